Background: an optimization exercise with open tools, aiming at small area. Do not read the settings as production practice. In this exercise RTL edits were held to simulation tests only and were not proved equivalent to the original. The runs stand in the order in which they began. Some may have run side by side, so a run need not build on the results above it, and the first need not be the original design. The series may have gaps, and a smaller design here may also do less where the tests do not look. Power figures rest on the tool's default switching activity, not on a simulated workload.

## design/flow/run.sh

```bash
#!/bin/bash
# synth_recipe.tcl (not shown) runs the flow's synth.tcl, then flattens the netlist and writes it again
# the make line also repeats each setting of config.mk as NAME=value (left out here)
make -C /OpenROAD-flow-scripts/flow DESIGN_CONFIG=/design/flow/config.mk WORK_HOME=/design/flow/orfs CLKGATE_MAP_FILE= SYNTH_SCRIPT=/design/flow/synth_recipe.tcl finish
```

## design/flow/constraint.sdc

```tcl
create_clock -name core_clock -period 8.0 [get_ports {clk}]
set_input_delay 1.6000 -clock core_clock [delete_from_list [all_inputs] [get_ports {clk}]]
set_output_delay 1.6000 -clock core_clock [all_outputs]
set_load 0.01 [all_outputs]
```

## design/flow/design.v

```verilog
module rbfsm_rx (
    input  wire        clk,
    input  wire        rst,
    input  wire        push_valid,
    input  wire [7:0]  push_data,
    output wire        push_ready,
    input  wire        cmd_valid,
    input  wire [7:0]  cmd_cap,
    output wire        busy,
    output reg         res_valid,
    output wire [3:0]  res_code,
    output wire [7:0]  res_val,
    output wire [15:0] res_crc,
    output wire        dout_valid,
    output wire [7:0]  dout_data,
    output wire [6:0]  rb_len,
    output reg  [15:0] corrupt_count
);
    localparam [1:0] S_IDLE = 2'd0;
    localparam [1:0] S_LAP1 = 2'd1;
    localparam [1:0] S_LAP2 = 2'd2;
    localparam [1:0] S_FIN  = 2'd3;
    reg  [511:0] sr;        
    reg  [6:0]   len;       
    reg  [5:0]   rot;       
    reg  [1:0]   state;
    reg          act;       
    reg          done;      
    reg          esc;       
    reg  [7:0]   c;         
    reg  [7:0]   d1;        
    reg  [7:0]   d2;        
    reg  [15:0]  crc;       
    wire rotating = state[0] ^ state[1];
    assign busy       = (state != S_IDLE);
    assign push_ready = !busy && !len[6];
    assign rb_len     = len;
    wire do_push = push_valid && push_ready;
    wire do_cmd  = cmd_valid && !busy;
    wire [7:0] raw  = sr[511:504];
    wire       is7E = (raw == 8'h7E);
    wire       is7D = (raw == 8'h7D);
    wire [6:0] rl    = {1'b0, rot} + len;
    wire       inwin = rl[6];
    wire       work  = rotating && inwin && !done;
    wire skip = (state == S_LAP1) && !act && is7E;
    wire emit = (state == S_LAP2) && work && (esc || (!is7D && !is7E));
    wire [7:0] emit_byte = raw ^ {2'b00, esc, 5'b00000};
    assign dout_valid = emit;
    assign dout_data  = emit_byte;
    reg [15:0] crc_next;
    integer b;
    always @* begin
        crc_next = crc ^ {d2, 8'h00};
        for (b = 0; b < 8; b = b + 1) begin
            if (crc_next[15])
                crc_next = {crc_next[14:0], 1'b0} ^ 16'h1021;
            else
                crc_next = {crc_next[14:0], 1'b0};
        end
    end
    wire       two = |c[6:1];
    wire       ok  = two && (crc == {d1, d2});
    wire ts  = c[7];
    wire dec = !ts;
    assign res_code = {1'b0,
                       !(done && dec && ok),
                       (done && dec) ? !ok : !done,
                       (done && dec) ? !ok : done};
    assign res_val  = {1'b0, ok ? (c[6:0] - 7'd2) : c[6:0]};
    assign res_crc  = {d1, d2};
    always @(posedge clk) begin
        if (do_push || rotating)
            sr <= {sr[503:0], rotating ? raw : push_data};
    end
    always @(posedge clk) begin
        if (rst) begin
            state         <= S_IDLE;
            len           <= 7'd0;
            rot           <= 6'd0;
            res_valid     <= 1'b0;
            corrupt_count <= 16'd0;
        end else begin
            res_valid <= 1'b0;
            if (do_push)
                len <= len + 7'd1;
            if (rotating)
                rot <= rot + 6'd1;
            case (state)
            S_IDLE: begin
                if (do_cmd) begin
                    state <= S_LAP1;
                    act   <= 1'b0;
                    done  <= 1'b0;
                    esc   <= 1'b0;
                    c     <= cmd_cap[7] ? 8'd0 : {1'b0, ~cmd_cap[6:0]};
                end
            end
            S_LAP1: begin
                if (work) begin
                    if (skip) begin
                        len <= len - 7'd1;
                    end else begin
                        act <= 1'b1;
                        if (is7E) begin
                            done <= 1'b1;
                            esc  <= 1'b0;
                        end else if (esc) begin
                            esc <= 1'b0;
                        end else begin
                            c <= c + 8'd1;
                            if (is7D)
                                esc <= 1'b1;
                        end
                    end
                end
                if (rot == 6'd63) begin
                    if ((done || (work && !skip && is7E)) && !c[7]) begin
                        state <= S_LAP2;
                        done  <= 1'b0;
                        esc   <= 1'b0;
                        c     <= 8'd0;
                        crc   <= 16'hFFFF;
                    end else begin
                        state     <= S_IDLE;
                        res_valid <= 1'b1;
                    end
                end
            end
            S_LAP2: begin
                if (work) begin
                    len <= len - 7'd1;
                    if (is7E) begin
                        done <= 1'b1;
                        esc  <= 1'b0;
                    end else if (esc) begin
                        esc <= 1'b0;
                    end else if (is7D) begin
                        esc <= 1'b1;
                    end
                end
                if (emit) begin
                    d1 <= emit_byte;
                    d2 <= d1;
                    c  <= c + 8'd1;
                    if (two)
                        crc <= crc_next;
                end
                if (rot == 6'd63)
                    state <= S_FIN;
            end
            S_FIN: begin
                if (c[6:0] == 7'd1) begin
                    d1 <= 8'h00;
                    d2 <= d1;
                end
                if (!ok)
                    corrupt_count <= corrupt_count + 16'd1;
                res_valid <= 1'b1;
                state     <= S_IDLE;
            end
            endcase
        end
    end
endmodule
```

## design/flow/config.mk

```make
export PLATFORM = sky130hd
export DESIGN_NAME = rbfsm_rx
export DESIGN_NICKNAME = rbfsm_rx
export VERILOG_FILES = /design/flow/design.v
export SDC_FILE = /design/flow/constraint.sdc
export NUM_CORES = 4
export LEC_CHECK = 0
export CAP_MARGIN = 20
export CORE_MARGIN = 2
export CORE_UTILIZATION = 40
export SLEW_MARGIN = 20
```

==> results of run 1 <==
[kinds of logic (layout without fill, tap and decap cells)]
logic type	Yosys count	count (layout)	share of synthesized area (%)
buffers and inverters	52	213	1.25
AO/OA/AOI/OAI	82	82	2.95
multiplexers	11	11	0.607
XOR/XNOR	60	60	2.63
flip-flops	587	587	86.6
adder cells (fa/ha/maj)	17	17	1.06
AND/OR/NAND/NOR	189	189	4.89
other	1	3	0.0188
[state kept, by name, summed over array words and instances (netlist names), named ones only]
signal / flops
act: 1
c: 8
corrupt_count: 16
crc: 16
d1: 8
d2: 8
done: 1
esc: 1
len: 7
res_valid: 1
rot: 6
sr: 512
state: 1
[worst max-delay path by stage]
stage	start	end	slack, ps	cells past startpoint
after floorplan	push_valid	sr[0]$_DFFE_PP_	2290	2
after global placement	len[4]$_SDFF_PP0_	dout_valid	3460	7
after detailed placement	len[4]$_SDFF_PP0_	dout_valid	3420	7
after CTS	len[4]$_SDFF_PP0_	dout_valid	2760	7
after global routing	len[4]$_SDFF_PP0_	dout_valid	2550	7
final	len[4]$_SDFF_PP0_	dout_valid	2840	7
[synthesized netlist by cell type, types with 4 or more instances]
master      n
clkbuf_1   16
nor3_1      9
buf_4      11
nor2_1     45
nor2b_1    11
edfxtp_1  555
nand2b_1    9
a31oi_1     5
a21oi_1    18
nand3_1    15
inv_1      20
xor2_1     18
or3_1      11
nand2_1    40
nand4_1    18
ha_1       17
o21ai_0    18
mux2_2      9
o31ai_1     4
and2_1      9
dfxtp_1    32
xnor2_1    42
[power breakdown]
part / leakage (nW) / internal (W) / switching (W) / total (W)
Clock: 0.924 / 0.00160 / 0.00111 / 0.00271
Sequential: 5.26 / 0.00426 / 0.000199 / 0.00446
Combinational: 1.28 / 0.0000982 / 0.000341 / 0.000439
Total: 7.46 / 0.00596 / 0.00165 / 0.00761
[through the flow]
stage | instances | setup slack [ps] | cell area, µm²
global placement | 1721 | 3460 | 21600
detailed placement | 1721 | 3420 | 21600
CTS | 1823 | 2760 | 23500
floorplan | 1000 | 2290 | 20000
global route | 1825 | 2550 | 23500
finish | 1826 | 2840 | 23500
[per-layer routing]
layer	track usage, %	vias to the layer above	routed length (µm)
met4	3.94	0	668
li1	-	4056	-
met2	15.2	178	12000
met5	0	-	0
met1	17.6	4330	15400
met3	3.05	50	1580
[final cells by class]
type	count	area [µm²]	area share, %
inverter	20	75.1	0.319
clock inverter	34	418	1.78
timing repair buffer	91	932	3.96
clock buffer	68	1500	6.37
tap	664	831	3.53
antenna	1	2.50	0.0106
multi-input combinational	361	2450	10.4
sequential	587	17300	73.6
==> flow_summary.toml, run 1 <==
[power]
cellLeakagePower_nw = 7.46
vdd_drop_max_mv = 0.168
p_per_area_nw_per_um2 = 324
finalPower_w = 0.00761

[cts]
clk_path_buf_depth = 3
clockRootBuffer = "clkbuf_16"
insertion_delay_ps = 600
cts.sinks = 587
cts_resized = 0
htreeDepth = 2
clkTransAtPathRegs_ps = 60
hold_buffers = 0
cts_setup_buffers = 0
cts_tree = "done"
cts_buffers = 55

[detailed_routing]
drc = 0
drt-total-wl_mm = 29.6
via_per_inst = 4.72
dr.pass1.iters = 5
vias = 8614
post_drt_wl_per_cell_um = 16.2
ant_nets = 0
drt_iter0_markers = 857

[sta]
setup_viol_count_final = 0
clock.fmax_ghz = 0.194
rsz0062_at_grt = "false"
fin_setup_tns_ps = 0
timing.final.crit_share_pct = 64.5
skew_ps = 16.9
relSlewSlack_pct = 47.1
whs_ps = 407
worst_pin_slew_ps = 793
period_needed_ps = 5160
report.final.slew_viol_count = 0
hold_viol_final = 0

[synth]
ys_seq_area_share_pct = 86.6
ys_seq_elements = 587
synthTopCellsByArea = "edfxtp_1 83%, dfxtp_1 3.2%, xnor2_1 1.8%"
synth-warning-count = 1
synth_flop_cell = "edfxtp_1"
synth_enable_flop_cells = 555
syn_area_per_cell_um2 = 20.0
synth_top_area_share_pct = 83.4
ys_types = 69
yosys.area.top_type = "edfxtp_1"
ys_async_sr_fraction_pct = 0
synth_area_um2 = 20000
synth_cells = 999

[cells_and_area]
nFillCells = 4020
nNetsFinal = 1153
final_common_cell = "edfxtp_1"
drive_above_1_share_pct = 10.7
final_cell_mix = "555 x edfxtp_1, 80 x clkdlybuf4s50_1, 58 x clkbuf_16, 45 x nor2_1, 42 x xnor2_1"
syn2layout_area_growth_pct = 17.7
final_core_util_pct = 47.8

[setup_path]
worstSetupEndpointType = "primary output"
crit_required_ps = 6400
arrival_ps = 3560
ff2ff_setup_slack_ps = 4410
path_buf_inv = 1
crit_type = "register to primary output"
startpoint_type = "register"
r2r-end = "crc[4]$_SDFFCE_PN1P_"
crit_fanout = 11
r2r_cells = 9
critPathMaxStageDelay_ps = 610
r2r-start = "len[4]$_SDFF_PP0_"
path_cells = "ha_1, and3_4, a221o_1, o21ai_4, nand3_1, nor3b_1, clkdlybuf4s50_1"
cp_top_family = "simple AND/OR/NAND/NOR gates"
cp_slowest_cell = "clkdlybuf4s50_1"

[grt]
antenna_found_initial = 1
grt_max_degree = 227
grt_pass1_vias = 8241
gr-usage-all-layers_pct = 11.3
grt_pass1_wl_mm = 45.7
grt.overflow.total = 0

[hold_path]
hold_path_end = "sr[37]$_DFFE_PP_"
min_from = "sr[29]$_DFFE_PP_"
hp-class = "register to register"
min_delay_path_depth = 0

[floorplanning]
row_count = 81
dieArea_um2 = 51800
die_w_um = 228
start_util_pct = 40.7
ios = 83
fp.dieH_um = 228
coreArea_um2 = 49200

[placed_design]
io_buffers = 80
dp_hpwl_mm = 15.9
finalWeightedCongestion = 0.823

[run_status]
outcome = "complete, no violations"

[run]
cap_violations = 0
==> inputs of run 2 (changes only) <==
--- a/design/flow/config.mk
+++ b/design/flow/config.mk
@@ -7,5 +7,6 @@
 export LEC_CHECK = 0
 export CAP_MARGIN = 20
 export CORE_MARGIN = 2
-export CORE_UTILIZATION = 40
+export CORE_UTILIZATION = 60
+export CTS_BUF_LIST = sky130_fd_sc_hd__clkbuf_4
 export SLEW_MARGIN = 20
==> run 2 against run 1 <==
Compared with the run above: still clean on timing, DRC and antenna; area after synthesis unchanged; maximum frequency decreased by 2.8%; worst setup slack got worse by 150 ps; combinational power fell by 3%.
==> flow_summary.toml, run 2 <==
[power]
clock_power_share_pct = 32.6
seqPwrFrac_pct = 61.5
power.switching_w = 0.00164
p_per_area_nw_per_um2 = 314
p_sw_share_pct = 22.6
cellLeakagePower_nw = 7.59
vdd_drop_max_mv = 0.230
p_int_w = 0.00562
combPwrFrac_pct = 5.9

[floorplanning]
die_w_um = 187
row_count = 66
coreArea_um2 = 32700
fp.dieH_um = 187
ios = 83
dieArea_um2 = 34800
start_util_pct = 61.1

[hold_path]
hp-class = "register to register"
min_delay_path_depth = 0
min_from = "sr[342]$_DFFE_PP_"

[grt]
grt_pass1_vias = 8645
grt_busiest_layer = "met1"
antenna_found_initial = 1
groute.layer.met1.usage_pct = 27.4
grtUsageMet3_pct = 5.72
grt_max_degree = 192
grt.overflow.total = 0
grt_pass1_wl_mm = 45.8
grt_use_met2_pct = 21.0
gr-usage-all-layers_pct = 17.0

[setup_path]
critPathCapture = "dout_valid"
crit_required_ps = 6400
r2r_cells = 9
crit_fanout = 11
arrival_ps = 3710
crit_type = "register to primary output"
cp-startpoint = "len[4]$_SDFF_PP0_"
startpoint_type = "register"
r2r-start = "len[4]$_SDFF_PP0_"
r2r-end = "crc[14]$_SDFFCE_PN1P_"
worstSetupEndpointType = "primary output"
ff2ff_setup_slack_ps = 4360

[synth]
synth_area_um2 = 20000
ys_async_sr_fraction_pct = 0
synth_commonest_cells = "555 x edfxtp_1, 45 x nor2_1, 42 x xnor2_1"
synth_flop_cell = "edfxtp_1"
syn_area_per_cell_um2 = 20.0
ys_types = 69
yosys.area.top_type = "edfxtp_1"
synth_cells = 999
ys_seq_area_share_pct = 86.6
synth_enable_flop_cells = 555
synth-warning-count = 1
yosysMostFrequentCell = "edfxtp_1"
ys_seq_elements = 587
synthTopCellsByArea = "edfxtp_1 83%, dfxtp_1 3.2%, xnor2_1 1.8%"
synth_top_area_share_pct = 83.4

[cts]
cts.sinks = 587
cts_buffers = 144
clk_path_buf_depth = 3
hold_buffers = 0
cts_resized = 0
insertion_delay_ps = 810
clockRootBuffer = "clkbuf_4"
htreeDepth = 4
clkTransAtPathRegs_ps = 70
cts_setup_buffers = 0
cts_tree = "done"

[cells_and_area]
largest_reg_flops = 512
syn2layout_area_growth_pct = 15.5
nFillCells = 2149
final_core_util_pct = 70.6
drive_above_1_share_pct = 19.7
seq_area_um2 = 17300
reg_top3 = "sr: 512 flops, corrupt_count: 16 flops, crc: 16 flops"
final_cell_mix = "555 x edfxtp_1, 201 x clkbuf_4, 80 x clkdlybuf4s50_1, 45 x nor2_1, 42 x xnor2_1"
largest-register = "sr"
multiInputGateArea_um2 = 2450
nNetsFinal = 1242
final_common_cell = "edfxtp_1"

[sta]
fin_setup_tns_ps = 0
setup_slack_ps = 2690
rsz0062_at_grt = "false"
hold_viol_final = 0
whs_ps = 395
relSlewSlack_pct = 34.3
worst_pin_slew_ps = 986
period_needed_ps = 5310
clock.fmax_ghz = 0.188
report.final.slew_viol_count = 0
timing.final.crit_share_pct = 66.4
skew_ps = 45.4
setup_viol_count_final = 0

[detailed_routing]
via_per_inst = 5.21
vias = 9102
dr.pass1.iters = 5
drc = 0
drt_iter0_markers = 695
drt-total-wl_mm = 29.4
post_drt_wl_per_cell_um = 16.8
ant_nets = 0

[run_status]
outcome = "complete, no violations"

[placed_design]
finalWeightedCongestion = 0.849
dp_hpwl_mm = 14.9
pre_cts_ws_ps = 3530
io_buffers = 80

[run]
cap_violations = 0
==> run 2: cell count changes in the layout (fill, tap and decap cells not counted), moves of 3 or more <==
cell	change
clkinv_1	+17
clkbuf_1	-9
clkbuf_16	-58
bufinv_16	-5
clkbuf_4	+201
clkinvlp_4	-3
clkinv_2	-4
inv_2	+6
==> run 2: worst min-delay path by stage <==
| stage | slack, ps | to |
|---|---|---|
| floorplan | 400 | sr[100]$_DFFE_PP_ |
| global placement | 400 | sr[415]$_DFFE_PP_ |
| detailed placement | 400 | sr[101]$_DFFE_PP_ |
| CTS | 390 | sr[447]$_DFFE_PP_ |
| global route | 400 | sr[35]$_DFFE_PP_ |
| finish | 400 | sr[350]$_DFFE_PP_ |
==> run 2: cells by family (layout without fill, tap and decap cells) <==
group           after synthesis  in the layout  synth area share [%]
mux                          11             11                 0.607
buf+inv                      52            354                  1.25
compound gates               82             82                  2.95
xor+xnor                     60             60                  2.63
simple gates                189            189                  4.89
fa+ha+maj                    17             17                  1.06
other cells                   1              4                0.0188
flops                       587            587                  86.6
==> run 2: critical path: stages (launching register included) <==
cell	delay, ps
dfxtp_1	500
ha_1	310
and3_4	190
a221o_1	380
o21ai_4	230
nand3_1	380
nor3b_1	310
clkdlybuf4s50_1	620
==> run 2: cell type report <==
type                    instances  share of cell area (%)
diodes                          2                  0.0217
inverters                      20                   0.325
multi-input cells             361                    10.6
well taps                     442                    2.40
clock buffers                 201                    6.54
clock inverters                42                    1.11
flip-flops and latches        587                    75.0
repair buffers                 91                    4.01
==> run 2: power by group through the flow <==
stage	logic (W)	registers [W]	clock network, W
6_report	0.000426	0.00446	0.00237
5_1_grt	0.000477	0.00452	0.00263
4_1_cts	0.000429	0.00447	0.00247
3_5_place_dp	0.000431	0.00450	0
3_3_place_gp	0.000422	0.00451	0
2_1_floorplan	0.000300	0.00451	0
==> run 2: per-layer routing <==
layer,up-vias,part of all wire (%)
li1,4332,-
met1,4463,52
met2,254,41
met3,53,5.8
met4,0,2.0
met5,-,0
==> run 2: metrics by stage <==
stage	instances	cell area, µm²	power [W]
after floorplan	1000	20000	0.00481
after global placement	1499	21300	0.00493
after detailed placement	1500	21300	0.00493
after CTS	1743	23100	0.00737
after global routing	1745	23100	0.00763
final	1746	23100	0.00726
==> inputs of run 3 (changes only) <==
--- a/design/flow/config.mk
+++ b/design/flow/config.mk
@@ -8,5 +8,6 @@
 export CAP_MARGIN = 20
 export CORE_MARGIN = 2
 export CORE_UTILIZATION = 60
-export CTS_BUF_LIST = sky130_fd_sc_hd__clkbuf_4
+export CTS_BUF_LIST = sky130_fd_sc_hd__clkbuf_2
+export CTS_CLUSTER_SIZE = 20
 export SLEW_MARGIN = 20
==> run 3 against run 2 <==
Compared with the run above: largest power group unchanged; global-route usage barely moved; worst hold slack got worse by 4.6 ps; count of clock-buffer cells in the layout fell by 9; via count fell by 0.87%; area after synthesis did not move; still clean on timing, DRC and antenna; sequential cell count did not move; clock skew rose by 19 ps; critical endpoint unchanged; highest routed layer unchanged.
==> flow_summary.toml, run 3 <==
[cts]
cts_resized = 0
cts.sinks = 587
insertion_delay_ps = 1010
cts_buffers = 139
htreeDepth = 4
hold_buffers = 0
clkTransAtPathRegs_ps = 110
clk_path_buf_depth = 3
cts_setup_buffers = 0
cts_tree = "done"
clockRootBuffer = "clkbuf_2"

[setup_path]
ff2ff_setup_slack_ps = 4340
crit_required_ps = 6400
crit_fanout = 11
cp_slowest_cell = "clkdlybuf4s50_1"
worstSetupEndpointType = "primary output"
r2r_cells = 9
r2r-end = "crc[14]$_SDFFCE_PN1P_"
r2r-start = "len[4]$_SDFF_PP0_"
startpoint_type = "register"
arrival_ps = 3940
path_cells = "ha_1, and3_4, a221o_1, o21ai_4, nand3_1, nor3b_1, clkdlybuf4s50_1"
crit_type = "register to primary output"
critPathMaxStageDelay_ps = 620

[detailed_routing]
drt_iter0_markers = 657
via_per_inst = 5.20
dr.pass1.iters = 7
vias = 9023
post_drt_wl_per_cell_um = 16.8
drc = 0
drt-total-wl_mm = 29.2
ant_nets = 0

[sta]
report.final.slew_viol_count = 0
timing.final.crit_share_pct = 69.2
worst_pin_slew_ps = 1110
period_needed_ps = 5540
rsz0062_at_grt = "false"
setup_slack_ps = 2460
clock.fmax_ghz = 0.181
relSlewSlack_pct = 25.7
setup_viol_count_final = 0
fin_setup_tns_ps = 0
hold_viol_final = 0
skew_ps = 64.0
whs_ps = 390

[floorplanning]
row_count = 66
fp.dieH_um = 187
coreArea_um2 = 32700
dieArea_um2 = 34800
ios = 83
die_w_um = 187
start_util_pct = 61.1

[synth]
synth_commonest_cells = "555 x edfxtp_1, 45 x nor2_1, 42 x xnor2_1"
yosys.area.top_type = "edfxtp_1"
synth_cells = 999
ys_seq_area_share_pct = 86.6
ys_seq_elements = 587
synth-warning-count = 1
ys_types = 69
synth_top_area_share_pct = 83.4
synthTopCellsByArea = "edfxtp_1 83%, dfxtp_1 3.2%, xnor2_1 1.8%"
syn_area_per_cell_um2 = 20.0
synth_area_um2 = 20000
synth_enable_flop_cells = 555
synth_flop_cell = "edfxtp_1"
ys_async_sr_fraction_pct = 0
yosysMostFrequentCell = "edfxtp_1"

[grt]
grt_max_degree = 192
gr-usage-all-layers_pct = 17.0
antenna_found_initial = 2
grt.overflow.total = 0
grt_pass1_wl_mm = 45.7
grt_pass1_vias = 8674

[cells_and_area]
final_cell_mix = "555 x edfxtp_1, 192 x clkbuf_2, 80 x clkdlybuf4s50_1, 45 x nor2_1, 42 x xnor2_1"
nNetsFinal = 1237
reg_top3 = "sr: 512 flops, corrupt_count: 16 flops, crc: 16 flops"
final_common_cell = "edfxtp_1"
largest-register = "sr"
largest_reg_flops = 512
final_core_util_pct = 69.1
drive_above_1_share_pct = 18.9
nFillCells = 2248
syn2layout_area_growth_pct = 13.1
seq_area_um2 = 17300
multiInputGateArea_um2 = 2450

[power]
p_per_area_nw_per_um2 = 301
vdd_drop_max_mv = 0.201
cellLeakagePower_nw = 7.48
finalPower_w = 0.00681

[placed_design]
io_buffers = 80
finalWeightedCongestion = 0.849
dp_hpwl_mm = 14.9
pre_cts_ws_ps = 3530

[hold_path]
min_delay_path_depth = 0
hp-class = "register to register"
hold_path_end = "sr[121]$_DFFE_PP_"
min_from = "sr[113]$_DFFE_PP_"

[run_status]
outcome = "complete, no violations"

[run]
cap_violations = 0
[run 3: logic make-up after synthesis]
logic type	after synthesis	synth area share, %
flops	587	86.6
buf+inv	52	1.25
other cells	1	0.0188
mux	11	0.607
compound gates	82	2.95
fa+ha+maj	17	1.06
xor+xnor	60	2.63
simple gates	189	4.89
[run 3: layout make-up]
| type | instances | area share, % |
|---|---|---|
| Antenna cell | 2 | 0.0221 |
| Clock buffer | 192 | 4.25 |
| Clock inverter | 40 | 1.44 |
| Inverter | 20 | 0.332 |
| Multi-Input combinational cell | 361 | 10.9 |
| Sequential cell | 587 | 76.6 |
| Tap cell | 442 | 2.45 |
| Timing Repair Buffer | 91 | 4.09 |
[run 3: worst max path at each step]
stage	start	end	cells after the start
2_1_floorplan	push_valid	sr[0]$_DFFE_PP_	2
3_3_place_gp	push_valid	sr[136]$_DFFE_PP_	4
3_5_place_dp	push_valid	sr[136]$_DFFE_PP_	4
4_1_cts	len[4]$_SDFF_PP0_	dout_valid	7
5_1_grt	len[4]$_SDFF_PP0_	dout_valid	7
6_report	len[4]$_SDFF_PP0_	dout_valid	7
[run 3: worst max-delay path: cells and delay by family, from the launching register on]
kind	cells	cell delay [ps]
simple gates	3	870
buf+inv	1	620
compound gates	2	610
flops	1	520
fa+ha+maj	1	310
[run 3: metrics by stage]
stage / instances / area, µm²
final: 1735 / 22600
after global routing: 1735 / 22600
after CTS: 1732 / 22600
after detailed placement: 1500 / 21300
after global placement: 1499 / 21300
after floorplan: 1000 / 20000
[run 3: power by group]
part | switching [W] | internal [W]
sequential | 0.000197 | 0.00426
combinational | 0.000332 | 0.0000959
clock | 0.00109 | 0.000838
[run 3: metal layers]
layer / up-vias / routed length, µm / track usage (%)
met5: - / 0 / 0
met4: 0 / 624 / 8.09
met3: 56 / 1660 / 5.45
met2: 255 / 11800 / 21.1
met1: 4413 / 15100 / 27.2
li1: 4299 / - / -
==> inputs of run 4 (changes only) <==
==> design/flow/design.v (replaced) <==
module rbfsm_rx (
    input  wire        clk,
    input  wire        rst,
    input  wire        push_valid,
    input  wire [7:0]  push_data,
    output wire        push_ready,
    input  wire        cmd_valid,
    input  wire [7:0]  cmd_cap,
    output wire        busy,
    output reg         res_valid,
    output wire [3:0]  res_code,
    output wire [7:0]  res_val,
    output wire [15:0] res_crc,
    output wire        dout_valid,
    output wire [7:0]  dout_data,
    output wire [6:0]  rb_len,
    output reg  [15:0] corrupt_count
);
    localparam [1:0] S_IDLE = 2'd0;
    localparam [1:0] S_LAP1 = 2'd1;
    localparam [1:0] S_LAP2 = 2'd2;
    localparam [1:0] S_FIN  = 2'd3;
    reg  [511:0] sr;        
    reg  [6:0]   len;       
    reg          win;       
    reg  [5:0]   rot;       
    reg  [1:0]   state;
    reg          done;      
    reg          esc;       
    reg  [2:0]   bc;        
    reg  [7:0]   c;         
    reg  [15:0]  crc;       
    reg          bad;       
    wire lap1 = (state == S_LAP1);
    wire lap2 = (state == S_LAP2);
    wire fin  = (state == S_FIN);
    assign busy       = (state != S_IDLE);
    assign push_ready = !busy && !len[6];
    assign rb_len     = len;
    wire do_push = push_valid && push_ready;
    wire do_cmd  = cmd_valid && !busy;
    wire [7:0] raw  = sr[511:504];
    wire       is7E = (raw == 8'h7E);
    wire       is7D = (raw == 8'h7D);
    wire [7:0] nx1  = sr[503:496];    
    wire [7:0] nx2  = sr[495:488];
    wire [7:0] nx3  = sr[487:480];
    wire       inwin = win || len[6];
    wire       work  = inwin && !done;
    wire act  = win && (len != 7'd0);
    wire skip = !act && is7E;
    wire last  = (bc == 3'd7);
    wire emitc = esc || (!is7D && !is7E);
    wire [7:0] emit_byte = raw ^ {2'b00, esc, 5'b00000};
    wire       ebit = emit_byte[~bc];
    wire       two  = !c[7];     
    wire tail2 = (esc && is7E) || (nx1 == 8'h7E) || (nx2 == 8'h7E) ||
                 ((nx1 == 8'h7D) && (nx3 == 8'h7E));
    wire step = lap1 || (lap2 && (!work || last));    
    wire cons = work && (lap1 ? skip : last);         
    assign dout_valid = lap2 && work && emitc && (bc == 3'd0);
    assign dout_data  = emit_byte;
    wire emit_en = lap2 && work && emitc;
    wire zero    = fin && !two && (rot[5:3] == 3'd0);
    wire rotm    = (emit_en && tail2) || zero;
    wire crc_en  = lap1 || emit_en || zero;
    wire inb     = ebit && lap2;
    wire fb = (crc[15] ^ ebit) && !lap1 && !rotm;
    wire [15:0] crc_next = {crc[14:12], crc[11] ^ fb, crc[10:8],
                            rotm ? inb : crc[7], crc[6:5], crc[4] ^ fb,
                            crc[3:0], lap1 || (rotm ? crc[15] : fb)};
    wire ok = two && !bad;
    wire dec = done && !c[7];
    assign res_code = {1'b0, !(dec && ok), dec ? !ok : !done, dec ? !ok : done};
    assign res_val  = {1'b0, c[6:0]};
    assign res_crc  = crc;
    always @(posedge clk) begin
        if (do_push || step)
            sr <= {sr[503:0], busy ? raw : push_data};
        if (do_cmd)
            bad <= 1'b0;
        else if ((emit_en && tail2 && (crc[7] ^ ebit)) || zero)
            bad <= 1'b1;
        if (crc_en)
            crc <= crc_next;
    end
    always @(posedge clk) begin
        if (rst) begin
            state         <= S_IDLE;
            len           <= 7'd0;
            rot           <= 6'd0;
            res_valid     <= 1'b0;
            corrupt_count <= 16'd0;
        end else begin
            res_valid <= 1'b0;
            if (do_push) begin
                len <= len + 7'd1;
            end else if (step) begin
                if (!inwin && rot == 6'd63)
                    len <= 7'd0;                  
                else if (!win && len[6])
                    len <= {6'd0, !cons};         
                else if (!cons)
                    len <= len + 7'd1;
                if (len[6])
                    win <= 1'b1;
            end
            if (step || fin)
                rot <= rot + 6'd1;
            case (state)
            S_IDLE: begin
                if (do_cmd) begin
                    state <= S_LAP1;
                    win   <= 1'b0;
                    done  <= 1'b0;
                    esc   <= 1'b0;
                    bc    <= 3'd0;
                    c     <= cmd_cap[7] ? 8'd0 : {1'b0, ~cmd_cap[6:0]};
                end
            end
            S_LAP1: begin
                if (work) begin
                    if (!skip) begin
                        if (is7E) begin
                            done <= 1'b1;
                            esc  <= 1'b0;
                        end else if (esc) begin
                            esc <= 1'b0;
                        end else begin
                            c <= c + 8'd1;
                            if (is7D)
                                esc <= 1'b1;
                        end
                    end
                end
                if (rot == 6'd63) begin
                    if ((done || (work && !skip && is7E)) && !c[7]) begin
                        state <= S_LAP2;
                        win   <= 1'b0;
                        done  <= 1'b0;
                        esc   <= 1'b0;
                        c     <= 8'hFE;
                    end else begin
                        state     <= S_IDLE;
                        res_valid <= 1'b1;
                    end
                end
            end
            S_LAP2: begin
                if (work) begin
                    bc <= bc + 3'd1;
                    if (last) begin
                        if (emitc)
                            c <= c + 8'd1;
                        if (is7E) begin
                            done <= 1'b1;
                            esc  <= 1'b0;
                        end else if (esc) begin
                            esc <= 1'b0;
                        end else if (is7D) begin
                            esc <= 1'b1;
                        end
                    end
                end
                if (step && rot == 6'd63)
                    state <= S_FIN;
            end
            S_FIN: begin
                if (rot[5:1] == 5'b11111 && !ok)
                    c <= c + 8'd1;
                if (rot == 6'd63) begin
                    if (!ok)
                        corrupt_count <= corrupt_count + 16'd1;
                    res_valid <= 1'b1;
                    state     <= S_IDLE;
                end
            end
            endcase
        end
    end
endmodule
==> design/flow/flow/run.sh (new file) <==
#!/bin/bash
# Standard layout, except: an area-oriented ABC script for the logic,
# smaller port buffers, and CTS without dummy loads and with clkbuf_8.
set -euo pipefail
HERE=$(pwd)
{ head -n 1 synth_recipe.tcl; cat flow/abc_override.tcl; tail -n +2 synth_recipe.tcl; } > flow_synth.tcl
export FLOW_ABC_SCRIPT=$HERE/flow/area.abc
sed "s#SYNTH_SCRIPT=[^ ]*#SYNTH_SCRIPT=$HERE/flow_synth.tcl#" standard.sh > flow_standard.sh
grep -q "SYNTH_SCRIPT=$HERE/flow_synth.tcl" flow_standard.sh
cat >> config.mk <<'EOF'
export BUFFER_PORTS_ARGS = -buffer_cell sky130_fd_sc_hd__buf_1
export CTS_ARGS = -sink_clustering_enable -repair_clock_nets -dont_use_dummy_load -buf_list sky130_fd_sc_hd__clkbuf_8 -root_buf sky130_fd_sc_hd__clkbuf_8 -tree_buf sky130_fd_sc_hd__clkbuf_8 -sink_clustering_size 20 -sink_clustering_max_diameter 60
EOF
bash flow_standard.sh > standard.log 2>&1
==> design/flow/flow/abc_override.tcl (new file) <==
# Map the logic with an area-oriented ABC script (flow/area.abc) in place
# of ORFS's delay-oriented one; the flip-flops are mapped before this step
# and stay as the standard synthesis makes them.
proc abc {args} {
  set i [lsearch -exact $args -script]
  if { $i >= 0 } { lset args [expr {$i + 1}] $::env(FLOW_ABC_SCRIPT) }
  yosys abc {*}$args
}
==> design/flow/flow/area.abc (new file) <==
strash
ifraig
scorr
dc2
strash
dch -f
map -a
strash
dch -f
map -a
topo
==> design/flow/standard.sh (new file) <==
#!/bin/bash
# synth_recipe.tcl (not shown) runs the flow's synth.tcl, then flattens the netlist and writes it again
# the make line also repeats each setting of config.mk as NAME=value (left out here)
make -C /OpenROAD-flow-scripts/flow DESIGN_CONFIG=/design/flow/config.mk WORK_HOME=/design/flow/orfs CLKGATE_MAP_FILE= SYNTH_SCRIPT=/design/flow/synth_recipe.tcl "${@:-finish}"
--- a/design/flow/config.mk
+++ b/design/flow/config.mk
@@ -8,6 +8,6 @@
 export CAP_MARGIN = 20
 export CORE_MARGIN = 2
 export CORE_UTILIZATION = 60
-export CTS_BUF_LIST = sky130_fd_sc_hd__clkbuf_2
-export CTS_CLUSTER_SIZE = 20
 export SLEW_MARGIN = 20
+export BUFFER_PORTS_ARGS = -buffer_cell sky130_fd_sc_hd__buf_1
+export CTS_ARGS = -sink_clustering_enable -repair_clock_nets -dont_use_dummy_load -buf_list sky130_fd_sc_hd__clkbuf_8 -root_buf sky130_fd_sc_hd__clkbuf_8 -tree_buf sky130_fd_sc_hd__clkbuf_8 -sink_clustering_size 20 -sink_clustering_max_diameter 60
removed: design/flow/run.sh
==> run 4 against run 3 <==
Compared with the run above: still clean on timing, DRC and antenna; first-iteration DRC count grew 23%; sequential cell count shrank 12; synthesized cell count shrank 4.6%; maximum frequency grew 35%; total power grew 25%; utilization shrank 4.9 points; cell count shrank 16%; area after synthesis shrank 5.4%; non-clock buffer count shrank 5; clock power shrank 37%; critical path type unchanged; largest cell class unchanged.
==> flow_summary.toml, run 4 <==
[cts]
clk_path_buf_depth = 3
cts_setup_buffers = 0
cts.sinks = 575
clkTransAtPathRegs_ps = 100
htreeDepth = 2
cts_tree = "done"
hold_buffers = 0
insertion_delay_ps = 570
clockRootBuffer = "clkbuf_8"
cts_buffers = 37
cts_resized = 0

[synth]
syn_area_per_cell_um2 = 19.8
ys_types = 29
synth_xor_area_share_pct = 0.232
synth_area_um2 = 18900
ys_seq_elements = 575
ys_async_sr_fraction_pct = 0
synth_compound_area_share_pct = 3.29
synth.area.mux_share_pct = 0
synth_flop_cell = "edfxtp_1"
synth_top_area_share_pct = 86.1
synth_enable_flop_cells = 542
synthAdderAreaFrac_pct = 0.794
yosysMostFrequentCell = "edfxtp_1"
synthSimpleGateAreaFrac_pct = 3.68
synth_cells = 953
ys_seq_area_share_pct = 89.6
synthTopCellsByArea = "edfxtp_1 86%, dfxtp_1 3.5%, clkinv_1 1.3%"
synth_comb_area_leader = "simple AND/OR/NAND/NOR gates"
synth-warning-count = 1
synth_commonest_cells = "542 x edfxtp_1, 66 x clkinv_1, 52 x nor2_1"
yosys.area.top_type = "edfxtp_1"

[detailed_routing]
drc = 0
ant_nets = 0
vias = 7848
drt-total-wl_mm = 25.3
drt_iter0_markers = 811
post_drt_wl_per_cell_um = 17.4
dr.pass1.iters = 5
via_per_inst = 5.41

[floorplanning]
coreArea_um2 = 31300
row_count = 65
fp.dieH_um = 182
die_w_um = 182
start_util_pct = 60.4
dieArea_um2 = 33000
ios = 83

[cells_and_area]
largest-register = "sr"
largest_reg_flops = 512
nNetsFinal = 1083
drive_above_1_share_pct = 4.96
syn2layout_area_growth_pct = 6.37
final_area_um2 = 20100
final_cell_mix = "542 x edfxtp_1, 80 x buf_1, 66 x clkinv_1, 52 x nor2_1, 42 x nand2_1"
antenna_cells = 0
final_common_cell = "edfxtp_1"
reg_top3 = "sr: 512 flops, corrupt_count: 16 flops, crc: 16 flops"

[setup_path]
arrival_ps = 2490
crit_fanout = 24
worstSetupEndpointType = "primary output"
startpoint_type = "register"
crit_type = "register to primary output"
crit_required_ps = 6400

[run_status]
outcome = "complete, no violations"

[sta]
relSlewSlack_pct = 31.2
worst_pin_slew_ps = 1030
rsz0062_at_grt = "false"
setup_viol_count_final = 0
skew_ps = 67.6
fin_setup_tns_ps = 0
hold_viol_final = 0
timing.final.crit_share_pct = 51.1
period_needed_ps = 4090
report.final.slew_viol_count = 0
clock.fmax_ghz = 0.245

[hold_path]
hp-class = "register to register"

[power]
vdd_drop_max_mv = 0.273
cellLeakagePower_nw = 6.57
p_per_area_nw_per_um2 = 423

[grt]
grt.overflow.total = 0
gr-usage-all-layers_pct = 15.4
grt_max_degree = 206
antenna_found_initial = 0
grt_pass1_vias = 7265
grt_pass1_wl_mm = 39.6

[placed_design]
finalWeightedCongestion = 0.837
post_dp_cell_area_um2 = 19600
io_buffers = 80
dp_hpwl_mm = 13.8

[run]
cap_violations = 0
[run 4: cell types whose count changed after synthesis, moves of 16 or more]
cell	delta
xnor2_1	-41
inv_1	-20
o21ai_0	+22
clkinv_1	+66
a21oi_1	+22
clkbuf_1	-16
nor3_1	+19
buf_4	+17
[run 4: report_power, final]
| part | internal [W] | switching (W) | total, W |
|---|---|---|---|
| logic | 0.000207 | 0.000948 | 0.00116 |
| registers | 0.00562 | 0.000523 | 0.00614 |
| clock network | 0.000420 | 0.000787 | 0.00121 |
[run 4: worst max-delay path, stage by stage (launching register included)]
cell and delay (ps):
dfxtp_1 350, clkinv_1 70, ha_1 650, clkinv_1 480, nor2_1 240, buf_1 190
[run 4: cells by family after synthesis]
family / after synthesis
AOI/OAI and AO/OA: 110
xor gates and xnor gates: 5
adders and majority gates: 12
buffers and inverters: 94
DFF: 575
other: 1
and+or+nand+nor: 156
[run 4: through the flow]
stage | setup WS, ps | std cells | util, % | hold slack [ps] | power, W
finish | 3910 | 1451 | 64.2 | 395 | 0.00850
global route | 3560 | 1451 | 64.2 | 403 | 0.00897
CTS | 3830 | 1450 | 64.1 | 396 | 0.00860
detailed placement | 3770 | 1413 | 62.5 | 405 | 0.00735
global placement | 3870 | 1413 | 62.5 | 401 | 0.00734
floorplan | 1470 | 954 | - | 400 | 0.00704
[run 4: layout make-up]
class / instances / area (µm²)
well taps: 402 / 503
fillers: 2121 / 11200
clock buffers: 37 / 509
repair buffers: 86 / 382
flip-flops and latches: 575 / 16900
inverters: 66 / 248
multi-input cells: 285 / 1540
[run 4: path summary, 6_finish.rpt]
kind | from | end | slack, ps | cells after the start
hold reg to reg | sr[427]$_DFFE_PP_ | sr[435]$_DFFE_PP_ | 390 | 0
setup reg to reg | state[0]$_SDFFE_PP0P_ | sr[237]$_DFFE_PP_ | 3930 | 7
setup / recovery | state[0]$_SDFFE_PP0P_ | push_ready | 3910 | 5
hold / removal | sr[427]$_DFFE_PP_ | sr[435]$_DFFE_PP_ | 390 | 0
[run 4: routing by layer]
metal  global-route usage, %  vias up  wire length, µm
li1                        -     3752                -
met1                    26.3     3900            13300
met2                    20.4      151            10300
met3                    3.01       45             1200
met4                    4.26        0              531
met5                       0        -                0
==> inputs of run 5 (changes only) <==
--- a/design/flow/design.v
+++ b/design/flow/design.v
@@ -18,8 +18,8 @@
 );
     localparam [1:0] S_IDLE = 2'd0;
     localparam [1:0] S_LAP1 = 2'd1;
-    localparam [1:0] S_LAP2 = 2'd2;
-    localparam [1:0] S_FIN  = 2'd3;
+    localparam [1:0] S_LAP2 = 2'd3;
+    localparam [1:0] S_FIN  = 2'd2;
     reg  [511:0] sr;        
     reg  [6:0]   len;       
     reg          win;       
==> design/flow/flow/area.abc (replaced) <==
strash
ifraig
scorr
dc2
strash
&get -n
&dch -f
&nf -R 1000
&put
mfs2
strash
&get -n
&dch -f
&nf -R 1000
&put
topo
==> run 5 against run 4 <==
Compared with the run above: still clean; combinational power shrank about 30%; clock skew shrank 12 ps; maximum frequency shrank 5.9%; worst setup slack lost 260 ps; sequential power shrank 5.9%; sequential cell count is the same; die area shrank 0.18%; via count grew 0.43%; non-clock buffer count is the same; highest routed layer unchanged.
==> flow_summary.toml, run 5 <==
[synth]
ys_seq_elements = 575
synth_commonest_cells = "542 x edfxtp_1, 39 x a21oi_1, 39 x nor2_1"
ys_types = 42
synth_compound_area_share_pct = 2.68
syn_area_per_cell_um2 = 21.3
ys_async_sr_fraction_pct = 0
yosysMostFrequentCell = "edfxtp_1"
synth_comb_area_leader = "simple AND/OR/NAND/NOR gates"
synth_flop_cell = "edfxtp_1"
synth.area.mux_share_pct = 0.981
synthTopCellsByArea = "edfxtp_1 86%, dfxtp_1 3.5%, buf_4 1.1%"
ys_seq_area_share_pct = 89.7
synth_top_area_share_pct = 86.2
synth_enable_flop_cells = 542
synth_cells = 888
synthSimpleGateAreaFrac_pct = 3.84
synth-warning-count = 1
synth_area_um2 = 18900
yosys.area.top_type = "edfxtp_1"
synth_xor_area_share_pct = 0.603
synthAdderAreaFrac_pct = 0.795

[sta]
setup_viol_count_final = 0
worst_pin_slew_ps = 920
whs_ps = 395
hold_viol_final = 0
timing.final.crit_share_pct = 54.3
skew_ps = 55.2
rsz0062_at_grt = "false"
relSlewSlack_pct = 37.8
fin_setup_tns_ps = 0
period_needed_ps = 4350
report.final.slew_viol_count = 0
clock.fmax_ghz = 0.230

[grt]
grt.overflow.total = 0
grt_pass1_vias = 7491
gr-usage-all-layers_pct = 15.9
grt_pass1_wl_mm = 40.9
grt_max_degree = 154
antenna_found_initial = 0

[cts]
clockRootBuffer = "clkbuf_8"
cts_buffers = 38
hold_buffers = 0
clk_path_buf_depth = 3
htreeDepth = 2
cts_resized = 0
cts.sinks = 575
clkTransAtPathRegs_ps = 110
insertion_delay_ps = 570
cts_setup_buffers = 0
cts_tree = "done"

[hold_path]
min_from = "sr[36]$_DFFE_PP_"
hp-class = "register to register"
hold_path_end = "sr[44]$_DFFE_PP_"
min_delay_path_depth = 0

[setup_path]
critPathMaxStageDelay_ps = 810
worstSetupEndpointType = "primary output"
crit_type = "register to primary output"
startpoint_type = "register"
path_buf_inv = 1
ff2ff_setup_slack_ps = 4150
crit_fanout = 6
cp_top_family = "simple AND/OR/NAND/NOR gates"
r2r-end = "sr[170]$_DFFE_PP_"
cp_slowest_cell = "nor4b_1"
path_cells = "nand4b_1, nor4b_1, nor2b_1, nor4_1, nand2_1, nor2_1, buf_1"
arrival_ps = 2750
crit_required_ps = 6400
r2r_cells = 7
r2r-start = "state[0]$_SDFFE_PP0P_"

[floorplanning]
start_util_pct = 61.4
coreArea_um2 = 30700
fp.dieH_um = 181
dieArea_um2 = 32900
ios = 83
row_count = 64
die_w_um = 181

[cells_and_area]
final_cell_mix = "542 x edfxtp_1, 80 x buf_1, 39 x nor2_1, 39 x a21oi_1, 38 x clkbuf_8"
final_common_cell = "edfxtp_1"
largest-register = "sr"
nNetsFinal = 1019
final_area_um2 = 20100
final_core_util_pct = 65.3
drive_above_1_share_pct = 4.87
largest_reg_flops = 512
antenna_cells = 0
syn2layout_area_growth_pct = 6.35
reg_top3 = "sr: 512 flops, corrupt_count: 16 flops, crc: 16 flops"

[placed_design]
finalWeightedCongestion = 0.892
post_dp_cell_area_um2 = 19500
io_buffers = 80
dp_hpwl_mm = 14.5

[detailed_routing]
drt_iter0_markers = 743
via_per_inst = 5.71
vias = 7882
drc = 0
drt-total-wl_mm = 26.3
post_drt_wl_per_cell_um = 19.1
dr.pass1.iters = 4
ant_nets = 0

[power]
vdd_drop_max_mv = 0.222
cellLeakagePower_nw = 6.64
p_per_area_nw_per_um2 = 390

[run_status]
outcome = "complete, no violations"

[run]
cap_violations = 0
run 5: power breakdown:
part	total (W)	internal, W	switching (W)	leakage, nW
Combinational	0.000813	0.000161	0.000652	0.782
Sequential	0.00578	0.00529	0.000492	5.59
Clock	0.00123	0.000430	0.000796	0.273
run 5: cell families (layout without fill, tap and decap cells):
kind of cell / Yosys count / in the layout
buf+inv: 40 / 136
flops: 575 / 575
compound gates: 86 / 86
xor+xnor: 13 / 13
other cells: 1 / 2
fa+ha+maj: 12 / 12
mux: 15 / 15
simple gates: 146 / 146
run 5: final cells by class:
class / instances / area (µm²)
Sequential cell: 575 / 16900
Timing Repair Buffer: 86 / 365
Tap cell: 396 / 495
Fill cell: 2052 / 10700
Clock buffer: 38 / 523
Inverter: 12 / 45.0
Multi-Input combinational cell: 274 / 1710
run 5: routing by layer:
layer  GRT usage (%)  vias to the layer above  routed length (µm)
met5               0                        -                   0
met4            5.04                        0                 616
met3            3.41                       58                1630
met2            22.1                      242               11400
met1            25.4                     3986               12700
li1                -                     3596                   -
run 5: stage by stage:
| stage | power (W) | setup slack [ps] | std cells |
|---|---|---|---|
| 4_1_cts | 0.00792 | 3590 | 1381 |
| 3_3_place_gp | 0.00661 | 4180 | 1343 |
| 2_1_floorplan | 0.00636 | 2370 | 889 |
| 5_1_grt | 0.00822 | 3380 | 1381 |
| 6_report | 0.00782 | 3650 | 1381 |
| 3_5_place_dp | 0.00664 | 3960 | 1343 |
run 5: worst max-delay path by stage:
stage                     startpoint                end  slack, ps  depth (start not counted)
2_1_floorplan             push_valid    sr[0]$_DFFE_PP_       2370                          2
3_3_place_gp              push_valid  sr[193]$_DFFE_PP_       4180                          4
3_5_place_dp   state[0]$_SDFFE_PP0P_  sr[265]$_DFFE_PP_       3960                          7
4_1_cts            sr[511]$_DFFE_PP_         dout_valid       3590                          7
5_1_grt            sr[511]$_DFFE_PP_         dout_valid       3380                          7
6_report           sr[511]$_DFFE_PP_         dout_valid       3650                          7
==> inputs of run 6 (changes only) <==
--- a/design/flow/flow/run.sh
+++ b/design/flow/flow/run.sh
@@ -9,6 +9,6 @@
 grep -q "SYNTH_SCRIPT=$HERE/flow_synth.tcl" flow_standard.sh
 cat >> config.mk <<'EOF'
 export BUFFER_PORTS_ARGS = -buffer_cell sky130_fd_sc_hd__buf_1
-export CTS_ARGS = -sink_clustering_enable -repair_clock_nets -dont_use_dummy_load -buf_list sky130_fd_sc_hd__clkbuf_8 -root_buf sky130_fd_sc_hd__clkbuf_8 -tree_buf sky130_fd_sc_hd__clkbuf_8 -sink_clustering_size 20 -sink_clustering_max_diameter 60
+export CTS_ARGS = -sink_clustering_enable -dont_use_dummy_load -repair_clock_nets -buf_list sky130_fd_sc_hd__clkbuf_8 -root_buf sky130_fd_sc_hd__clkbuf_8 -tree_buf sky130_fd_sc_hd__clkbuf_8 -sink_clustering_size 20 -sink_clustering_max_diameter 60 -balance_levels
 EOF
 bash flow_standard.sh > standard.log 2>&1
==> design/flow/config.mk (replaced) <==
export PLATFORM = sky130hd
export DESIGN_NAME = rbfsm_rx
export DESIGN_NICKNAME = rbfsm_rx
export VERILOG_FILES = /design/flow/design.v
export SDC_FILE = /design/flow/constraint.sdc
export NUM_CORES = 4
export LEC_CHECK = 0
export CAP_MARGIN = 20
export CORE_MARGIN = 2
export CORE_UTILIZATION = 60
export SLEW_MARGIN = 20
export BUFFER_PORTS_ARGS = -buffer_cell sky130_fd_sc_hd__buf_1
export CTS_ARGS = -sink_clustering_enable -dont_use_dummy_load -repair_clock_nets -buf_list sky130_fd_sc_hd__clkbuf_8 -root_buf sky130_fd_sc_hd__clkbuf_8 -tree_buf sky130_fd_sc_hd__clkbuf_8 -sink_clustering_size 20 -sink_clustering_max_diameter 60 -balance_levels
==> run 6 against run 5 <==
Compared with the run above: sequential power about the same; highest routed layer unchanged; utilization stayed put; global-route usage is the same; still clean on timing, DRC and antenna; count of clock-buffer cells in the layout stayed put; synthesized cell count unchanged; worst setup slack stayed put; via count stayed put.
==> flow_summary.toml, run 6 <==
[run_status]
outcome = "complete, no violations"

[cts]
cts.sinks = 575
cts_resized = 0
htreeDepth = 2
cts_setup_buffers = 0
insertion_delay_ps = 570
hold_buffers = 0
cts_tree = "done"
clk_path_buf_depth = 3
cts_buffers = 38
clkTransAtPathRegs_ps = 110
clockRootBuffer = "clkbuf_8"

[synth]
ys_types = 42
synth-warning-count = 1
yosys.area.top_type = "edfxtp_1"
synthTopCellsByArea = "edfxtp_1 86%, dfxtp_1 3.5%, buf_4 1.1%"
ys_seq_area_share_pct = 89.7
synth_area_um2 = 18900
synth_flop_cell = "edfxtp_1"
synth_commonest_cells = "542 x edfxtp_1, 39 x a21oi_1, 39 x nor2_1"
ys_seq_elements = 575
yosysMostFrequentCell = "edfxtp_1"
synth_top_area_share_pct = 86.2
synth_cells = 888
syn_area_per_cell_um2 = 21.3
synth_enable_flop_cells = 542
ys_async_sr_fraction_pct = 0

[detailed_routing]
drt_iter0_markers = 743
via_per_inst = 5.71
drt-total-wl_mm = 26.3
dr.pass1.iters = 4
ant_nets = 0
vias = 7882
drc = 0
post_drt_wl_per_cell_um = 19.1

[hold_path]
hp-class = "register to register"

[floorplanning]
coreArea_um2 = 30700
row_count = 64
die_w_um = 181
ios = 83
start_util_pct = 61.4
fp.dieH_um = 181
dieArea_um2 = 32900

[setup_path]
startpoint_type = "register"
path_cells = "nand4b_1, nor4b_1, nor2b_1, nor4_1, nand2_1, nor2_1, buf_1"
crit_required_ps = 6400
critPathMaxStageDelay_ps = 810
cp_top_family = "simple AND/OR/NAND/NOR gates"
path_buf_inv = 1
crit_type = "register to primary output"
crit_fanout = 6
cp_slowest_cell = "nor4b_1"
arrival_ps = 2750
worstSetupEndpointType = "primary output"

[sta]
timing.final.crit_share_pct = 54.3
report.final.slew_viol_count = 0
rsz0062_at_grt = "false"
hold_viol_final = 0
worst_pin_slew_ps = 920
period_needed_ps = 4350
relSlewSlack_pct = 37.8
fin_setup_tns_ps = 0
clock.fmax_ghz = 0.230
setup_viol_count_final = 0
skew_ps = 55.2

[power]
p_sw_share_pct = 24.8
seqPwrFrac_pct = 73.9
p_int_w = 0.00588
finalPower_w = 0.00782
cellLeakagePower_nw = 6.64
p_per_area_nw_per_um2 = 390
combPwrFrac_pct = 10.4
clock_power_share_pct = 15.7
vdd_drop_max_mv = 0.222
power.switching_w = 0.00194

[grt]
grt.overflow.total = 0
gr-usage-all-layers_pct = 15.9
grt_pass1_vias = 7491
grt_pass1_wl_mm = 40.9
antenna_found_initial = 0
grt_max_degree = 154

[cells_and_area]
syn2layout_area_growth_pct = 6.35
reg_top3 = "sr: 512 flops, corrupt_count: 16 flops, crc: 16 flops"
final_area_um2 = 20100
drive_above_1_share_pct = 4.87
final_common_cell = "edfxtp_1"
nNetsFinal = 1019
largest-register = "sr"
final_cell_mix = "542 x edfxtp_1, 80 x buf_1, 39 x nor2_1, 39 x a21oi_1, 38 x clkbuf_8"
largest_reg_flops = 512
antenna_cells = 0

[placed_design]
finalWeightedCongestion = 0.892
io_buffers = 80
dp_hpwl_mm = 14.5
post_dp_cell_area_um2 = 19500

[run]
cap_violations = 0
run 6: cell counts after synthesis:
Identical to the previous run, type by type.
run 6: worst reg2reg max path: stages (launching register included):
cell and delay, ps:
dfxtp_1 340, clkinv_1 90, ha_1 710, clkinv_1 400
nor2_1 290, nand2_1 210, nand2_8 520, buf_4 880
run 6: through the flow:
stage | cells | setup WS, ps | util (%) | hold WS (ps)
2_1_floorplan | 889 | 2370 | - | 400
3_3_place_gp | 1343 | 4180 | 63.5 | 400
3_5_place_dp | 1343 | 3960 | 63.5 | 405
4_1_cts | 1381 | 3590 | 65.2 | 404
5_1_grt | 1381 | 3380 | 65.3 | 406
6_report | 1381 | 3650 | 65.3 | 395
run 6: path summary, 6_finish.rpt:
path / cells after the start / slack (ps) / start / end
worst max-delay path: 7 / 3650 / sr[511]$_DFFE_PP_ / dout_valid
worst min-delay path: 0 / 400 / sr[36]$_DFFE_PP_ / sr[44]$_DFFE_PP_
worst max register to register: 7 / 4150 / state[0]$_SDFFE_PP0P_ / sr[170]$_DFFE_PP_
worst min register to register: 0 / 400 / sr[36]$_DFFE_PP_ / sr[44]$_DFFE_PP_
run 6: power groups by stage:
stage               sequential [W]  combinational, W  clock, W
finish                     0.00578          0.000813   0.00123
global route               0.00591          0.000914   0.00140
CTS                        0.00581          0.000822   0.00129
detailed placement         0.00581          0.000830         0
global placement           0.00581          0.000798         0
floorplan                  0.00574          0.000622         0
run 6: kinds of logic (layout without fill, tap and decap cells):
| family | count (synthesis) | in the layout | share of synthesized area (%) |
|---|---|---|---|
| multiplexers | 15 | 15 | 0.981 |
| XOR/XNOR | 13 | 13 | 0.603 |
| AO/OA/AOI/OAI | 86 | 86 | 2.68 |
| buffers and inverters | 40 | 136 | 1.35 |
| flip-flops | 575 | 575 | 89.7 |
| other | 1 | 2 | 0.0199 |
| adder cells (fa/ha/maj) | 12 | 12 | 0.795 |
| AND/OR/NAND/NOR | 146 | 146 | 3.84 |
run 6: area by class of cell:
| class | count | area [µm²] |
|---|---|---|
| Clock buffer | 38 | 523 |
| Fill cell | 2052 | 10700 |
| Inverter | 12 | 45.0 |
| Multi-Input combinational cell | 274 | 1710 |
| Sequential cell | 575 | 16900 |
| Tap cell | 396 | 495 |
| Timing Repair Buffer | 86 | 365 |
run 6: routing by layer:
layer	part of all wire (%)	wire length [µm]	track usage (%)	up-vias
met5	0	0	0	-
met4	2.3	616	5.04	0
met3	6.2	1630	3.41	58
met2	43	11400	22.1	242
met1	48	12700	25.4	3986
li1	-	-	-	3596
==> inputs of run 7 (changes only) <==
--- a/design/flow/flow/run.sh
+++ b/design/flow/flow/run.sh
@@ -9,6 +9,6 @@
 grep -q "SYNTH_SCRIPT=$HERE/flow_synth.tcl" flow_standard.sh
 cat >> config.mk <<'EOF'
 export BUFFER_PORTS_ARGS = -buffer_cell sky130_fd_sc_hd__buf_1
-export CTS_ARGS = -sink_clustering_enable -dont_use_dummy_load -repair_clock_nets -buf_list sky130_fd_sc_hd__clkbuf_8 -root_buf sky130_fd_sc_hd__clkbuf_8 -tree_buf sky130_fd_sc_hd__clkbuf_8 -sink_clustering_size 20 -sink_clustering_max_diameter 60 -balance_levels
+export CTS_ARGS = -sink_clustering_enable -dont_use_dummy_load -buf_list sky130_fd_sc_hd__clkbuf_8 -root_buf sky130_fd_sc_hd__clkbuf_8 -tree_buf sky130_fd_sc_hd__clkbuf_8 -sink_clustering_size 20 -sink_clustering_max_diameter 60
 EOF
 bash flow_standard.sh > standard.log 2>&1
==> design/flow/config.mk (replaced) <==
export PLATFORM = sky130hd
export DESIGN_NAME = rbfsm_rx
export DESIGN_NICKNAME = rbfsm_rx
export VERILOG_FILES = /design/flow/design.v
export SDC_FILE = /design/flow/constraint.sdc
export NUM_CORES = 4
export LEC_CHECK = 0
export CAP_MARGIN = 20
export CORE_MARGIN = 2
export CORE_UTILIZATION = 60
export SLEW_MARGIN = 20
export BUFFER_PORTS_ARGS = -buffer_cell sky130_fd_sc_hd__buf_1
export CTS_ARGS = -sink_clustering_enable -dont_use_dummy_load -buf_list sky130_fd_sc_hd__clkbuf_8 -root_buf sky130_fd_sc_hd__clkbuf_8 -tree_buf sky130_fd_sc_hd__clkbuf_8 -sink_clustering_size 20 -sink_clustering_max_diameter 60
==> run 7 against run 6 <==
Compared with the run above: sequential power is essentially flat; critical path type unchanged; count of clock-buffer cells in the layout is the same; highest routed layer unchanged; sequential share of layout area is the same; via count did not move; combinational power hardly changed; critical endpoint unchanged; clock power hardly changed; cell area did not move; non-clock buffer count unchanged; sequential cell count stayed put; die area unchanged; global-route usage is the same; worst hold slack unchanged.
==> flow_summary.toml, run 7 <==
[detailed_routing]
dr_wl_met3_mm = 1.63
post_drt_wl_per_cell_um = 19.1
drt-total-wl_mm = 26.3
drc = 0
highest_layer = "met4"
drt_iter0_markers = 743
wl_met1_mm = 12.7
vias = 7882
ant_nets = 0
dr.pass1.iters = 4
via_per_inst = 5.71
dr_wl_met2_mm = 11.4

[setup_path]
arrival_ps = 2750
crit_required_ps = 6400
r2r_cells = 7
worstSetupEndpointType = "primary output"
crit_fanout = 6
r2r-end = "sr[170]$_DFFE_PP_"
startpoint_type = "register"
ff2ff_setup_slack_ps = 4150
crit_type = "register to primary output"
r2r-start = "state[0]$_SDFFE_PP0P_"
cp-startpoint = "sr[511]$_DFFE_PP_"

[cts]
clockRootBuffer = "clkbuf_8"
cts_setup_buffers = 0
insertion_delay_ps = 570
cts.sinks = 575
cts_tree = "done"
htreeDepth = 2
cts_resized = 0
hold_buffers = 0
clk_path_buf_depth = 3
cts_buffers = 38
clkTransAtPathRegs_ps = 110

[synth]
ys_seq_elements = 575
synth_area_um2 = 18900
synthTopCellsByArea = "edfxtp_1 86%, dfxtp_1 3.5%, buf_4 1.1%"
synth_enable_flop_cells = 542
yosys.area.top_type = "edfxtp_1"
synth_commonest_cells = "542 x edfxtp_1, 39 x a21oi_1, 39 x nor2_1"
synth_cells = 888
syn_area_per_cell_um2 = 21.3
ys_async_sr_fraction_pct = 0
synth_top_area_share_pct = 86.2
yosysMostFrequentCell = "edfxtp_1"
synth_flop_cell = "edfxtp_1"
ys_types = 42
ys_seq_area_share_pct = 89.7
synth-warning-count = 1

[cells_and_area]
final_core_util_pct = 65.3
antenna_cells = 0
instances_no_fill = 1381
largest-register = "sr"
largest_reg_flops = 512
final_area_um2 = 20100
nNetsFinal = 1019
reg_top3 = "sr: 512 flops, corrupt_count: 16 flops, crc: 16 flops"
final_cell_mix = "542 x edfxtp_1, 80 x buf_1, 39 x nor2_1, 39 x a21oi_1, 38 x clkbuf_8"
drive_above_1_share_pct = 4.87
final_common_cell = "edfxtp_1"
syn2layout_area_growth_pct = 6.35

[placed_design]
io_buffers = 80
finalWeightedCongestion = 0.892
dp_hpwl_mm = 14.5
dp_cells = 1343
post_dp_cell_area_um2 = 19500

[grt]
antenna_found_initial = 0
grt_pass1_vias = 7491
gr-usage-all-layers_pct = 15.9
grt_max_degree = 154
grt.overflow.total = 0
grt_pass1_wl_mm = 40.9

[power]
finalPower_w = 0.00782
p_per_area_nw_per_um2 = 390
cellLeakagePower_nw = 6.64
vdd_drop_max_mv = 0.222

[floorplanning]
fp.dieH_um = 181
dieArea_um2 = 32900
die_w_um = 181
row_count = 64
coreArea_um2 = 30700
start_util_pct = 61.4
ios = 83

[hold_path]
hold_path_end = "sr[44]$_DFFE_PP_"
min_from = "sr[36]$_DFFE_PP_"
min_delay_path_depth = 0
hp-class = "register to register"

[sta]
fin_setup_tns_ps = 0
clock.fmax_ghz = 0.230
hold_viol_final = 0
skew_ps = 55.2
report.final.slew_viol_count = 0
worst_pin_slew_ps = 920
setup_viol_count_final = 0
period_needed_ps = 4350
timing.final.crit_share_pct = 54.3
rsz0062_at_grt = "false"
relSlewSlack_pct = 37.8

[run]
cap_violations = 0

[run_status]
outcome = "complete, no violations"
-- run 7: how the worst max path moves through the flow --
| stage | end | slack, ps | depth (start not counted) |
|---|---|---|---|
| 2_1_floorplan | sr[0]$_DFFE_PP_ | 2370 | 2 |
| 3_3_place_gp | sr[193]$_DFFE_PP_ | 4180 | 4 |
| 3_5_place_dp | sr[265]$_DFFE_PP_ | 3960 | 7 |
| 4_1_cts | dout_valid | 3590 | 7 |
| 5_1_grt | dout_valid | 3380 | 7 |
| 6_report | dout_valid | 3650 | 7 |
-- run 7: cell type report --
| class | instances | area, µm² |
|---|---|---|
| clock buffers | 38 | 523 |
| fillers | 2052 | 10700 |
| repair buffers | 86 | 365 |
| well taps | 396 | 495 |
| multi-input cells | 274 | 1710 |
| inverters | 12 | 45.0 |
| flip-flops and latches | 575 | 16900 |
-- run 7: cells by family after synthesis --
logic type                 after synthesis  synth area share (%)
AOI/OAI and AO/OA                       86                  2.68
DFF                                    575                  89.7
and+or+nand+nor                        146                  3.84
other                                    1                0.0199
buffers and inverters                   40                  1.35
xor gates and xnor gates                13                 0.603
muxes                                   15                 0.981
adders and majority gates               12                 0.795
-- run 7: critical path: stages, from the launching register on --
cell,delay (ps)
edfxtp_1,470
nand4b_1,230
nor4b_1,810
nor2b_1,260
nor4_1,100
nand2_1,110
nor2_1,60
buf_1,140
-- run 7: report_power, final --
part / internal, W / leakage, nW / switching [W]
registers: 0.00529 / 5.59 / 0.000492
logic: 0.000161 / 0.782 / 0.000652
clock network: 0.000430 / 0.273 / 0.000796
-- run 7: routing by layer --
layer | vias up | GRT usage (%)
li1 | 3596 | -
met1 | 3986 | 25.4
met2 | 242 | 22.1
met3 | 58 | 3.41
met4 | 0 | 5.04
met5 | - | 0
-- run 7: metrics by stage --
stage	hold WS, ps	worst slack [ps]
after floorplan	400	2370
after global placement	400	4180
after detailed placement	405	3960
after CTS	404	3590
after global routing	406	3380
final	395	3650
==> inputs of run 8 (changes only) <==
--- a/design/flow/design.v
+++ b/design/flow/design.v
@@ -7,7 +7,7 @@
     input  wire        cmd_valid,
     input  wire [7:0]  cmd_cap,
     output wire        busy,
-    output reg         res_valid,
+    output wire        res_valid,
     output wire [3:0]  res_code,
     output wire [7:0]  res_val,
     output wire [15:0] res_crc,
@@ -32,6 +32,7 @@
     reg  [15:0]  crc;       
     reg          bad;       
     wire lap1 = (state == S_LAP1);
+    assign res_valid = (state == S_IDLE) && (rot == 6'd63);
     wire lap2 = (state == S_LAP2);
     wire fin  = (state == S_FIN);
     assign busy       = (state != S_IDLE);
@@ -89,10 +90,8 @@
             state         <= S_IDLE;
             len           <= 7'd0;
             rot           <= 6'd0;
-            res_valid     <= 1'b0;
             corrupt_count <= 16'd0;
         end else begin
-            res_valid <= 1'b0;
             if (do_push) begin
                 len <= len + 7'd1;
             end else if (step) begin
@@ -105,7 +104,7 @@
                 if (len[6])
                     win <= 1'b1;
             end
-            if (step || fin)
+            if (step || fin || res_valid)
                 rot <= rot + 6'd1;
             case (state)
             S_IDLE: begin
@@ -141,8 +140,7 @@
                         esc   <= 1'b0;
                         c     <= 8'hFE;
                     end else begin
-                        state     <= S_IDLE;
-                        res_valid <= 1'b1;
+                        state <= S_FIN;
                     end
                 end
             end
@@ -166,13 +164,12 @@
                     state <= S_FIN;
             end
             S_FIN: begin
-                if (rot[5:1] == 5'b11111 && !ok)
+                if (rot[5:1] == 5'b11110 && !ok)
                     c <= c + 8'd1;
-                if (rot == 6'd63) begin
-                    if (!ok)
+                if (rot == 6'd62) begin
+                    if (dec && !ok)
                         corrupt_count <= corrupt_count + 16'd1;
-                    res_valid <= 1'b1;
-                    state     <= S_IDLE;
+                    state <= S_IDLE;
                 end
             end
             endcase
--- a/design/flow/flow/run.sh
+++ b/design/flow/flow/run.sh
@@ -9,6 +9,6 @@
 grep -q "SYNTH_SCRIPT=$HERE/flow_synth.tcl" flow_standard.sh
 cat >> config.mk <<'EOF'
 export BUFFER_PORTS_ARGS = -buffer_cell sky130_fd_sc_hd__buf_1
-export CTS_ARGS = -sink_clustering_enable -dont_use_dummy_load -buf_list sky130_fd_sc_hd__clkbuf_8 -root_buf sky130_fd_sc_hd__clkbuf_8 -tree_buf sky130_fd_sc_hd__clkbuf_8 -sink_clustering_size 20 -sink_clustering_max_diameter 60
+export CTS_ARGS = -sink_clustering_enable -repair_clock_nets -dont_use_dummy_load -buf_list sky130_fd_sc_hd__clkbuf_8 -root_buf sky130_fd_sc_hd__clkbuf_8 -tree_buf sky130_fd_sc_hd__clkbuf_8 -sink_clustering_size 20 -sink_clustering_max_diameter 60
 EOF
 bash flow_standard.sh > standard.log 2>&1
==> design/flow/config.mk (replaced) <==
export PLATFORM = sky130hd
export DESIGN_NAME = rbfsm_rx
export DESIGN_NICKNAME = rbfsm_rx
export VERILOG_FILES = /design/flow/design.v
export SDC_FILE = /design/flow/constraint.sdc
export NUM_CORES = 4
export LEC_CHECK = 0
export CAP_MARGIN = 20
export CORE_MARGIN = 2
export CORE_UTILIZATION = 60
export SLEW_MARGIN = 20
export BUFFER_PORTS_ARGS = -buffer_cell sky130_fd_sc_hd__buf_1
export CTS_ARGS = -sink_clustering_enable -repair_clock_nets -dont_use_dummy_load -buf_list sky130_fd_sc_hd__clkbuf_8 -root_buf sky130_fd_sc_hd__clkbuf_8 -tree_buf sky130_fd_sc_hd__clkbuf_8 -sink_clustering_size 20 -sink_clustering_max_diameter 60
==> run 8 against run 7 <==
Compared with the run above: count of clock-buffer cells in the layout is 1 lower; maximum frequency is 4.7% lower; cell count hardly changed; clock power is 3% lower; sequential power is 28% lower; critical path depth is 3 lower; register-to-register slack worse by 470 ps; worst hold slack worse by 11 ps; global-route usage is 0.25 points higher; combinational power is about 60% lower; critical path type unchanged; critical endpoint is now push_ready; largest cell class unchanged.
==> flow_summary.toml, run 8 <==
[run_status]
outcome = "complete, no violations"

[sta]
relSlewSlack_pct = 33.1
hold_viol_final = 0
timing.final.crit_share_pct = 57.0
clock.fmax_ghz = 0.219
skew_ps = 62.4
rsz0062_at_grt = "false"
fin_setup_tns_ps = 0
period_needed_ps = 4560
worst_pin_slew_ps = 1000
report.final.slew_viol_count = 0
setup_viol_count_final = 0

[power]
seqPwrFrac_pct = 73.2
p_sw_share_pct = 21.2
p_per_area_nw_per_um2 = 284
power.switching_w = 0.00120
cellLeakagePower_nw = 6.27
p_int_w = 0.00447
vdd_drop_max_mv = 0.191
combPwrFrac_pct = 5.7
clock_power_share_pct = 21.0

[setup_path]
crit_fanout = 17
arrival_ps = 2960
cp-startpoint = "state[0]$_SDFFE_PP0P_"
cp_slowest_cell = "nor2_1"
crit_top_cell = "nor2_1"
startpoint_type = "register"
crit_type = "register to primary output"
critPathMaxStageDelay_ps = 850
worstSetupEndpointType = "primary output"
crit_required_ps = 6400
path_cells = "nor2_1, clkinv_1, nor2_1, buf_1"
r2r-start = "state[0]$_SDFFE_PP0P_"

[synth]
synthTopCellsByArea = "edfxtp_1 87%, dfxtp_1 3.4%, nor2_1 1.3%"
synth_commonest_cells = "542 x edfxtp_1, 64 x nor2_1, 32 x a21oi_1, 32 x dfxtp_1, 30 x nand2_1"
synth_comb_area_leader = "simple AND/OR/NAND/NOR gates"
yosys.area.top_type = "edfxtp_1"
ys_seq_elements = 574
synth_xor_area_share_pct = 0.653
synth_flop_cell = "edfxtp_1"
syn_area_per_cell_um2 = 21.1
ys_seq_area_share_pct = 90.0
synthAdderAreaFrac_pct = 0.599
synthSimpleGateAreaFrac_pct = 4.79
synth_cells = 891
synth_compound_area_share_pct = 2.20
yosysMostFrequentCell = "edfxtp_1"
ys_types = 43
synth.area.mux_share_pct = 0.400
synth_area_um2 = 18800
ys_async_sr_fraction_pct = 0
synth_top_area_share_pct = 86.6
synth_enable_flop_cells = 542
synth-warning-count = 1

[grt]
grt_use_met2_pct = 24.1
grt_max_degree = 181
gr-usage-all-layers_pct = 16.1
grt_pass1_wl_mm = 41.6
grt_busiest_layer = "met1"
antenna_found_initial = 0
groute.layer.met1.usage_pct = 24.9
grt.overflow.total = 0
grt_pass1_vias = 7564
grtUsageMet3_pct = 2.48

[cts]
cts_setup_buffers = 0
clkTransAtPathRegs_ps = 110
htreeDepth = 2
cts_resized = 0
cts_tree = "done"
hold_buffers = 0
clk_path_buf_depth = 3
insertion_delay_ps = 550
cts_buffers = 37
clockRootBuffer = "clkbuf_8"
cts.sinks = 574

[hold_path]
min_from = "sr[378]$_DFFE_PP_"
hp-class = "register to register"

[cells_and_area]
largest_reg_flops = 512
drive_above_1_share_pct = 4.56
final_cell_mix = "542 x edfxtp_1, 80 x buf_1, 64 x nor2_1, 37 x clkbuf_8"
instances_no_fill = 1382
reg_top3 = "sr: 512 flops, corrupt_count: 16 flops, crc: 16 flops"
nNetsFinal = 1017
syn2layout_area_growth_pct = 6.21
largest-register = "sr"
antenna_cells = 0
final_common_cell = "edfxtp_1"

[detailed_routing]
drc = 0
vias = 7757
post_drt_wl_per_cell_um = 19.1
drt_iter0_markers = 673
dr.pass1.iters = 5
via_per_inst = 5.61
ant_nets = 0
drt-total-wl_mm = 26.3

[floorplanning]
coreArea_um2 = 30700
die_w_um = 181
start_util_pct = 61.1
row_count = 64
dieArea_um2 = 32700
fp.dieH_um = 181
ios = 83

[placed_design]
finalWeightedCongestion = 0.882
dp_cells = 1345
io_buffers = 80
dp_hpwl_mm = 14.8

[run]
cap_violations = 0
==> run 8: logic make-up (layout without fill, tap and decap cells) <==
family,after synthesis,after routing
DFF,574,574
and+or+nand+nor,184,184
AOI/OAI and AO/OA,67,67
buffers and inverters,37,131
xor gates and xnor gates,14,14
adders and majority gates,9,9
muxes,5,5
other,1,2
==> run 8: layer usage <==
layer  up-vias  part of all wire (%)
met2       165                    46
met3        46                   3.7
met5         -                     0
li1       3593                     -
met1      3953                    48
met4         0                   2.4
==> run 8: layout make-up <==
type	count	area [µm²]
clock buffer	37	509
fill	2088	10800
inverter	9	60.1
multi-input combinational	281	1630
sequential	574	16900
tap	396	495
timing repair buffer	85	342
==> run 8: through the flow <==
stage	hold slack [ps]	worst slack, ps	utilization, %	cell area, µm²	power [W]
global placement	402	3710	63.2	19400	0.00453
global route	374	3100	64.9	20000	0.00593
finish	384	3440	64.9	20000	0.00567
floorplan	400	2430	-	18800	0.00444
detailed placement	405	3510	63.2	19400	0.00455
CTS	370	3370	64.9	20000	0.00575
==> run 8: path summary, 6_finish.rpt <==
path / depth (start not counted) / to / slack, ps
worst min register to register: 0 / sr[386]$_DFFE_PP_ / 380
worst min-delay path: 0 / sr[386]$_DFFE_PP_ / 380
worst max-delay path: 4 / push_ready / 3440
worst max register to register: 6 / sr[275]$_DFFE_PP_ / 3680
==> run 8: critical path: cells and delay by family (launching register included) <==
| family | cells | cell delay, ps |
|---|---|---|
| flip-flops | 1 | 500 |
| buffers and inverters | 2 | 790 |
| AND/OR/NAND/NOR | 2 | 1160 |
==> run 8: power groups by stage <==
stage / clock network (W) / registers [W] / logic (W)
CTS: 0.00126 / 0.00416 / 0.000331
global placement: 0 / 0.00421 / 0.000322
finish: 0.00119 / 0.00415 / 0.000324
floorplan: 0 / 0.00420 / 0.000241
global route: 0.00136 / 0.00420 / 0.000366
detailed placement: 0 / 0.00421 / 0.000335
==> inputs of run 9 (changes only) <==
--- a/design/flow/flow/run.sh
+++ b/design/flow/flow/run.sh
@@ -9,6 +9,6 @@
 grep -q "SYNTH_SCRIPT=$HERE/flow_synth.tcl" flow_standard.sh
 cat >> config.mk <<'EOF'
 export BUFFER_PORTS_ARGS = -buffer_cell sky130_fd_sc_hd__buf_1
-export CTS_ARGS = -sink_clustering_enable -repair_clock_nets -dont_use_dummy_load -buf_list sky130_fd_sc_hd__clkbuf_8 -root_buf sky130_fd_sc_hd__clkbuf_8 -tree_buf sky130_fd_sc_hd__clkbuf_8 -sink_clustering_size 20 -sink_clustering_max_diameter 60
+export CTS_ARGS = -sink_clustering_enable -repair_clock_nets -dont_use_dummy_load -buf_list sky130_fd_sc_hd__clkbuf_8 -root_buf sky130_fd_sc_hd__clkbuf_8 -tree_buf sky130_fd_sc_hd__clkbuf_8 -sink_clustering_size 18 -sink_clustering_max_diameter 60
 EOF
 bash flow_standard.sh > standard.log 2>&1
==> design/flow/config.mk (replaced) <==
export PLATFORM = sky130hd
export DESIGN_NAME = rbfsm_rx
export DESIGN_NICKNAME = rbfsm_rx
export VERILOG_FILES = /design/flow/design.v
export SDC_FILE = /design/flow/constraint.sdc
export NUM_CORES = 4
export LEC_CHECK = 0
export CAP_MARGIN = 20
export CORE_MARGIN = 2
export CORE_UTILIZATION = 60
export SLEW_MARGIN = 20
export BUFFER_PORTS_ARGS = -buffer_cell sky130_fd_sc_hd__buf_1
export CTS_ARGS = -sink_clustering_enable -repair_clock_nets -dont_use_dummy_load -buf_list sky130_fd_sc_hd__clkbuf_8 -root_buf sky130_fd_sc_hd__clkbuf_8 -tree_buf sky130_fd_sc_hd__clkbuf_8 -sink_clustering_size 18 -sink_clustering_max_diameter 60
==> run 9 against run 8 <==
Compared with the run above: non-clock buffer count is the same; synthesized cell count is the same; sequential share of layout area shrank 0.18 points; total power grew 0.77%; largest cell class unchanged.
==> flow_summary.toml, run 9 <==
[run]
cap_violations = 0

[run_status]
outcome = "complete, no violations"

[synth]
synth_cells = 891
syn_area_per_cell_um2 = 21.1
yosysMostFrequentCell = "edfxtp_1"
ys_seq_elements = 574
synthTopCellsByArea = "edfxtp_1 87%, dfxtp_1 3.4%, nor2_1 1.3%"
ys_async_sr_fraction_pct = 0
yosys.area.top_type = "edfxtp_1"
ys_seq_area_share_pct = 90.0
synth_enable_flop_cells = 542
synth-warning-count = 1
synth_area_um2 = 18800
ys_types = 43
synth_top_area_share_pct = 86.6
synth_commonest_cells = "542 x edfxtp_1, 64 x nor2_1, 32 x a21oi_1, 32 x dfxtp_1, 30 x nand2_1"
synth_flop_cell = "edfxtp_1"

[detailed_routing]
drc = 0
dr.pass1.iters = 7
drt-total-wl_mm = 26.3
via_per_inst = 5.62
ant_nets = 0
post_drt_wl_per_cell_um = 19.0
vias = 7790
drt_iter0_markers = 688

[floorplanning]
row_count = 64
ios = 83
dieArea_um2 = 32700
coreArea_um2 = 30700
die_w_um = 181
start_util_pct = 61.1
fp.dieH_um = 181

[setup_path]
path_cells = "nor2_1, clkinv_1, nor2_1, buf_1"
startpoint_type = "register"
critPathMaxStageDelay_ps = 870
r2r-start = "state[0]$_SDFFE_PP0P_"
path_buf_inv = 2
cp_top_family = "simple AND/OR/NAND/NOR gates"
cp-startpoint = "state[0]$_SDFFE_PP0P_"
worstSetupEndpointType = "primary output"
crit_required_ps = 6400
crit_fanout = 17
crit_top_cell = "nor2_1"
cp_slowest_cell = "nor2_1"
arrival_ps = 3020
crit_type = "register to primary output"

[grt]
grt_pass1_vias = 7591
grt_max_degree = 181
grt.overflow.total = 0
grt_pass1_wl_mm = 41.7
antenna_found_initial = 0
gr-usage-all-layers_pct = 16.2

[sta]
clock.fmax_ghz = 0.217
skew_ps = 62.7
hold_viol_final = 0
rsz0062_at_grt = "false"
period_needed_ps = 4620
timing.final.crit_share_pct = 57.7
report.final.slew_viol_count = 0
whs_ps = 394
relSlewSlack_pct = 31.6
worst_pin_slew_ps = 1020
fin_setup_tns_ps = 0
setup_viol_count_final = 0

[power]
vdd_drop_max_mv = 0.225
p_per_area_nw_per_um2 = 286
cellLeakagePower_nw = 6.29

[cells_and_area]
drive_above_1_share_pct = 4.85
antenna_cells = 0
nNetsFinal = 1020
final_common_cell = "edfxtp_1"
nFillCells = 2095
largest-register = "sr"
reg_top3 = "sr: 512 flops, corrupt_count: 16 flops, crc: 16 flops"
largest_reg_flops = 512
final_cell_mix = "542 x edfxtp_1, 80 x buf_1, 64 x nor2_1, 40 x clkbuf_8"
syn2layout_area_growth_pct = 6.43

[cts]
clkTransAtPathRegs_ps = 110
cts.sinks = 574
cts_tree = "done"
cts_resized = 0
hold_buffers = 0
cts_buffers = 40
clockRootBuffer = "clkbuf_8"
htreeDepth = 2
clk_path_buf_depth = 3
cts_setup_buffers = 0
insertion_delay_ps = 550

[placed_design]
finalWeightedCongestion = 0.882
io_buffers = 80
dp_hpwl_mm = 14.8

[hold_path]
hp-class = "register to register"
min_from = "sr[378]$_DFFE_PP_"
-- run 9: cell count changes in the layout (fill, tap and decap cells not counted), sizes merged --
cell | previous run | this run
clkbuf | 37 | 40
-- run 9: logic make-up (layout without fill, tap and decap cells) --
| logic type | count (synthesis) | count (layout) | share of synthesized area [%] |
|---|---|---|---|
| AND/OR/NAND/NOR | 184 | 184 | 4.79 |
| buffers and inverters | 37 | 134 | 1.30 |
| AO/OA/AOI/OAI | 67 | 67 | 2.20 |
| multiplexers | 5 | 5 | 0.400 |
| flip-flops | 574 | 574 | 90.0 |
| XOR/XNOR | 14 | 14 | 0.653 |
| other | 1 | 2 | 0.0200 |
| adder cells (fa/ha/maj) | 9 | 9 | 0.599 |
-- run 9: power breakdown --
part | switching, W | internal, W
logic | 0.000273 | 0.0000502
clock network | 0.000786 | 0.000451
registers | 0.000155 | 0.00400
-- run 9: routing by layer --
layer | vias to the layer above | track usage (%) | part of all wire, %
li1 | 3595 | - | -
met1 | 3962 | 25.0 | 48
met2 | 183 | 24.2 | 45
met3 | 50 | 2.50 | 4.3
met4 | 0 | 5.46 | 2.5
met5 | - | 0 | 0
-- run 9: final cells by class --
cell class	count	area, µm²	area share [%]
multi-input cells	281	1630	8.16
flip-flops and latches	574	16900	84.6
repair buffers	85	342	1.71
clock buffers	40	551	2.75
inverters	9	60.1	0.300
well taps	396	495	2.48
-- run 9: metrics by stage --
stage               std cells  total power (W)  setup WS, ps  cell area, µm²  util [%]
floorplan                 892          0.00444          2430           18800         -
global placement         1345          0.00453          3710           19400      63.2
detailed placement       1345          0.00455          3510           19400      63.2
CTS                      1385          0.00579          3360           20000      65.0
global route             1385          0.00598          3090           20000      65.0
finish                   1385          0.00571          3380           20000      65.0
-- run 9: path summary, 6_finish.rpt --
check | depth (start not counted) | slack (ps) | endpoint
worst max-delay path | 4 | 3380 | push_ready
worst max register to register | 6 | 3650 | sr[478]$_DFFE_PP_
worst min register to register | 0 | 390 | sr[386]$_DFFE_PP_
worst min-delay path | 0 | 390 | sr[386]$_DFFE_PP_
-- run 9: worst reg2reg max path: cells and delay by family, from the launching register on --
kind | cells | cell delay (ps)
flip-flops | 1 | 500
AO/OA/AOI/OAI | 1 | 300
AND/OR/NAND/NOR | 2 | 1190
buffers and inverters | 3 | 1960
==> inputs of run 10 (changes only) <==
--- a/design/flow/flow/run.sh
+++ b/design/flow/flow/run.sh
@@ -9,6 +9,6 @@
 grep -q "SYNTH_SCRIPT=$HERE/flow_synth.tcl" flow_standard.sh
 cat >> config.mk <<'EOF'
 export BUFFER_PORTS_ARGS = -buffer_cell sky130_fd_sc_hd__buf_1
-export CTS_ARGS = -sink_clustering_enable -repair_clock_nets -dont_use_dummy_load -buf_list sky130_fd_sc_hd__clkbuf_8 -root_buf sky130_fd_sc_hd__clkbuf_8 -tree_buf sky130_fd_sc_hd__clkbuf_8 -sink_clustering_size 18 -sink_clustering_max_diameter 60
+export CTS_ARGS = -sink_clustering_enable -repair_clock_nets -dont_use_dummy_load -buf_list sky130_fd_sc_hd__clkbuf_8 -root_buf sky130_fd_sc_hd__clkbuf_8 -tree_buf sky130_fd_sc_hd__clkbuf_8 -sink_clustering_size 20 -sink_clustering_max_diameter 60
 EOF
 bash flow_standard.sh > standard.log 2>&1
==> design/flow/flow/area.abc (replaced) <==
strash
ifraig
scorr
dc2
strash
&get -n
&dch -f
&nf -R 1000
&put
mfs2
strash
&get -n
&dch -f
&nf -R 1000
&put
mfs2
strash
&get -n
&dch -f
&nf -R 1000
&put
mfs2
strash
&get -n
&dch -f
&nf -R 1000
&put
topo
==> design/flow/config.mk (replaced) <==
export PLATFORM = sky130hd
export DESIGN_NAME = rbfsm_rx
export DESIGN_NICKNAME = rbfsm_rx
export VERILOG_FILES = /design/flow/design.v
export SDC_FILE = /design/flow/constraint.sdc
export NUM_CORES = 4
export LEC_CHECK = 0
export CAP_MARGIN = 20
export CORE_MARGIN = 2
export CORE_UTILIZATION = 60
export SLEW_MARGIN = 20
export BUFFER_PORTS_ARGS = -buffer_cell sky130_fd_sc_hd__buf_1
export CTS_ARGS = -sink_clustering_enable -repair_clock_nets -dont_use_dummy_load -buf_list sky130_fd_sc_hd__clkbuf_8 -root_buf sky130_fd_sc_hd__clkbuf_8 -tree_buf sky130_fd_sc_hd__clkbuf_8 -sink_clustering_size 20 -sink_clustering_max_diameter 60
==> run 10 against run 9 <==
Compared with the run above: die area shrank 0.31%; sequential share of layout area up 0.29 points; worst setup slack improved by 420 ps; clock power shrank 4%; maximum frequency up 10%; global-route usage is 0.76 points lower; critical path depth is the same; sequential cell count stayed put; sequential power is 9.6% lower; critical path type unchanged; critical endpoint is now res_valid.
==> flow_summary.toml, run 10 <==
[run_status]
outcome = "complete, no violations"

[sta]
fin_setup_tns_ps = 0
worst_pin_slew_ps = 1010
timing.final.crit_share_pct = 52.4
clock.fmax_ghz = 0.238
period_needed_ps = 4200
skew_ps = 68.9
relSlewSlack_pct = 32.3
rsz0062_at_grt = "false"
hold_viol_final = 0
report.final.slew_viol_count = 0
setup_viol_count_final = 0

[power]
cellLeakagePower_nw = 6.30
combPwrFrac_pct = 3.7
vdd_drop_max_mv = 0.163
p_sw_share_pct = 19.9
finalPower_w = 0.00513
p_int_w = 0.00411
power.switching_w = 0.00102
seqPwrFrac_pct = 73.1
p_per_area_nw_per_um2 = 258
clock_power_share_pct = 23.3

[cells_and_area]
largest_reg_flops = 512
reg_top3 = "sr: 512 flops, corrupt_count: 16 flops, crc: 16 flops"
antenna_cells = 0
nFillCells = 2037
syn2layout_area_growth_pct = 6.40
drive_above_1_share_pct = 4.80
nNetsFinal = 1011
final_cell_mix = "542 x edfxtp_1, 80 x buf_1, 63 x nor2_1, 37 x clkbuf_8, 33 x nand2_1"
final_common_cell = "edfxtp_1"
largest-register = "sr"

[detailed_routing]
ant_nets = 0
drt-total-wl_mm = 25.3
drc = 0
via_per_inst = 5.55
post_drt_wl_per_cell_um = 18.4
dr.pass1.iters = 5
drt_iter0_markers = 645
vias = 7643

[grt]
antenna_found_initial = 0
gr-usage-all-layers_pct = 15.4
grt_pass1_vias = 7448
grt_max_degree = 152
grt.overflow.total = 0
grt_pass1_wl_mm = 40.2

[cts]
cts_buffers = 37
clockRootBuffer = "clkbuf_8"
cts_tree = "done"
clk_path_buf_depth = 3
clkTransAtPathRegs_ps = 100
hold_buffers = 0
insertion_delay_ps = 570
cts.sinks = 574
cts_setup_buffers = 0
htreeDepth = 2
cts_resized = 0

[synth]
yosys.area.top_type = "edfxtp_1"
synthTopCellsByArea = "edfxtp_1 87%, dfxtp_1 3.4%, nor2_1 1.3%"
synth-warning-count = 1
syn_area_per_cell_um2 = 21.2
ys_seq_area_share_pct = 90.3
ys_seq_elements = 574
synth_area_um2 = 18700
synth_commonest_cells = "542 x edfxtp_1, 64 x nor2_1, 33 x nand2_1"
ys_async_sr_fraction_pct = 0
synth_cells = 884
ys_types = 41
yosysMostFrequentCell = "edfxtp_1"
synth_flop_cell = "edfxtp_1"
synth_top_area_share_pct = 86.9
synth_enable_flop_cells = 542

[setup_path]
arrival_ps = 2600
crit_fanout = 17
crit_required_ps = 6400
crit_type = "register to primary output"
startpoint_type = "register"
worstSetupEndpointType = "primary output"

[floorplanning]
ios = 83
coreArea_um2 = 30700
die_w_um = 181
row_count = 64
dieArea_um2 = 32600
fp.dieH_um = 181
start_util_pct = 61.1

[placed_design]
dp_hpwl_mm = 13.9
finalWeightedCongestion = 0.829
io_buffers = 80

[hold_path]
hp-class = "register to register"

[run]
cap_violations = 0
==> run 10: layout make-up <==
type	count	area (µm²)	share of cell area (%)
Tap cell	396	495	2.49
Clock buffer	37	509	2.56
Multi-Input combinational cell	272	1570	7.90
Sequential cell	574	16900	84.9
Timing Repair Buffer	86	390	1.96
Inverter	11	41.3	0.207
==> run 10: worst max-delay path, cell delays in order (launching register included) <==
cell      delay [ps]
dfxtp_1          440
nor2_2           610
clkinv_1         540
nor2_1           310
buf_1            190
==> run 10: power by group through the flow <==
stage / combinational [W] / clock [W] / sequential, W
after detailed placement: 0.000191 / 0 / 0.00381
after global placement: 0.000182 / 0 / 0.00381
after floorplan: 0.000135 / 0 / 0.00381
after CTS: 0.000189 / 0.00126 / 0.00376
final: 0.000189 / 0.00119 / 0.00375
after global routing: 0.000213 / 0.00137 / 0.00378
==> run 10: path summary, 6_finish.rpt <==
check | to | slack [ps] | depth (start not counted) | startpoint
max | res_valid | 3800 | 4 | state[0]$_SDFFE_PP0P_
min reg2reg | sr[268]$_DFFE_PP_ | 370 | 0 | sr[260]$_DFFE_PP_
max reg2reg | sr[295]$_DFFE_PP_ | 4250 | 7 | state[0]$_SDFFE_PP0P_
min | sr[268]$_DFFE_PP_ | 370 | 0 | sr[260]$_DFFE_PP_
==> run 10: cell families (layout without fill, tap and decap cells) <==
logic type | Yosys count | count (layout) | share of synthesized area, %
muxes | 5 | 5 | 0.401
and+or+nand+nor | 180 | 180 | 4.62
adders and majority gates | 9 | 9 | 0.601
xor gates and xnor gates | 14 | 14 | 0.655
AOI/OAI and AO/OA | 62 | 62 | 2.04
DFF | 574 | 574 | 90.3
buffers and inverters | 39 | 134 | 1.34
other | 1 | 2 | 0.0200
==> run 10: metal layers <==
layer  vias up  wire, µm  share of wire (%)  global-route usage, %
li1       3546         -                  -                      -
met1      3889     12500                 49                   24.5
met2       153     11100                 44                   21.9
met3        55      1030                4.1                   2.85
met4         0       642                2.5                   5.19
met5         -         0                  0                      0
==> run 10: through the flow <==
step / worst slack (ps) / hold slack, ps / std cells / cell area, µm² / util [%]
after detailed placement: 3400 / 405 / 1338 / 19400 / 63.2
after global routing: 3540 / 375 / 1376 / 19900 / 65.0
final: 3800 / 366 / 1376 / 19900 / 65.0
after floorplan: 2050 / 400 / 885 / 18700 / -
after CTS: 3360 / 367 / 1375 / 19900 / 64.9
after global placement: 3610 / 402 / 1338 / 19400 / 63.2
==> inputs of run 11 (changes only) <==
--- a/design/flow/config.mk
+++ b/design/flow/config.mk
@@ -8,6 +8,7 @@
 export CAP_MARGIN = 20
 export CORE_MARGIN = 2
 export CORE_UTILIZATION = 60
+export PLACE_DENSITY = 0.75
 export SLEW_MARGIN = 20
 export BUFFER_PORTS_ARGS = -buffer_cell sky130_fd_sc_hd__buf_1
 export CTS_ARGS = -sink_clustering_enable -repair_clock_nets -dont_use_dummy_load -buf_list sky130_fd_sc_hd__clkbuf_8 -root_buf sky130_fd_sc_hd__clkbuf_8 -tree_buf sky130_fd_sc_hd__clkbuf_8 -sink_clustering_size 20 -sink_clustering_max_diameter 60
==> run 11 against run 10 <==
Compared with the run above: area after synthesis is the same; sequential share of layout area grew 0.25 points; cell count shrank 0.22%; critical path depth grew 4; synthesized cell count is the same; cell area shrank 0.29%; via count shrank 0.79%; register-to-register slack gained 480 ps; first-iteration DRC count grew 28%; largest cell class unchanged.
==> flow_summary.toml, run 11 <==
[sta]
period_needed_ps = 3940
timing.final.crit_share_pct = 49.2
skew_ps = 31.0
setup_viol_count_final = 0
report.final.slew_viol_count = 0
clock.fmax_ghz = 0.254
setup_slack_ps = 4060
hold_viol_final = 0
relSlewSlack_pct = 30.1
fin_setup_tns_ps = 0
worst_pin_slew_ps = 1050
rsz0062_at_grt = "false"

[detailed_routing]
dr.pass1.iters = 6
ant_nets = 0
via_per_inst = 5.52
drc = 0
drt-total-wl_mm = 25.0
post_drt_wl_per_cell_um = 18.2
drt_iter0_markers = 828
vias = 7583

[hold_path]
min_from = "sr[292]$_DFFE_PP_"
hp-class = "register to register"

[synth]
synth_top_area_share_pct = 86.9
yosys.area.top_type = "edfxtp_1"
ys_types = 41
synth_area_um2 = 18700
synth_enable_flop_cells = 542
syn_area_per_cell_um2 = 21.2
synth_flop_cell = "edfxtp_1"
yosysMostFrequentCell = "edfxtp_1"
ys_async_sr_fraction_pct = 0
synth-warning-count = 1
synthTopCellsByArea = "edfxtp_1 87%, dfxtp_1 3.4%, nor2_1 1.3%"
synth_cells = 884
synth_commonest_cells = "542 x edfxtp_1, 64 x nor2_1, 33 x nand2_1"
ys_seq_elements = 574
ys_seq_area_share_pct = 90.3

[cells_and_area]
antenna_cells = 0
syn2layout_area_growth_pct = 6.09
final_common_cell = "edfxtp_1"
final_cell_mix = "542 x edfxtp_1, 80 x buf_1, 64 x nor2_1, 35 x clkbuf_8, 33 x nand2_1"
largest-register = "sr"
drive_above_1_share_pct = 4.40
final_area_um2 = 19900
reg_top3 = "sr: 512 flops, corrupt_count: 16 flops, crc: 16 flops"
largest_reg_flops = 512
nNetsFinal = 1008

[setup_path]
startpoint_type = "register"
cp_slowest_cell = "edfxtp_1"
worstSetupEndpointType = "primary output"
arrival_ps = 2340
crit_type = "register to primary output"
critPathMaxStageDelay_ps = 500
crit_required_ps = 6400
path_buf_inv = 2
r2r-start = "state[1]$_SDFFE_PP0P_"
ff2ff_setup_slack_ps = 4730
path_cells = "nand4b_1, nor3_1, nand3b_1, clkinv_1, nor2_1, nand2_1, nor3b_1, buf_1"
crit_fanout = 4
cp-startpoint = "sr[510]$_DFFE_PP_"
cp_top_family = "simple AND/OR/NAND/NOR gates"

[cts]
cts_tree = "done"
clk_path_buf_depth = 3
cts_buffers = 35
hold_buffers = 0
cts.sinks = 574
cts_resized = 0
clockRootBuffer = "clkbuf_8"
insertion_delay_ps = 560
htreeDepth = 2
clkTransAtPathRegs_ps = 110
cts_setup_buffers = 0

[grt]
antenna_found_initial = 0
grt_max_degree = 209
grt_pass1_vias = 7116
gr-usage-all-layers_pct = 15.1
grt_pass1_wl_mm = 38.7
grt.overflow.total = 0

[power]
cellLeakagePower_nw = 6.27
p_per_area_nw_per_um2 = 256
vdd_drop_max_mv = 0.149

[placed_design]
finalWeightedCongestion = 0.851
dp_hpwl_mm = 14.1
pre_cts_ws_ps = 4260
io_buffers = 80
post_dp_cell_area_um2 = 19400

[floorplanning]
die_w_um = 181
ios = 83
coreArea_um2 = 30700
fp.dieH_um = 181
dieArea_um2 = 32600
row_count = 64
start_util_pct = 61.1

[run]
cap_violations = 0

[run_status]
outcome = "complete, no violations"
==> run 11: cell counts after synthesis <==
Identical to the previous run, type by type.
==> run 11: final timing paths <==
path / to / cells after the start
worst min register to register: sr[300]$_DFFE_PP_ / 0
worst max-delay path: dout_valid / 8
worst min-delay path: sr[300]$_DFFE_PP_ / 0
worst max register to register: sr[271]$_DFFE_PP_ / 6
==> run 11: per-layer routing <==
metal	wire length [µm]	global-route usage, %	up-vias
met1	12300	24.6	3788
met2	10800	21.2	207
met5	0	0	-
met3	1390	2.81	38
li1	-	-	3550
met4	489	4.52	0
==> run 11: logic make-up after synthesis <==
kind of cell / synth area share (%)
AO/OA/AOI/OAI: 2.04
XOR/XNOR: 0.655
adder cells (fa/ha/maj): 0.601
buffers and inverters: 1.34
flip-flops: 90.3
multiplexers: 0.401
other: 0.0200
AND/OR/NAND/NOR: 4.62
==> run 11: power breakdown <==
part	leakage, nW	internal [W]	switching, W
registers	5.24	0.00366	0.0000935
clock network	0.252	0.000398	0.000758
logic	0.778	0.0000330	0.000151
==> run 11: through the flow <==
step	utilization, %	total power [W]	cells	hold slack, ps
floorplan	-	0.00395	885	400
global placement	63.2	0.00399	1338	401
detailed placement	63.2	0.00400	1338	405
CTS	64.8	0.00515	1373	397
global route	64.8	0.00530	1373	405
finish	64.8	0.00509	1373	395
==> run 11: final cells by class <==
type / count / area (µm²)
Clock buffer: 35 / 482
Fill cell: 1995 / 10800
Inverter: 11 / 41.3
Multi-Input combinational cell: 272 / 1570
Sequential cell: 574 / 16900
Tap cell: 396 / 495
Timing Repair Buffer: 85 / 363
==> inputs of run 12 (changes only) <==
--- a/design/flow/config.mk
+++ b/design/flow/config.mk
@@ -8,7 +8,7 @@
 export CAP_MARGIN = 20
 export CORE_MARGIN = 2
 export CORE_UTILIZATION = 60
-export PLACE_DENSITY = 0.75
+export PLACE_DENSITY = 0.85
 export SLEW_MARGIN = 20
 export BUFFER_PORTS_ARGS = -buffer_cell sky130_fd_sc_hd__buf_1
 export CTS_ARGS = -sink_clustering_enable -repair_clock_nets -dont_use_dummy_load -buf_list sky130_fd_sc_hd__clkbuf_8 -root_buf sky130_fd_sc_hd__clkbuf_8 -tree_buf sky130_fd_sc_hd__clkbuf_8 -sink_clustering_size 20 -sink_clustering_max_diameter 60
==> run 12 against run 11 <==
Compared with the run above: worst hold slack better by 21 ps; global-route usage up 0.78 points; largest cell class unchanged; die area unchanged; utilization about the same; total power up 0.72%; non-clock buffer count down 1; clock skew up 7.8 ps; worst setup slack worse by 190 ps; routed wire length up 5.8%.
==> flow_summary.toml, run 12 <==
[detailed_routing]
vias = 7792
post_drt_wl_per_cell_um = 19.2
dr.pass1.iters = 5
drt-total-wl_mm = 26.4
via_per_inst = 5.68
ant_nets = 0
drt_iter0_markers = 1020
drc = 0

[floorplanning]
row_count = 64
ios = 83
die_w_um = 181
coreArea_um2 = 30700
start_util_pct = 61.1
fp.dieH_um = 181
dieArea_um2 = 32600

[synth]
synth-warning-count = 1
synthTopCellsByArea = "edfxtp_1 87%, dfxtp_1 3.4%, nor2_1 1.3%"
synth_enable_flop_cells = 542
yosys.area.top_type = "edfxtp_1"
ys_async_sr_fraction_pct = 0
ys_types = 41
synth_top_area_share_pct = 86.9
synth_commonest_cells = "542 x edfxtp_1, 64 x nor2_1, 33 x nand2_1"
yosysMostFrequentCell = "edfxtp_1"
ys_seq_area_share_pct = 90.3
ys_seq_elements = 574
synth_flop_cell = "edfxtp_1"
syn_area_per_cell_um2 = 21.2
synth_area_um2 = 18700
synth_cells = 884

[cells_and_area]
syn2layout_area_growth_pct = 6.16
final_common_cell = "edfxtp_1"
final_cell_mix = "542 x edfxtp_1, 80 x buf_1, 63 x nor2_1, 36 x clkbuf_8, 33 x nand2_1"
nNetsFinal = 1008
nFillCells = 1912
antenna_cells = 0
final_core_util_pct = 64.8
reg_top3 = "sr: 512 flops, corrupt_count: 16 flops, crc: 16 flops"
largest-register = "sr"
drive_above_1_share_pct = 4.50
largest_reg_flops = 512
instances_no_fill = 1373

[sta]
skew_ps = 38.8
rsz0062_at_grt = "false"
hold_viol_final = 0
relSlewSlack_pct = 30.4
report.final.slew_viol_count = 0
whs_ps = 416
fin_setup_tns_ps = 0
timing.final.crit_share_pct = 51.5
worst_pin_slew_ps = 1040
setup_viol_count_final = 0
period_needed_ps = 4120
clock.fmax_ghz = 0.243

[cts]
clockRootBuffer = "clkbuf_8"
cts_buffers = 36
hold_buffers = 0
htreeDepth = 2
cts_resized = 0
cts.sinks = 574
clkTransAtPathRegs_ps = 110
insertion_delay_ps = 560
clk_path_buf_depth = 3
cts_tree = "done"
cts_setup_buffers = 0

[power]
combPwrFrac_pct = 3.6
clock_power_share_pct = 23.2
cellLeakagePower_nw = 6.28
power.switching_w = 0.00103
seqPwrFrac_pct = 73.2
p_per_area_nw_per_um2 = 258
p_int_w = 0.00410
p_sw_share_pct = 20.1
vdd_drop_max_mv = 0.154

[grt]
grt_pass1_wl_mm = 40.5
grt_pass1_vias = 7308
grt.overflow.total = 0
antenna_found_initial = 0
grt_max_degree = 212
gr-usage-all-layers_pct = 15.9

[setup_path]
path_cells = "nor2_2, clkinv_1, nor2_1, buf_1"
worstSetupEndpointType = "primary output"
crit_required_ps = 6400
critPathMaxStageDelay_ps = 600
arrival_ps = 2520
crit_type = "register to primary output"
cp_slowest_cell = "nor2_2"
crit_fanout = 17
startpoint_type = "register"

[run]
cap_violations = 0

[placed_design]
io_buffers = 80
dp_cells = 1337
finalWeightedCongestion = 0.923
dp_hpwl_mm = 15.2

[run_status]
outcome = "complete, no violations"

[hold_path]
hp-class = "register to register"
==> run 12: cell types whose count changed in the layout (fill, tap and decap cells not counted), sizes merged <==
cell / previous run / this run
clkbuf: 35 / 36
buf: 85 / 84
==> run 12: area by class of cell <==
| type | instances | area [µm²] | area share [%] |
|---|---|---|---|
| clock buffers | 36 | 495 | 2.49 |
| inverters | 11 | 41.3 | 0.208 |
| multi-input cells | 272 | 1570 | 7.92 |
| flip-flops and latches | 574 | 16900 | 85.1 |
| well taps | 396 | 495 | 2.49 |
| repair buffers | 84 | 359 | 1.81 |
==> run 12: kinds of logic (layout without fill, tap and decap cells) <==
family          after synthesis  after routing  share of synthesized area [%]
flops                       574            574                           90.3
mux                           5              5                          0.401
compound gates               62             62                           2.04
simple gates                180            180                           4.62
other cells                   1              2                         0.0200
buf+inv                      39            131                           1.34
fa+ha+maj                     9              9                          0.601
xor+xnor                     14             14                          0.655
==> run 12: layer usage <==
layer  GRT usage, %  part of all wire, %
met1           24.7                   46
met2           23.6                   45
met3           3.01                  6.5
met4           4.32                  2.2
met5              0                    0
==> run 12: critical path: cells and delay by family (launching register included) <==
kind / cells / cell delay [ps]
buffers and inverters: 2 / 680
flip-flops: 1 / 470
AND/OR/NAND/NOR: 2 / 840
==> run 12: metrics by stage <==
step | setup slack, ps | area, µm² | total power [W]
global route | 3660 | 19900 | 0.00531
finish | 3880 | 19900 | 0.00513
CTS | 3490 | 19900 | 0.00517
detailed placement | 3610 | 19400 | 0.00400
global placement | 3850 | 19400 | 0.00399
floorplan | 2050 | 18700 | 0.00395
==> run 12: final timing paths <==
path / from / to / slack, ps / depth (start not counted)
worst max-delay path: state[0]$_SDFFE_PP0P_ / res_valid / 3880 / 4
worst min-delay path: sr[317]$_DFFE_PP_ / sr[325]$_DFFE_PP_ / 420 / 0
worst max register to register: state[0]$_SDFFE_PP0P_ / sr[253]$_DFFE_PP_ / 4120 / 6
worst min register to register: sr[317]$_DFFE_PP_ / sr[325]$_DFFE_PP_ / 420 / 0
==> run 12: power by group through the flow <==
stage,logic [W],clock network (W),registers (W)
floorplan,0.000135,0,0.00381
finish,0.000186,0.00119,0.00375
CTS,0.000186,0.00123,0.00376
detailed placement,0.000189,0,0.00381
global placement,0.000181,0,0.00381
global route,0.000208,0.00133,0.00378
==> inputs of run 13 (changes only) <==
--- a/design/flow/config.mk
+++ b/design/flow/config.mk
@@ -8,7 +8,8 @@
 export CAP_MARGIN = 20
 export CORE_MARGIN = 2
 export CORE_UTILIZATION = 60
-export PLACE_DENSITY = 0.85
+export GPL_TIMING_DRIVEN = 0
+export PLACE_DENSITY = 0.75
 export SLEW_MARGIN = 20
 export BUFFER_PORTS_ARGS = -buffer_cell sky130_fd_sc_hd__buf_1
 export CTS_ARGS = -sink_clustering_enable -repair_clock_nets -dont_use_dummy_load -buf_list sky130_fd_sc_hd__clkbuf_8 -root_buf sky130_fd_sc_hd__clkbuf_8 -tree_buf sky130_fd_sc_hd__clkbuf_8 -sink_clustering_size 20 -sink_clustering_max_diameter 60
==> run 13 against run 12 <==
Compared with the run above: utilization grew 1.3 points; critical path depth is the same; die area is the same; total power grew 0.39%; sequential share of layout area shrank 1.7 points; clock power is essentially flat; clock skew grew 19 ps; sequential power is essentially flat.
==> flow_summary.toml, run 13 <==
[grt]
gr-usage-all-layers_pct = 15.3
grt.overflow.total = 0
grt_max_degree = 60
grt_pass1_wl_mm = 39.3
grt_pass1_vias = 7402
antenna_found_initial = 1

[cts]
clockRootBuffer = "clkbuf_8"
hold_buffers = 0
cts_tree = "done"
cts_resized = 0
cts_buffers = 37
cts.sinks = 574
clk_path_buf_depth = 3
cts_setup_buffers = 0
insertion_delay_ps = 550
clkTransAtPathRegs_ps = 100
htreeDepth = 2

[synth]
ys_types = 41
synth_flop_cell = "edfxtp_1"
yosysMostFrequentCell = "edfxtp_1"
ys_seq_area_share_pct = 90.3
synth_cells = 884
syn_area_per_cell_um2 = 21.2
ys_seq_elements = 574
synthTopCellsByArea = "edfxtp_1 87%, dfxtp_1 3.4%, nor2_1 1.3%"
synth_top_area_share_pct = 86.9
synth_area_um2 = 18700
synth_commonest_cells = "542 x edfxtp_1, 64 x nor2_1, 33 x nand2_1"
synth-warning-count = 1
synth_enable_flop_cells = 542
yosys.area.top_type = "edfxtp_1"
ys_async_sr_fraction_pct = 0

[setup_path]
worstSetupEndpointType = "primary output"
r2r-start = "state[1]$_SDFFE_PP0P_"
ff2ff_setup_slack_ps = 4290
crit_required_ps = 6400
r2r_cells = 8
crit_type = "register to primary output"
crit_fanout = 17
arrival_ps = 2490
cp-startpoint = "state[1]$_SDFFE_PP0P_"
critPathCapture = "res_valid"
startpoint_type = "register"
r2r-end = "sr[299]$_DFFE_PP_"

[cells_and_area]
final_cell_mix = "542 x edfxtp_1, 79 x buf_1, 63 x nor2_1, 37 x clkbuf_8, 33 x nand2_1"
instances_no_fill = 1407
syn2layout_area_growth_pct = 8.32
antenna_cells = 0
largest-register = "sr"
drive_above_1_share_pct = 7.91
nNetsFinal = 1042
largest_reg_flops = 512
final_common_cell = "edfxtp_1"
reg_top3 = "sr: 512 flops, corrupt_count: 16 flops, crc: 16 flops"

[sta]
relSlewSlack_pct = 50.9
setup_viol_count_final = 0
fin_setup_tns_ps = 0
hold_viol_final = 0
skew_ps = 57.7
timing.final.crit_share_pct = 51.1
clock.fmax_ghz = 0.245
rsz0062_at_grt = "false"
worst_pin_slew_ps = 731
report.final.slew_viol_count = 0
period_needed_ps = 4090

[run_status]
outcome = "complete, no violations"

[floorplanning]
fp.dieH_um = 181
dieArea_um2 = 32600
die_w_um = 181
start_util_pct = 61.1
row_count = 64
ios = 83
coreArea_um2 = 30700

[power]
cellLeakagePower_nw = 6.50
p_per_area_nw_per_um2 = 254
vdd_drop_max_mv = 0.200
finalPower_w = 0.00515

[detailed_routing]
drt_iter0_markers = 762
ant_nets = 0
post_drt_wl_per_cell_um = 18.1
via_per_inst = 5.53
vias = 7779
drt-total-wl_mm = 25.4
drc = 0
dr.pass1.iters = 5

[placed_design]
finalWeightedCongestion = 0.866
dp_hpwl_mm = 14.9
io_buffers = 80
dp_cells = 1370

[run]
cap_violations = 0

[hold_path]
hp-class = "register to register"
[run 13: cell count changes in the layout (fill, tap and decap cells not counted), sizes merged]
cell | previous run | this run
buf | 84 | 117
clkbuf | 36 | 37
[run 13: critical path, cell delays in order (launching register included)]
cell	delay [ps]
dfxtp_1	450
nor2_2	630
clkinv_1	470
nor2_1	240
buf_1	200
[run 13: layout make-up]
type	instances	area [µm²]
clock buffer	37	509
timing repair buffer	89	534
multi-input combinational	272	1580
fill	1911	10400
tap	396	495
inverter	11	41.3
sequential	574	16900
buffer	28	210
[run 13: how the worst min path moves through the flow]
stage,start,end,cells past startpoint
final,sr[129]$_DFFE_PP_,sr[137]$_DFFE_PP_,0
after global routing,sr[64]$_DFFE_PP_,sr[72]$_DFFE_PP_,0
after CTS,sr[129]$_DFFE_PP_,sr[137]$_DFFE_PP_,0
after detailed placement,sr[101]$_DFFE_PP_,sr[109]$_DFFE_PP_,0
after global placement,sr[247]$_DFFE_PP_,sr[255]$_DFFE_PP_,0
after floorplan,sr[92]$_DFFE_PP_,sr[100]$_DFFE_PP_,0
[run 13: power breakdown]
part / total, W / switching [W] / internal [W] / leakage, nW
logic: 0.000222 / 0.000160 / 0.0000617 / 0.989
clock network: 0.00118 / 0.000761 / 0.000419 / 0.266
registers: 0.00375 / 0.0000937 / 0.00365 / 5.24
total: 0.00515 / 0.00101 / 0.00413 / 6.50
[run 13: per-layer routing]
metal / track usage [%] / share of wire (%)
met1: 24.3 / 48
met2: 21.9 / 44
met3: 2.97 / 5.2
met4: 4.84 / 2.6
met5: 0 / 0
[run 13: logic make-up after synthesis]
kind of cell / count (synthesis) / share of synthesized area [%]
simple gates: 180 / 4.62
mux: 5 / 0.401
fa+ha+maj: 9 / 0.601
compound gates: 62 / 2.04
other cells: 1 / 0.0200
flops: 574 / 90.3
buf+inv: 39 / 1.34
xor+xnor: 14 / 0.655
[run 13: through the flow]
step,utilization (%),setup slack (ps),area (µm²),hold slack (ps)
after global placement,63.7,628,19500,404
after global routing,66.1,3700,20300,376
after detailed placement,64.5,3760,19800,405
after floorplan,-,2050,18700,400
after CTS,66.1,3410,20300,371
final,66.1,3910,20300,378
==> inputs of run 14 (changes only) <==
--- a/design/flow/config.mk
+++ b/design/flow/config.mk
@@ -8,7 +8,7 @@
 export CAP_MARGIN = 20
 export CORE_MARGIN = 2
 export CORE_UTILIZATION = 60
-export GPL_TIMING_DRIVEN = 0
+export GPL_ROUTABILITY_DRIVEN = 0
 export PLACE_DENSITY = 0.75
 export SLEW_MARGIN = 20
 export BUFFER_PORTS_ARGS = -buffer_cell sky130_fd_sc_hd__buf_1
==> run 14 against run 13 <==
Compared with the run above: synthesized cell count is the same; worst hold slack gained 20 ps; non-clock buffer count shrank 33; first-iteration DRC count grew 3.4%; register-to-register slack lost 120 ps; cell area shrank 2.1%; utilization shrank 1.4 points; sequential cell count is the same; total power shrank 0.99%; largest power group unchanged.
==> flow_summary.toml, run 14 <==
[setup_path]
startpoint_type = "register"
worstSetupEndpointType = "primary output"
crit_fanout = 17
crit_type = "register to primary output"
crit_required_ps = 6400
arrival_ps = 2440

[cts]
hold_buffers = 0
clockRootBuffer = "clkbuf_8"
cts_tree = "done"
cts_setup_buffers = 0
cts_resized = 0
htreeDepth = 2
cts.sinks = 574
clkTransAtPathRegs_ps = 110
clk_path_buf_depth = 3
cts_buffers = 35
insertion_delay_ps = 560

[power]
p_sw_share_pct = 19.8
power.switching_w = 0.00101
p_per_area_nw_per_um2 = 257
vdd_drop_max_mv = 0.196
cellLeakagePower_nw = 6.27
p_int_w = 0.00409
seqPwrFrac_pct = 73.6
clock_power_share_pct = 22.8
combPwrFrac_pct = 3.6

[sta]
skew_ps = 32.3
rsz0062_at_grt = "false"
timing.final.crit_share_pct = 50.4
clock.fmax_ghz = 0.248
fin_setup_tns_ps = 0
worst_pin_slew_ps = 1020
relSlewSlack_pct = 32.3
hold_viol_final = 0
period_needed_ps = 4040
setup_viol_count_final = 0
report.final.slew_viol_count = 0

[detailed_routing]
via_per_inst = 5.55
drc = 0
post_drt_wl_per_cell_um = 18.0
drt_iter0_markers = 788
drt-total-wl_mm = 24.8
vias = 7622
ant_nets = 0
dr.pass1.iters = 5

[grt]
antenna_found_initial = 0
grt_max_degree = 206
grt.overflow.total = 0
grt_pass1_vias = 7002
grt_pass1_wl_mm = 37.7
gr-usage-all-layers_pct = 14.7

[floorplanning]
ios = 83
coreArea_um2 = 30700
start_util_pct = 61.1
die_w_um = 181
dieArea_um2 = 32600
fp.dieH_um = 181
row_count = 64

[synth]
syn_area_per_cell_um2 = 21.2
ys_types = 41
synth_flop_cell = "edfxtp_1"
synth_enable_flop_cells = 542
synth_cells = 884
ys_seq_area_share_pct = 90.3
ys_async_sr_fraction_pct = 0
synth-warning-count = 1
synthTopCellsByArea = "edfxtp_1 87%, dfxtp_1 3.4%, nor2_1 1.3%"
yosysMostFrequentCell = "edfxtp_1"
ys_seq_elements = 574
synth_area_um2 = 18700
yosys.area.top_type = "edfxtp_1"
synth_commonest_cells = "542 x edfxtp_1, 64 x nor2_1, 33 x nand2_1"
synth_top_area_share_pct = 86.9

[run]
cap_violations = 0

[cells_and_area]
final_core_util_pct = 64.8
syn2layout_area_growth_pct = 6.08
nNetsFinal = 1007
largest-register = "sr"
final_cell_mix = "542 x edfxtp_1, 80 x buf_1, 63 x nor2_1, 35 x clkbuf_8, 33 x nand2_1"
drive_above_1_share_pct = 4.41
largest_reg_flops = 512
reg_top3 = "sr: 512 flops, corrupt_count: 16 flops, crc: 16 flops"
final_common_cell = "edfxtp_1"

[run_status]
outcome = "complete, no violations"

[hold_path]
hp-class = "register to register"

[placed_design]
dp_hpwl_mm = 13.9
io_buffers = 80
## run 14: cell counts after synthesis
Identical to the previous run, type by type.
## run 14: metal layers
| metal | global-route usage [%] | up-vias | share of wire, % |
|---|---|---|---|
| li1 | - | 3550 | - |
| met1 | 24.1 | 3820 | 50 |
| met2 | 20.3 | 200 | 43 |
| met3 | 2.63 | 52 | 4.7 |
| met4 | 4.94 | 0 | 2.3 |
| met5 | 0 | - | 0 |
## run 14: cells by family after synthesis
| kind of cell | share of synthesized area, % |
|---|---|
| XOR/XNOR | 0.655 |
| adder cells (fa/ha/maj) | 0.601 |
| AO/OA/AOI/OAI | 2.04 |
| AND/OR/NAND/NOR | 4.62 |
| flip-flops | 90.3 |
| other | 0.0200 |
| buffers and inverters | 1.34 |
| multiplexers | 0.401 |
## run 14: worst paths after layout
path | slack, ps | endpoint | depth (start not counted) | from
min reg2reg | 400 | sr[276]$_DFFE_PP_ | 0 | sr[268]$_DFFE_PP_
max | 3960 | res_valid | 4 | state[1]$_SDFFE_PP0P_
max reg2reg | 4170 | sr[188]$_DFFE_PP_ | 6 | state[1]$_SDFFE_PP0P_
min | 400 | sr[276]$_DFFE_PP_ | 0 | sr[268]$_DFFE_PP_
## run 14: critical path: stages, from the launching register on
cell	delay [ps]
dfxtp_1	440
nor2_2	600
clkinv_1	470
nor2_1	220
buf_1	180
## run 14: area by class of cell
class                      instances  area, µm²
antenna                            1       2.50
clock buffer                      35        482
fill                            1951      10800
inverter                          11       41.3
multi-input combinational        272       1570
sequential                       574      16900
tap                              396        495
timing repair buffer              84        355
## run 14: power by group through the flow
stage	combinational [W]	clock (W)	sequential [W]
2_1_floorplan	0.000135	0	0.00381
3_3_place_gp	0.000182	0	0.00381
3_5_place_dp	0.000188	0	0.00381
4_1_cts	0.000185	0.00121	0.00375
5_1_grt	0.000206	0.00131	0.00377
6_report	0.000183	0.00116	0.00375
## run 14: through the flow
stage	hold WS, ps	power [W]	area (µm²)	cells	setup slack (ps)
2_1_floorplan	400	0.00395	18700	885	2050
3_3_place_gp	401	0.00399	19400	1337	3940
3_5_place_dp	405	0.00400	19400	1337	3770
4_1_cts	404	0.00515	19900	1372	3520
5_1_grt	413	0.00529	19900	1372	3680
6_report	398	0.00510	19900	1373	3960

## what the ideal ports hide
No port has a modelled driver above. Below, the same layouts with a new extraction and two added sets of constraints.
Step 1 sets driving cells, clkbuf_16 on the clock port and buf_2 on the other inputs (assumed; they add their load-dependent delay and slew).
Step 2, shift: input delay + t, output delay - t, t = (earliest + latest rising clock arrival at the registers) / 2. This alone moves slack from input paths to output paths.
a / b / c = no drivers / after step 1 / after step 2; a / b = the first two.
run	t, ns	setup WS [ns]	worst register clock-pin slew, ns
run 1	0.649	2.837 / 2.781 / 3.430	0.07 / 0.07
run 2	0.834	2.686 / 2.635 / 3.469	0.08 / 0.08
run 3	1.028	2.463 / 2.415 / 3.444	0.12 / 0.12
run 4	0.584	3.911 / 3.861 / 3.926	0.11 / 0.11
run 5	0.589	3.654 / 3.605 / 4.148	0.11 / 0.11
run 6	0.589	3.654 / 3.605 / 4.148	0.11 / 0.11
run 7	0.589	3.654 / 3.605 / 4.148	0.11 / 0.11
run 8	0.568	3.440 / 3.390 / 3.678	0.12 / 0.12
run 9	0.572	3.382 / 3.334 / 3.648	0.11 / 0.11
run 10	0.579	3.804 / 3.760 / 4.253	0.11 / 0.11
run 11	0.585	4.062 / 4.018 / 4.219	0.12 / 0.12
run 12	0.581	3.877 / 3.836 / 4.117	0.12 / 0.12
run 13	0.569	3.910 / 3.867 / 4.294	0.11 / 0.11
run 14	0.589	3.964 / 3.919 / 4.169	0.11 / 0.11
After both steps every run listed still meets setup and hold.
